Source: an optimization exercise on an open RTL-to-GDS flow (aim: small area, a short achievable clock period and few clock cycles). Production flows keep margins and buffers that such runs may drop. At most, simulation tests tie the RTL to the original design; equivalence was not proved. The runs stand in the order in which they began. Some may have run side by side, so a run need not build on the results above it, and the first need not be the original design. Not every run is shown, and edits may drop behaviour that the tests do not exercise. For run 2, only the layout was checked, not whether the RTL still works.

<file path="flow/config.mk">
export PLATFORM = sky130hd
export DESIGN_NAME = gbgr_calc
export DESIGN_NICKNAME = gbgr_calc
export VERILOG_FILES = /design/flow/design.v
export SDC_FILE = /design/flow/constraint.sdc
export NUM_CORES = 4
export LEC_CHECK = 0
export CAP_MARGIN = 20
export CORE_MARGIN = 2
export CORE_UTILIZATION = 40
export PLACE_DENSITY = 0.6
export SLEW_MARGIN = 20
</file>
<file path="flow/constraint.sdc">
create_clock -name core_clock -period 18.0 [get_ports {clk}]
set_input_delay 3.6000 -clock core_clock [delete_from_list [all_inputs] [get_ports {clk}]]
set_output_delay 3.6000 -clock core_clock [all_outputs]
set_load 0.01 [all_outputs]
</file>
<file path="flow/design.v">
module gbgr_calc (
    input  wire        clk,
    input  wire        rst,           
    input  wire        start,         
    input  wire        op,            
    input  wire [1:0]  cadence_sel,   
    input  wire        fs_wr,
    input  wire        f0_wr,
    input  wire        f1_wr,
    input  wire        pps_wr,
    input  wire        period_wr,
    input  wire        defp_wr,
    input  wire [63:0] fs,
    input  wire [63:0] f0,
    input  wire [63:0] f1,
    input  wire [63:0] pps,
    input  wire [63:0] period,
    input  wire [63:0] defp,
    output wire        busy,
    output reg         done,
    output reg         ok,
    output reg         err_config,
    output reg         err_invalid,
    output reg         err_range,
    output reg  [31:0] ftw0,
    output reg  [31:0] ftw1,
    output reg  [63:0] period_res,
    output reg  [63:0] s2s
);
    localparam [63:0] F64_ONE = 64'h3FF0000000000000;
    localparam [2:0] S_IDLE  = 3'd0,
                     S_CHECK = 3'd1,
                     S_DSET  = 3'd2,
                     S_DIV   = 3'd3,
                     S_DRND  = 3'd4,
                     S_MSET  = 3'd5,
                     S_MUL   = 3'd6,
                     S_MRND  = 3'd7;
    function is_nan;
        input [63:0] w;
        is_nan = (w[62:52] == 11'h7FF) && (w[51:0] != 52'd0);
    endfunction
    function is_finite;
        input [63:0] w;
        is_finite = (w[62:52] != 11'h7FF);
    endfunction
    function is_zero;
        input [63:0] w;
        is_zero = (w[62:0] == 63'd0);
    endfunction
    function is_pos;
        input [63:0] w;
        is_pos = !w[63] && !is_zero(w) && !is_nan(w);
    endfunction
    function [5:0] top_bit;
        input [51:0] f;
        integer i;
        begin
            top_bit = 6'd0;
            for (i = 0; i < 52; i = i + 1)
                if (f[i])
                    top_bit = i[5:0];
        end
    endfunction
    function [52:0] unpack_sig;
        input [63:0] w;
        begin
            if (w[62:52] != 11'd0)
                unpack_sig = {1'b1, w[51:0]};
            else
                unpack_sig = {1'b0, w[51:0]} << (6'd52 - top_bit(w[51:0]));
        end
    endfunction
    function signed [13:0] unpack_exp;
        input [63:0] w;
        begin
            if (w[62:52] != 11'd0)
                unpack_exp = $signed({3'b000, w[62:52]}) - 14'sd1023;
            else
                unpack_exp = $signed({8'd0, top_bit(w[51:0])}) - 14'sd1074;
        end
    endfunction
    function [63:0] round64;
        input        sign;
        input [55:0] m_in;
        input        sticky;
        input signed [13:0] e_in;
        reg   [55:0] m;
        reg signed [13:0] be;
        reg   [63:0] res;
        reg   [56:0] t;
        reg   [55:0] mask;
        reg          lost, g, inc;
        integer      sh;
        begin
            m  = m_in;
            be = e_in + 14'sd1078;           
            if (!m[55]) begin
                m  = m << 1;
                be = be - 14'sd1;
            end
            if (be >= 14'sd2047) begin
                res = {sign, 11'h7FF, 52'd0};
            end else if (be >= 14'sd1) begin
                g    = m[2];
                lost = m[1] | m[0] | sticky;
                inc  = g & (lost | m[3]);
                res  = {1'b0, be[10:0], m[54:3]} + {63'd0, inc};
                res[63] = sign;
            end else begin
                sh = 3 - be;                 
                if (sh >= 57) begin
                    t    = 57'd0;
                    lost = (m != 56'd0) | sticky;
                end else begin
                    t    = {1'b0, m} >> sh;
                    mask = (56'd1 << sh) - 56'd1;
                    lost = ((m & mask) != 56'd0) | sticky;
                end
                g   = t[0];
                inc = g & (lost | t[1]);
                res = {12'd0, t[52:1]} + {63'd0, inc};
                res[63] = sign;
            end
            round64 = res;
        end
    endfunction
    function [63:0] rint_mag;
        input [63:0] w;
        input [5:0]  scale;
        reg   [52:0] m;
        reg   [63:0] mm;
        reg signed [13:0] x;
        reg   [63:0] r, mask;
        reg          g, st;
        integer      rs;
        begin
            if (w[62:52] != 11'd0) begin
                m = {1'b1, w[51:0]};
                x = $signed({3'b000, w[62:52]}) - 14'sd1075 + $signed({8'd0, scale});
            end else begin
                m = {1'b0, w[51:0]};
                x = -14'sd1074 + $signed({8'd0, scale});
            end
            if (x >= 14'sd64) begin
                r = 64'd0;
            end else if (x >= 14'sd0) begin
                r = {11'd0, m} << x;
            end else if (x < -14'sd54) begin
                r = 64'd0;
            end else begin
                rs   = -x;
                mm   = {11'd0, m};
                r    = mm >> rs;
                g    = mm[rs - 1];
                mask = (64'd1 << (rs - 1)) - 64'd1;
                st   = ((mm & mask) != 64'd0);
                if (g & (st | r[0]))
                    r = r + 64'd1;
            end
            rint_mag = r;
        end
    endfunction
    reg  [2:0]   state;
    reg          op_r;
    reg  [1:0]   step;           
    reg  [6:0]   cnt;
    reg          q_sign;
    reg          q_zero;
    reg  signed [13:0] q_exp;
    reg  [54:0]  rem;
    reg  [52:0]  dvsr;
    reg  [55:0]  quo;
    reg  signed [13:0] p_exp;
    reg  [52:0]  mcand;
    reg  [105:0] prod;
    reg  [63:0]  per_r;           
    assign busy = (state != S_IDLE);
    reg  [63:0] opa, opb;
    always @(*) begin
        if (state == S_MSET) begin
            opa = per_r;
            opb = fs;
        end else begin
            case (step)
                2'd0:    begin opa = f0;      opb = fs;  end
                2'd1:    begin opa = f1;      opb = fs;  end
                default: begin opa = F64_ONE; opb = pps; end
            endcase
        end
    end
    wire [52:0]        sig_a = unpack_sig(opa);
    wire [52:0]        sig_b = unpack_sig(opb);
    wire signed [13:0] exp_a = unpack_exp(opa);
    wire signed [13:0] exp_b = unpack_exp(opb);
    wire [55:0] rem_diff = {1'b0, rem} - {3'b000, dvsr};
    wire        q_bit    = !rem_diff[55];
    wire [54:0] rem_next = q_bit ? rem_diff[54:0] : rem;
    wire [53:0] mul_sum = {1'b0, prod[105:53]} + (prod[0] ? {1'b0, mcand} : 54'd0);
    reg  [55:0]        rnd_m;
    reg                rnd_st;
    reg signed [13:0]  rnd_e;
    reg                rnd_s;
    always @(*) begin
        if (state == S_MRND) begin
            rnd_m  = prod[105:50];
            rnd_st = (prod[49:0] != 50'd0);
            rnd_e  = p_exp;
            rnd_s  = 1'b0;
        end else begin
            rnd_m  = quo;
            rnd_st = (rem != 55'd0);
            rnd_e  = q_exp;
            rnd_s  = q_sign;
        end
    end
    wire [63:0] rnd_raw  = round64(rnd_s, rnd_m, rnd_st, rnd_e);
    wire [63:0] q_val    = q_zero ? {q_sign, 63'd0} : rnd_raw;
    wire [63:0] rint_in  = (state == S_MRND) ? rnd_raw : q_val;
    wire [63:0] rint_out = rint_mag(rint_in, (state == S_MRND) ? 6'd0 : 6'd32);
    wire [31:0] ftw_val  = rint_in[63] ? (32'd0 - rint_out[31:0]) : rint_out[31:0];
    wire fs_ok = fs_wr && is_finite(fs) && is_pos(fs);
    always @(posedge clk) begin
        if (rst) begin
            state       <= S_IDLE;
            done        <= 1'b0;
            ok          <= 1'b0;
            err_config  <= 1'b0;
            err_invalid <= 1'b0;
            err_range   <= 1'b0;
            step        <= 2'd0;
        end else begin
            done <= 1'b0;
            case (state)
                S_IDLE: begin
                    if (start) begin
                        op_r        <= op;
                        ok          <= 1'b0;
                        err_config  <= 1'b0;
                        err_invalid <= 1'b0;
                        err_range   <= 1'b0;
                        state       <= S_CHECK;
                    end
                end
                S_CHECK: begin
                    if (!op_r) begin
                        if (fs_ok && f0_wr && is_finite(f0) && f1_wr && is_finite(f1)) begin
                            step  <= 2'd0;
                            state <= S_DSET;
                        end else begin
                            err_config <= 1'b1;
                            done       <= 1'b1;
                            state      <= S_IDLE;
                        end
                    end else begin
                        if (cadence_sel[0]) begin
                            if (!pps_wr || !fs_ok) begin
                                err_config  <= 1'b1;
                                err_invalid <= pps_wr && !is_pos(pps);
                                done        <= 1'b1;
                                state       <= S_IDLE;
                            end else if (!is_pos(pps)) begin
                                err_invalid <= 1'b1;
                                done        <= 1'b1;
                                state       <= S_IDLE;
                            end else begin
                                step  <= 2'd2;
                                state <= S_DSET;
                            end
                        end else if (cadence_sel[1]) begin
                            if (!period_wr || !fs_ok) begin
                                err_config  <= 1'b1;
                                err_invalid <= period_wr && !is_pos(period);
                                done        <= 1'b1;
                                state       <= S_IDLE;
                            end else if (!is_pos(period)) begin
                                err_invalid <= 1'b1;
                                done        <= 1'b1;
                                state       <= S_IDLE;
                            end else begin
                                per_r <= period;
                                state <= S_MSET;
                            end
                        end else begin
                            if (!defp_wr || !fs_ok) begin
                                err_config  <= 1'b1;
                                err_invalid <= defp_wr && !is_pos(defp);
                                done        <= 1'b1;
                                state       <= S_IDLE;
                            end else if (!is_pos(defp)) begin
                                err_invalid <= 1'b1;
                                done        <= 1'b1;
                                state       <= S_IDLE;
                            end else begin
                                per_r <= defp;
                                state <= S_MSET;
                            end
                        end
                    end
                end
                S_DSET: begin
                    q_sign <= opa[63] ^ opb[63];
                    q_exp  <= exp_a - exp_b - 14'sd55;
                    rem    <= {2'b00, sig_a};
                    dvsr   <= sig_b;
                    quo    <= 56'd0;
                    cnt    <= 7'd56;
                    if (is_zero(opa) || !is_finite(opb)) begin
                        q_zero <= 1'b1;
                        state  <= S_DRND;
                    end else begin
                        q_zero <= 1'b0;
                        state  <= S_DIV;
                    end
                end
                S_DIV: begin
                    quo <= {quo[54:0], q_bit};
                    rem <= {rem_next[53:0], 1'b0};
                    cnt <= cnt - 7'd1;
                    if (cnt == 7'd1)
                        state <= S_DRND;
                end
                S_DRND: begin
                    if (step == 2'd2) begin
                        per_r <= q_val;
                        state <= S_MSET;
                    end else if (!is_finite(q_val)) begin
                        err_config <= 1'b1;
                        done       <= 1'b1;
                        state      <= S_IDLE;
                    end else if (step == 2'd0) begin
                        ftw0  <= ftw_val;
                        step  <= 2'd1;
                        state <= S_DSET;
                    end else begin
                        ftw1  <= ftw_val;
                        ok    <= 1'b1;
                        done  <= 1'b1;
                        state <= S_IDLE;
                    end
                end
                S_MSET: begin
                    period_res <= per_r;
                    p_exp      <= exp_a + exp_b - 14'sd54;
                    mcand      <= sig_a;
                    prod       <= {53'd0, sig_b};
                    cnt        <= 7'd53;
                    if (!is_finite(per_r)) begin
                        err_range <= 1'b1;
                        done      <= 1'b1;
                        state     <= S_IDLE;
                    end else if (is_zero(per_r)) begin
                        s2s   <= 64'd0;
                        ok    <= 1'b1;
                        done  <= 1'b1;
                        state <= S_IDLE;
                    end else begin
                        state <= S_MUL;
                    end
                end
                S_MUL: begin
                    prod <= {mul_sum, prod[52:1]};
                    cnt  <= cnt - 7'd1;
                    if (cnt == 7'd1)
                        state <= S_MRND;
                end
                S_MRND: begin
                    if (rnd_raw[62:52] >= 11'd1086) begin
                        err_range <= 1'b1;
                    end else begin
                        s2s <= rint_out;
                        ok  <= 1'b1;
                    end
                    done  <= 1'b1;
                    state <= S_IDLE;
                end
                default: state <= S_IDLE;
            endcase
        end
    end
endmodule
</file>
<file path="flow/run.sh">
#!/bin/bash
# synth_recipe.tcl (not shown) runs the flow's synth.tcl, then flattens the netlist and writes it again
# the make line also repeats each setting of config.mk as NAME=value (left out here)
make -C /OpenROAD-flow-scripts/flow DESIGN_CONFIG=/design/flow/config.mk WORK_HOME=/design/flow/orfs CLKGATE_MAP_FILE= SYNTH_SCRIPT=/design/flow/synth_recipe.tcl finish
</file>
==> results of run 1 <==
[how the worst max path moves through the flow]
stage	from	to	slack (ns)	cells after the start
detailed placement	state[2]	ftw0[31]	0.06	66
floorplan	state[1]	ftw0[31]	0.05	91
global route	state[2]	ftw0[31]	0.0008	68
global placement	state[2]	ftw0[31]	0.37	66
CTS	state[2]	ftw1[31]	0.04	66
finish	state[2]	ftw1[28]	0.74	65
[kinds of logic (layout without fill, tap and decap cells)]
family                   count (synthesis)  count (layout)
AND/OR/NAND/NOR                       3496            3496
AO/OA/AOI/OAI                         2379            2380
buffers and inverters                  851            1346
multiplexers                           836             836
flip-flops                             627             627
XOR/XNOR                               334             334
adder cells (fa/ha/maj)                196             196
other                                    0              40
[critical path: cells and delay by family (launching register included)]
kind | cells | cell delay, ns
AND/OR/NAND/NOR | 32 | 9.27
AO/OA/AOI/OAI | 15 | 3.19
adder cells (fa/ha/maj) | 6 | 1.56
buffers and inverters | 7 | 1.17
multiplexers | 2 | 0.80
XOR/XNOR | 3 | 0.60
flip-flops | 1 | 0.34
[stage by stage]
| step | worst slack [ns] | utilization | cell area, µm² | instances |
|---|---|---|---|---|
| after CTS | 0.0426 | 0.472 | 81900 | 11500 |
| final | 0.740 | 0.474 | 82300 | 11600 |
| after global placement | 0.372 | 0.457 | 79300 | 11400 |
| after detailed placement | 0.0601 | 0.457 | 79400 | 11400 |
| after global routing | 0.000764 | 0.474 | 82300 | 11600 |
| after floorplan | 0.0498 | - | 69800 | 8719 |
[sequential cells by signal, indices dropped and copies added, names as in the netlist, 53 cells and up]
register    cells
prod          106
per_r          64
period_res     64
s2s            64
quo            56
rem            55
dvsr           53
mcand          53
[metal layers]
metal	share of wire	routed length, µm	GRT usage	vias up
met5	0.00082	339	0	-
met4	0.084	34900	0.304	40
met3	0.12	48500	0.118	1329
met2	0.42	176000	0.661	5772
met1	0.38	156000	0.559	38700
li1	-	-	-	33900
[cells in the final DEF (no fill, tap or decap), types with 59 or more instances in the layout]
| cell type | Yosys | final |
|---|---|---|
| o21a_1 | 61 | 60 |
| nand2_1 | 943 | 940 |
| o21ai_0 | 514 | 506 |
| mux2_2 | 129 | 129 |
| nor2_1 | 1001 | 987 |
| nand2b_1 | 60 | 59 |
| clkbuf_16 | 0 | 76 |
| nor3_1 | 265 | 259 |
| o22ai_1 | 144 | 144 |
| and3_1 | 85 | 84 |
| mux4_2 | 91 | 91 |
| a211oi_1 | 125 | 118 |
| edfxtp_1 | 617 | 617 |
| nand3_1 | 277 | 275 |
| nand4_1 | 155 | 155 |
| clkdlybuf4s50_1 | 0 | 592 |
| xnor2_1 | 218 | 206 |
| xor2_1 | 113 | 109 |
| or3_1 | 66 | 66 |
| mux2i_1 | 610 | 601 |
| nor4_1 | 193 | 182 |
| and2_1 | 200 | 199 |
| a31oi_1 | 109 | 106 |
| inv_1 | 252 | 251 |
| a21oi_1 | 562 | 559 |
| o211ai_1 | 112 | 112 |
| a21o_1 | 85 | 85 |
| buf_4 | 11 | 347 |
| ha_1 | 191 | 187 |
[synthesized netlist by cell type, drive strengths merged, types with 27 or more instances]
master,number
nor2,1005
nand3,283
o31ai,58
o21a,61
nand2,944
a21oi,565
o32ai,28
a21o,86
ha,191
and3,85
a211oi,129
o211ai,113
mux2i,614
and2,202
buf,188
inv,259
a22oi,38
nand4,157
clkbuf,404
or2,35
nand2b,60
mux4,91
a211o,29
edfxtp,617
o311ai,30
xor2,114
mux2,131
or4,27
or3,67
a21boi,42
and4,32
a2111oi,29
nor3,277
nor4,207
o22ai,144
o21bai,41
a31oi,111
nor2b,39
xnor2,218
o21ai,542
[timing repair]
item / in CTS / in global routing
setup endpoints to repair: 0 / 80
setup buffers: 0 / 9
resized for setup: 0 / 42
[layout make-up]
| class | count | area share |
|---|---|---|
| multi-input cells | 7242 | 0.588 |
| repair buffers | 946 | 0.105 |
| diodes | 40 | 0.00122 |
| inverters | 259 | 0.0119 |
| flip-flops and latches | 627 | 0.228 |
| clock buffers | 87 | 0.0237 |
| clock inverters | 54 | 0.00697 |
| well taps | 2325 | 0.0353 |
==> reports/summary.log, run 1 <==
qor: timing.final.period_utilization 0.959
qor: cts.cts_made_buffers 76
qor: timing.slew_headroom 0.130
qor: synthesis.yosysUniqueCellTypes 128
qor: timing.final.hold.worst_slack 0.469 ns
qor: global_route.grt_pass1_vias 72600
qor: worst_hold_path.hold_path_startpoint err_range
qor: floorplan.rows 153
qor: routing.drc_errors 0
qor: synthesis.synth.largest_area_cell edfxtp_1
qor: setup_path.required 18.45 ns
qor: routing.drt-pass1-iter-count 9
qor: timing.setup-violations-final 0
qor: outcome.run_status no timing/DRC/antenna violations
qor: setup_path.largest_fanout_on_the_critical_path 28
qor: cts.insertion_delay 0.75 ns
qor: cts.clock_sink_count 627
qor: synthesis.synth_xor_area_frac 0.0424
qor: floorplan.io-pin-count 594
qor: setup_path.setup.worst_path.end_class flip-flop
qor: finish.filler_cell_count 17000
qor: global_route.groute.usage.overall 0.444
qor: routing.detail_route.iter0.violations 12800
qor: worst_hold_path.min_path_cells 1
qor: setup_path.r2r_start state[2]
qor: synthesis.synth_comb_area_leader simple AND/OR/NAND/NOR gates
qor: timing.slew_at_the_pin_closest_to_its_max_slew_limit 1.29 ns
qor: routing.routed_wire_length_per_instance 35.9 µm
qor: synthesis.area_share_of_fa_ha_maj_cells_after_synthesis 0.0355
qor: timing.fin_setup_tns 0 ns
qor: synthesis.synth_compound_gate_area_share 0.224
qor: timing.timing.fmax 57.9 MHz
qor: setup_path.critical_path.startpoint_type flip-flop
qor: timing.finalMaxSlewViolations 0
qor: synthesis.synth-simple-area-share 0.242
qor: finish.finish.net_count 9743
qor: cts.ctsHoldBuffers 0
qor: routing.vias 79700
qor: timing.final.min_clock_period 17.26 ns
qor: setup_path.arrival_time_at_the_worst_endpoint 17.71 ns
qor: finish.drive_gt1_frac 0.102
qor: timing.finClkSkew 0.0679 ns
qor: finish.area_of_the_multi_input_gates 48400 µm²
qor: cts.cts.root.buffer_cell clkbuf_16
qor: place.gp_congestion 1.09
qor: worst_hold_path.hold_class flip-flop to flip-flop
qor: floorplan.fp.dieW 422 µm
qor: synthesis.syn_nets 9310
qor: synthesis.number_of_enable_flip_flop_cells_after_synthesis 617
qor: synthesis.netlist_area 69800 µm²
qor: routing.residual_antenna_violating_net_count_after_detailed_routing 0
qor: routing.routed_via_density 6.88
qor: timing.finalHoldViolations 0
qor: setup_path.r2r_end ftw1[28]
qor: synthesis.netlist_top_cells_area edfxtp_1, mux2i_1, nor2_1
qor: cts.clkTransAtPathRegs 0.06 ns
qor: cts.tritoncts done
qor: synthesis.synth.yosys.seq_area_share 0.268
qor: synthesis.post_synth_mux_area_share 0.139
qor: cts.htree_levels 3
qor: global_route.maximum_number_of_pins_on_one_net_before_global_route_repair 131
qor: setup_path.critical_path.slowest_cell or4b_4
qor: setup_path.timing.reg2reg.setup_slack 0.74 ns
qor: setup_path.cpPeakStageDelay 0.72 ns
qor: worst_hold_path.worstHoldEndpoint err_range
qor: floorplan.core_area 174000 µm²
qor: floorplan.floorplan.die_area 178000 µm²
qor: finish.syn2layout_area_growth 18.0%
qor: synthesis.synthesis.yosys.warnings 1
qor: finish.seqCellArea 18700 µm²
qor: place.place.detailed.hpwl 333 mm
qor: global_route.grt_pass1_wl 569 mm
qor: synthesis.post_synthesis_area_per_instance 8.01 µm²
qor: run.cap_violations 0
qor: timing.unrepaired_setup_endpoints_after_global_routing false
qor: place.portBuffers 593
qor: floorplan.start_util 0.402
qor: cts.max-clock-path-buffers 3
qor: routing.postRouteWirelength 416 mm
qor: synthesis.yosys.area.top_type_share 0.265
qor: synthesis.ys_ff_latch 627
qor: global_route.gr-total-overflow 0
qor: setup_path.crit_path_kind flip-flop to flip-flop
qor: floorplan.floorplan.die.height 422 µm
qor: synthesis.synth_ff_type edfxtp_1
qor: global_route.antenna_found_initial 54
qor: setup_path.r2r.worst_path.cells 65
qor: synthesis.postSynth.asyncResetShare 0
qor: synthesis.syn-instance-count 8719
Testbench counts, summed over its fixed seeds: cycles 407,026.
Power of run 1 is not shown: the default activity estimate is doubtful for this run.
==> run 2: changes to the inputs <==
==> flow/design.v (replaced) <==
module gbgr_calc (
    input  wire        clk,
    input  wire        rst,           
    input  wire        start,         
    input  wire        op,            
    input  wire [1:0]  cadence_sel,   
    input  wire        fs_wr,
    input  wire        f0_wr,
    input  wire        f1_wr,
    input  wire        pps_wr,
    input  wire        period_wr,
    input  wire        defp_wr,
    input  wire [63:0] fs,
    input  wire [63:0] f0,
    input  wire [63:0] f1,
    input  wire [63:0] pps,
    input  wire [63:0] period,
    input  wire [63:0] defp,
    output wire        busy,
    output reg         done,
    output reg         ok,
    output reg         err_config,
    output reg         err_invalid,
    output reg         err_range,
    output wire [31:0] ftw0,
    output wire [31:0] ftw1,
    output wire [63:0] period_res,
    output wire [63:0] s2s
);
    localparam integer K   = 2;                     
    localparam integer KW  = 6;                     
    localparam integer NF  = (56 + K - 1) / K;      
    localparam integer SF  = NF * K;                
    localparam integer NM  = (53 + K - 1) / K;      
    localparam integer THI = 116 - NM * K - K;      
    localparam integer PLO = THI - 53;              
    localparam [4:0] S_IDLE  = 5'd0,
                     S_DIV   = 5'd1,
                     S_FIN   = 5'd2,
                     S_NORMD = 5'd3,
                     S_NORMR = 5'd4,
                     S_RQ1   = 5'd5,
                     S_SUBN  = 5'd6,
                     S_RQ2   = 5'd7,
                     S_TSH   = 5'd8,
                     S_TFIN  = 5'd9,
                     S_PENC  = 5'd10,
                     S_NORMM = 5'd11,
                     S_MUL   = 5'd12,
                     S_PRND  = 5'd13,
                     S_PSH   = 5'd14,
                     S_PFIN  = 5'd15,
                     S_PREP  = 5'd16;
    function f_zero;
        input [63:0] w;
        f_zero = (w[62:0] == 63'd0);
    endfunction
    function f_finite;
        input [63:0] w;
        f_finite = (w[62:52] != 11'h7FF);
    endfunction
    function f_nan;
        input [63:0] w;
        f_nan = (w[62:52] == 11'h7FF) && (w[51:0] != 52'd0);
    endfunction
    function f_pos;
        input [63:0] w;
        f_pos = !w[63] && !f_zero(w) && !f_nan(w);
    endfunction
    function f_inf;
        input [63:0] w;
        f_inf = (w[62:52] == 11'h7FF) && (w[51:0] == 52'd0);
    endfunction
    function [52:0] f_sig;
        input [63:0] w;
        f_sig = {(w[62:52] != 11'd0), w[51:0]};
    endfunction
    function signed [12:0] f_exp;
        input [63:0] w;
        f_exp = (w[62:52] == 11'd0) ? -13'sd1022
                                    : $signed({2'b00, w[62:52]}) - 13'sd1023;
    endfunction
    function [10:0] f_bexp;
        input [63:0] w;
        f_bexp = (w[62:52] == 11'd0) ? 11'd1 : w[62:52];
    endfunction
    reg  [4:0]  state;
    reg  [1:0]  ph;           
    reg         full;         
    reg         first;        
    reg         pend;         
    reg         pph;          
    reg         sg0, sg1;     
    reg         fz;           
    reg         subq;         
    reg         g, st;        
    reg         phi;          
    reg  signed [12:0] ex;    
    reg  signed [12:0] eb;    
    reg  [10:0] xa0, xa1;     
    reg  [10:0] xfs;          
    reg         fz0, fz1;     
    reg         op_r, s0_r;   
    reg         c_ok, c_cfg, c_inv, c_rinf, c_dsub, c_msub, c_fssub;
    reg         c_triv, c_big;    
    reg  signed [7:0]  cnt;
    reg  [63:0] R;
    reg  [63:0] Q;
    reg  [52:0] D;
    reg  [63:0] B;
    reg         busy_r;
    assign busy       = busy_r;
    assign s2s        = R;
    assign period_res = Q;
    assign ftw0       = B[63:32];
    assign ftw1       = B[31:0];
    reg         m_div, m_mul, m_add;
    reg         dinv;
    reg  [54:0] D3;
    reg         d3v;              
    wire [52:0] d_true = D ^ {53{dinv}};
    wire [54:0] d3_true = {2'b00, d_true} + {1'b0, d_true, 1'b0};
    reg  [63:0] inc_vec;
    reg  [63:0] inc_mask;
    wire [63:0] y1 = {dinv, dinv, D, {9{dinv}}};
    wire [63:0] y2 = {dinv, D, {10{dinv}}};
    wire [63:0] y3 = {D3, {9{dinv}}};
    wire [65:0] t1w = {1'b0, R, 1'b1} + {1'b0, y1, dinv};
    wire [65:0] t2w = {1'b0, R, 1'b1} + {1'b0, y2, dinv};
    wire [65:0] t3w = {1'b0, R, 1'b1} + {1'b0, y3, dinv};
    wire [64:0] t1 = t1w[65:1];
    wire [64:0] t2 = t2w[65:1];
    wire [64:0] t3 = t3w[65:1];
    wire [1:0]  qd = t3[64] ? 2'd3 : t2[64] ? 2'd2 : t1[64] ? 2'd1 : 2'd0;
    wire [K-1:0] qb = qd;
    wire [55:0] b_ext = {3'b000, B[52:0]};
    wire [1:0]  b_dig = b_ext[2*cnt[4:0] +: 2];
    wire [1:0]  rq = m_mul ? b_dig : qd;
    reg  [7:0]  b_tz;
    integer     z;
    always @(*) begin
        b_tz = NM - 1;
        for (z = NM - 2; z >= 0; z = z - 1)
            if (b_ext[2*z +: 2] != 2'd0)
                b_tz = z;
    end
    reg  [63:0] r_out;
    always @(*) begin
        case (rq)
            2'd0: r_out = R;
            2'd1: r_out = t1[63:0];
            2'd2: r_out = t2[63:0];
            default: r_out = t3[63:0];
        endcase
    end
    wire [63:0] r_inc = (sh_r + inc_vec) & inc_mask;
    wire fs_ok = fs_wr && f_finite(fs) && f_pos(fs);
    wire [63:0]        dvin   = (op && cadence_sel[0]) ? pps : fs;
    reg  [1:0]  ld_ph;
    reg         ld_full;
    wire [63:0] fsel_w  = ld_ph[0] ? f1 : f0;
    wire signed [12:0] ld_ea  = (ld_ph == 2'd2) ? 13'sd1023 :
                                $signed({2'b00, ld_ph[0] ? xa1 : xa0});
    wire signed [12:0] ld_e0  = ld_ea - eb;
    wire [10:0]        bx_dv  = f_bexp(dvin);
    wire               ld_pad = !ld_full && (state != S_IDLE) && ld_e0[0];
    wire signed [12:0] ld_tot = (ld_e0 + 13'sd34 + KW + $signed({12'd0, ld_pad})) >>> 1;
    wire [52:0]        ld_sig = (ld_ph == 2'd2) ? {1'b1, 52'd0} : f_sig(fsel_w);
    wire [63:0]        ld_r   = {1'b0, ld_sig, 10'd0} >> ld_pad;
    wire               ld_z   = (state == S_IDLE) ? f_zero(f0) :
                                (ld_ph != 2'd2) && (ld_ph[0] ? fz1 : fz0);
    wire [31:0] fq_k   = Q[KW+32:KW+1];
    wire        fq_g   = Q[KW];
    wire [KW-1:0] fq_w = Q[KW-1:0];
    wire        fq_bad = fq_g ? (fq_w == {KW{1'b0}}) : (fq_w == {KW{1'b1}});
    wire        fq_s   = pph ? sg1 : sg0;
    wire        sl_r   = g & (st | R[0]);
    wire        sl_s   = ph[0] ? sg1 : sg0;
    wire        ftw_fast = pend;
    wire [31:0] ftw_k  = ftw_fast ? fq_k : R[31:0];
    wire        ftw_r  = ftw_fast ? fq_g : sl_r;
    wire        ftw_sg = ftw_fast ? fq_s : sl_s;
    wire [31:0] ftw_v  = (ftw_k ^ {32{ftw_sg}}) + {31'd0, ftw_r ^ ftw_sg};
    wire        lead   = Q[SF-1];
    wire [52:0] fm_m   = lead ? Q[SF-1:SF-53] : Q[SF-2:SF-54];
    wire        fm_rb  = lead ? Q[SF-54] : Q[SF-55];
    reg         fm_st;
    integer     m;
    always @(*) begin
        fm_st = (R != 64'd0);
        for (m = 0; m < SF - 55; m = m + 1)
            fm_st = fm_st | Q[m];
        if (lead)
            fm_st = fm_st | Q[SF-55];
    end
    wire        p_hi   = R[THI];
    wire        p_inc  = p_hi ? (R[PLO] & (st | (R[PLO-1:0] != 0) | R[PLO+1]))
                              : (R[PLO-1] & (st | (R[PLO-2:0] != 0) | R[PLO+1]));
    reg  [2:0]  sh_sel;       
    reg  signed [7:0] sh_n;
    always @(*) begin
        if (state == S_NORMR)    begin sh_sel = 3'd5; sh_n = -8'sd1; end
        else if (state == S_SUBN || state == S_PREP) begin sh_sel = 3'd1; sh_n = 8'sd1; end
        else if (state != S_TSH && state != S_PSH) begin sh_sel = 3'd0; sh_n = 8'sd0; end
        else if (cnt >= 8'sd32)       begin sh_sel = 3'd4; sh_n = 8'sd32; end
        else if (cnt >= 8'sd8)   begin sh_sel = 3'd3; sh_n = 8'sd8;  end
        else if (cnt >= K)       begin sh_sel = 3'd2; sh_n = K;      end
        else if (cnt >= 8'sd1)   begin sh_sel = 3'd1; sh_n = 8'sd1;  end
        else if (cnt < 8'sd0)    begin sh_sel = 3'd5; sh_n = -8'sd1; end
        else                     begin sh_sel = 3'd0; sh_n = 8'sd0;  end
    end
    reg  [63:0] sh_r;
    reg         sh_g, sh_st;
    always @(*) begin
        case (sh_sel)
            3'd1: begin sh_r = R >> 1;  sh_g = R[0];   sh_st = st | g; end
            3'd2: begin sh_r = R >> K;  sh_g = R[K-1]; sh_st = st | g | ((R & ((64'd1 << (K-1)) - 1)) != 0); end
            3'd3: begin sh_r = R >> 8;  sh_g = R[7];   sh_st = st | g | (R[6:0] != 0); end
            3'd4: begin sh_r = R >> 32; sh_g = R[31];  sh_st = st | g | (R[30:0] != 0); end
            3'd5: begin sh_r = R << 1;  sh_g = g;      sh_st = st; end
            default: begin sh_r = R;    sh_g = g;      sh_st = st; end
        endcase
    end
    wire signed [7:0] cnt_next = cnt - sh_n;
    wire tune_pre = fs_ok && f0_wr && f_finite(f0) && f1_wr && f_finite(f1);
    reg [63:0] rv;
    reg        rv_wr;
    reg        rv_inf;
    always @(*) begin
        if (cadence_sel[0])      begin rv = pps;    rv_wr = pps_wr;    end
        else if (cadence_sel[1]) begin rv = period; rv_wr = period_wr; end
        else                     begin rv = defp;   rv_wr = defp_wr;   end
        rv_inf = f_inf(rv);
    end
    wire r_cfg = !rv_wr || !fs_ok;
    wire r_inv = rv_wr && !f_pos(rv);
    wire signed [12:0] pe_e   = ex + $signed({12'd0, R[53]});
    wire [10:0]        pe_exp = subq ? {10'd0, R[52]} : pe_e[10:0] + 11'd1023;
    wire               pe_inf = !subq && (pe_e > 13'sd1023);
    wire signed [12:0] pe_eu  = subq ? -13'sd1022 : pe_e;
    always @(*) begin
        inc_vec  = 64'd0;
        inc_mask = {64{1'b1}};
        if (state == S_PRND) begin
            if (p_hi) begin
                inc_vec[PLO+1]  = p_inc;
                inc_mask = {64{1'b1}} << (PLO + 1);
            end else begin
                inc_vec[PLO]  = p_inc;
                inc_mask = {64{1'b1}} << PLO;
            end
        end else begin
            inc_vec[0] = sh_g & (sh_st | sh_r[0]);
        end
    end
    always @(*) begin
        ld_ph   = 2'd0;
        ld_full = 1'b0;
        case (state)
            S_IDLE:  begin ld_ph = op ? 2'd2 : 2'd0; ld_full = op; end
            S_DIV:   begin
                if (pend && fq_bad)        begin ld_ph = {1'b0, pph}; ld_full = 1'b1; end
                else if (first && !c_triv) begin ld_ph = ph; ld_full = 1'b1; end
                else                       begin ld_ph = 2'd1; ld_full = 1'b0; end
            end
            S_FIN:   begin ld_ph = {1'b0, pph}; ld_full = 1'b1; end
            S_NORMD: begin ld_ph = ph; ld_full = (ph == 2'd2); end
            S_TFIN:  begin ld_ph = 2'd1; ld_full = 1'b0; end
            default: begin ld_ph = ph; ld_full = full; end
        endcase
    end
    reg [4:0] ns;
    localparam [2:0] RS_HOLD = 3'd0, RS_LD = 3'd1, RS_ZERO = 3'd2, RS_DIV = 3'd3,
                     RS_MUL = 3'd4, RS_INC = 3'd5, RS_FM = 3'd6, RS_SH = 3'd7;
    localparam [2:0] QS_HOLD = 3'd0, QS_LD = 3'd1, QS_DIV0 = 3'd2, QS_DIV = 3'd3, QS_ENC = 3'd4;
    localparam [2:0] DS_HOLD = 3'd0, DS_LD = 3'd1, DS_ND = 3'd2, DS_FS = 3'd3, DS_NM = 3'd4;
    localparam [1:0] BS_HOLD = 2'd0, BS_FTW = 2'd1, BS_ZERO = 2'd2, BS_FULL = 2'd3;
    localparam [1:0] BF_LD = 2'd0, BF_ENC = 2'd1, BF_NM = 2'd2, BF_MUL = 2'd3;
    reg [2:0] rsel, qsel, dsel;
    reg [1:0] bhi, blo, bfs;
    reg [63:0] b_full;
    task do_load;
        begin
            rsel = RS_LD;
            ex    <= ld_e0;
            ph    <= ld_ph;
            full  <= ld_full;
            first <= !ld_full;
            fz    <= ld_z;
            cnt   <= ld_full ? NF - 1 : ld_tot[7:0] - 8'sd1;
            c_triv <= ld_z || (ld_e0 < -13'sd33);
            c_big  <= (ld_e0 > 13'sd19 - KW);
            if (ld_full && (ld_ph != 2'd2) && (fsel_w[62:52] == 11'd0))
                ns = S_NORMR;
            else
                ns = S_DIV;
        end
    endtask
    task finish;
        input f_ok, f_cfg, f_inv, f_rng;
        begin
            ok          <= f_ok;
            err_config  <= f_cfg;
            err_invalid <= f_inv;
            err_range   <= f_rng;
            done        <= 1'b1;
            ns = S_IDLE;
        end
    endtask
    always @(posedge clk) begin
        ns = state;
        rsel = RS_HOLD;
        qsel = QS_HOLD;
        dsel = DS_HOLD;
        bhi = BS_HOLD;
        blo = BS_HOLD;
        bfs = BF_LD;
        begin
            done <= 1'b0;
            pend <= 1'b0;
            if (pend && !fq_bad) begin
                if (pph) blo = BS_FTW;
                else     bhi = BS_FTW;
            end
            case (state)
                S_IDLE: begin
                    if (start) begin
                        sg0  <= f0[63];
                        sg1  <= f1[63];
                        g    <= 1'b0;
                        st   <= 1'b0;
                        subq <= 1'b0;
                        do_load;
                        dsel = DS_LD;
                        eb   <= $signed({2'b00, bx_dv});
                        xa0  <= op ? f_bexp(rv) : f_bexp(f0);
                        xa1  <= f_bexp(f1);
                        xfs  <= f_bexp(fs);
                        fz0  <= f_zero(f0);
                        fz1  <= f_zero(f1);
                        op_r <= op;
                        s0_r <= cadence_sel[0];
                        c_ok   <= tune_pre;
                        c_cfg  <= r_cfg;
                        c_inv  <= r_inv;
                        c_rinf <= rv_inf;
                        c_dsub <= (dvin[62:52] == 11'd0);
                        c_msub <= (rv[62:52] == 11'd0) || (fs[62:52] == 11'd0);
                        c_fssub <= (fs[62:52] == 11'd0);
                        qsel = QS_LD;
                        bhi = BS_FULL; blo = BS_FULL; bfs = BF_LD;
                        ns = S_PREP;
                    end
                end
                S_PREP: begin
                    if (!op_r) begin
                        ex <= ld_e0;
                        cnt <= ld_tot[7:0] - 8'sd1;
                        c_triv <= ld_z || (ld_e0 < -13'sd33);
                        c_big  <= (ld_e0 > 13'sd19 - KW);
                        if (ld_e0[0])
                            rsel = RS_SH;      
                        if (!c_ok)
                            finish(1'b0, 1'b1, 1'b0, 1'b0);
                        else if (c_dsub)
                            ns = S_NORMD;
                        else
                            ns = S_DIV;
                    end else if (c_cfg || c_inv) begin
                        finish(1'b0, c_cfg, c_inv, 1'b0);
                    end else if (s0_r) begin
                        ex <= ld_e0;
                        if (c_rinf) begin
                            rsel = RS_ZERO;
                            finish(1'b1, 1'b0, 1'b0, 1'b0);
                        end else if (c_dsub)
                            ns = S_NORMD;
                        else
                            ns = S_DIV;
                    end else begin
                        rsel = RS_ZERO;
                        ex   <= $signed({2'b00, xa0}) + $signed({2'b00, xfs}) - 13'sd2046;
                        cnt  <= b_tz;
                        if (c_rinf)
                            finish(1'b0, 1'b0, 1'b0, 1'b1);
                        else if (c_msub)
                            ns = S_NORMM;
                        else
                            ns = S_MUL;
                    end
                end
                S_NORMD: begin
                    if (D[52]) begin
                        dsel = DS_ND;
                        eb <= eb - 13'sd1;
                    end else begin
                        do_load;
                    end
                end
                S_NORMR: begin
                    if (!R[62]) begin
                        rsel = RS_SH;
                        ex <= ex - 13'sd1;
                    end else begin
                        ns = S_DIV;
                    end
                end
                S_DIV: begin
                    if (d3v) begin
                        rsel = RS_DIV;
                        qsel = first ? QS_DIV0 : QS_DIV;
                        cnt <= cnt - 8'sd1;
                        first <= 1'b0;
                        if (pend && fq_bad) begin
                            do_load;
                        end else if (first) begin
                            if (c_triv) begin
                                if (ph[0]) begin
                                    blo = BS_ZERO;
                                    ns = S_FIN;
                                end else begin
                                    bhi = BS_ZERO;
                                    do_load;       
                                end
                            end else if (c_big) begin
                                do_load;           
                            end
                        end else if (cnt == 8'sd0) begin
                            if (full) begin
                                ns = S_RQ1;
                            end else begin
                                pend <= 1'b1;
                                pph  <= ph[0];
                                if (ph[0])
                                    ns = S_FIN;
                                else
                                    do_load;       
                            end
                        end
                    end
                end
                S_FIN: begin
                    if (pend && fq_bad)
                        do_load;
                    else
                        finish(1'b1, 1'b0, 1'b0, 1'b0);
                end
                S_RQ1: begin
                    rsel = RS_FM;
                    g  <= fm_rb;
                    st <= fm_st;
                    ex <= ex - 13'sd1 + $signed({12'd0, lead});
                    if (ph == 2'd2 && (ex - 13'sd1 + $signed({12'd0, lead})) < -13'sd1022)
                        ns = S_SUBN;
                    else
                        ns = S_RQ2;
                end
                S_SUBN: begin
                    subq <= 1'b1;
                    if (ex < -13'sd1022) begin
                        rsel = RS_SH;
                        g  <= R[0];
                        st <= st | g;
                        ex <= ex + 13'sd1;
                    end else begin
                        ns = S_RQ2;
                    end
                end
                S_RQ2: begin
                    rsel = RS_INC;
                    g  <= 1'b0;
                    st <= 1'b0;
                    if (ph == 2'd2) begin
                        ns = S_PENC;
                    end else begin
                        cnt   <= 8'sd20 - ex[7:0];
                        ns = S_TSH;
                        if (ex > 13'sd51)
                            cnt <= 8'sd0;
                    end
                end
                S_TSH: begin
                    if (ex + $signed({12'd0, R[53]}) > 13'sd1023) begin
                        finish(1'b0, 1'b1, 1'b0, 1'b0);
                    end else begin
                        if (ex > 13'sd51)
                            rsel = RS_ZERO;
                        else
                            rsel = RS_SH;
                        ex  <= 13'sd0;
                        g   <= sh_g;
                        st  <= sh_st;
                        cnt <= cnt_next;
                        if (cnt_next == 8'sd0 || ex > 13'sd51)
                            ns = S_TFIN;
                    end
                end
                S_TFIN: begin
                    if (ph[0]) begin
                        blo = BS_FTW;
                        finish(1'b1, 1'b0, 1'b0, 1'b0);
                    end else begin
                        bhi = BS_FTW;
                        do_load;               
                    end
                end
                S_PENC: begin
                    if (pe_inf) begin
                        finish(1'b0, 1'b0, 1'b0, 1'b1);
                    end else begin
                        qsel = QS_ENC;
                        bhi = BS_FULL; blo = BS_FULL; bfs = BF_ENC;
                        dsel = DS_FS;
                        ex  <= pe_eu + $signed({2'b00, xfs}) - 13'sd1023;
                        rsel = RS_ZERO;
                        st  <= 1'b0;
                        cnt <= NM - 1;
                        if (pe_exp == 11'd0 || c_fssub)
                            ns = S_NORMM;
                        else
                            ns = S_MUL;
                    end
                end
                S_NORMM: begin
                    if (!D[52] || !B[52]) begin
                        if (!D[52]) dsel = DS_NM;
                        if (!B[52]) begin bhi = BS_FULL; blo = BS_FULL; bfs = BF_NM; end
                        ex <= ex - $signed({12'd0, !D[52]}) - $signed({12'd0, !B[52]});
                    end else begin
                        cnt <= b_tz;
                        ns = S_MUL;
                    end
                end
                S_MUL: begin
                    if (d3v) begin
                        rsel = RS_MUL;
                        st  <= st | ((r_out & ((64'd1 << K) - 1)) != 0);
                        cnt <= cnt + 8'sd1;
                        if (cnt == NM - 1)
                            ns = S_PRND;
                    end else begin
                        cnt <= b_tz;
                    end
                end
                S_PRND: begin
                    rsel = RS_INC;
                    phi <= p_hi;
                    ex  <= ex + $signed({12'd0, p_hi});
                    g   <= 1'b0;
                    st  <= 1'b0;
                    first <= 1'b1;
                    cnt <= (ex < -13'sd2) ? 8'sd0 : (PLO + 52 - ex[7:0]);
                    ns = S_PSH;
                end
                S_PSH: begin
                    first <= 1'b0;
                    if (first && (ex + $signed({12'd0, (phi ? R[PLO+54] : R[PLO+53])}) > 13'sd62)) begin
                        finish(1'b0, 1'b0, 1'b0, 1'b1);
                    end else if (first && ex < -13'sd1) begin
                        rsel = RS_ZERO;
                        finish(1'b1, 1'b0, 1'b0, 1'b0);
                    end else begin
                        rsel = RS_SH;
                        g   <= sh_g;
                        st  <= sh_st;
                        cnt <= cnt_next;
                        if (cnt_next == 8'sd0) begin
                            rsel = RS_INC;
                            finish(1'b1, 1'b0, 1'b0, 1'b0);
                        end
                    end
                end
                S_PFIN: begin
                    rsel = RS_INC;
                    finish(1'b1, 1'b0, 1'b0, 1'b0);
                end
                default: ns = S_IDLE;
            endcase
        end
        if (rst) begin
            ns = S_IDLE;
            done <= 1'b0;
            pend <= 1'b0;
        end
        case (rsel)
            RS_LD:   R <= ld_r;
            RS_ZERO: R <= 64'd0;
            RS_DIV:  R <= r_out << K;
            RS_MUL:  R <= r_out >> K;
            RS_INC:  R <= r_inc;
            RS_FM:   R <= {11'd0, fm_m};
            RS_SH:   R <= sh_r;
            default: ;
        endcase
        case (qsel)
            QS_LD:   Q <= cadence_sel[0] ? 64'd0 : rv;
            QS_DIV0: Q <= {{(64-K){1'b0}}, qb};
            QS_DIV:  Q <= {Q[63-K:0], qb};
            QS_ENC:  Q <= {1'b0, pe_exp, R[51:0]};
            default: ;
        endcase
        case (dsel)
            DS_LD:   begin
                D    <= (op && cadence_sel[0]) ? ~f_sig(pps) : (op ? f_sig(rv) : ~f_sig(fs));
                dinv <= !(op && !cadence_sel[0]);
            end
            DS_ND:   D <= {D[51:0], 1'b1};
            DS_FS:   begin D <= {(pe_exp != 11'd0), R[51:0]}; dinv <= 1'b0; end
            DS_NM:   D <= D << 1;
            default: ;
        endcase
        D3  <= d3_true ^ {55{dinv}};
        d3v <= (dsel == DS_HOLD);
        case (bfs)
            BF_LD:   b_full = {11'd0, f_sig(fs)};
            BF_ENC:  b_full = {11'd0, f_sig(fs)};
            BF_NM:   b_full = B << 1;
            default: b_full = B >> K;
        endcase
        case (bhi)
            BS_FTW:  B[63:32] <= ftw_v;
            BS_ZERO: B[63:32] <= 32'd0;
            BS_FULL: B[63:32] <= b_full[63:32];
            default: ;
        endcase
        case (blo)
            BS_FTW:  B[31:0] <= ftw_v;
            BS_ZERO: B[31:0] <= 32'd0;
            BS_FULL: B[31:0] <= b_full[31:0];
            default: ;
        endcase
        state  <= ns;
        busy_r <= (ns != S_IDLE);
        m_div  <= (ns == S_DIV);
        m_mul  <= (ns == S_MUL);
        m_add  <= (ns == S_RQ2) || (ns == S_PRND) || (ns == S_PFIN);
    end
endmodule
==> run 2 against run 1 <==
Against the previous run:
- non-clock buffer count is 154 lower
- clock skew is 0.037 ns lower
- synthesized cell count is 20% lower
- sequential share of layout area is 4.5 points lower
- flip-flop and latch count is 221 lower
- first-iteration DRC count is 24% lower
- die area is 23% lower
- routed wire length is 23% lower
- critical path type unchanged
- highest routed layer unchanged
==> reports/summary.log, run 2 <==
qor: timing.finalMaxSlewViolations 0
qor: setup_path.setup.worst_path.end_class flip-flop
qor: synthesis.netlist_area 53600 µm²
qor: cts.max-clock-path-buffers 3
qor: place.gp_congestion 1.07
qor: finish.finish.net_count 7928
qor: finish.mostFrequentLayoutCell nand2_1
qor: floorplan.floorplan.die_area 137000 µm²
qor: synthesis.synth_most_common_cell nand2_1
qor: synthesis.post_synthesis_area_per_instance 7.70 µm²
qor: global_route.groute.usage.overall 0.447
qor: timing.final.min_clock_period 7.70 ns
qor: cts.tritoncts done
qor: timing.final.period_utilization 0.428
qor: synthesis.yosysUniqueCellTypes 119
qor: routing.routed_wire_length_per_instance 35.3 µm
qor: setup_path.critical_path.startpoint_type flip-flop
qor: floorplan.core_area 133000 µm²
qor: cts.clkTransAtPathRegs 0.07 ns
qor: floorplan.start_util 0.402
qor: finish.syn2layout_area_growth 17.7%
qor: cts.insertion_delay 0.72 ns
qor: routing.residual_antenna_violating_net_count_after_detailed_routing 0
qor: setup_path.arrival_time_at_the_worst_endpoint 8.10 ns
qor: global_route.grt_pass1_wl 442 mm
qor: cts.clock_sink_count 406
qor: setup_path.required 18.40 ns
qor: timing.final.hold.worst_slack 0.550 ns
qor: synthesis.synth.largest_area_cell edfxtp_1
qor: floorplan.floorplan.die.height 370 µm
qor: timing.timing.fmax 130 MHz
qor: synthesis.yosys.area.top_type_share 0.191
qor: setup_path.crit_path_kind flip-flop to flip-flop
qor: timing.slew_at_the_pin_closest_to_its_max_slew_limit 1.27 ns
qor: finish.drive_gt1_frac 0.0684
qor: cts.cts_made_buffers 55
qor: synthesis.number_of_enable_flip_flop_cells_after_synthesis 341
qor: synthesis.synth.top_cells.by_count nand2_1, nor2_1, o21ai_0
qor: place.place.detailed.hpwl 248 mm
qor: global_route.maximum_number_of_pins_on_one_net_before_global_route_repair 106
qor: synthesis.synthesis.yosys.warnings 1
qor: timing.finClkSkew 0.0305 ns
qor: setup_path.largest_fanout_on_the_critical_path 35
qor: setup_path.total_buffers_and_inverters_traversed_by_the_critical_path 6
qor: synthesis.synth.yosys.seq_area_share 0.215
qor: timing.slew_headroom 0.144
qor: synthesis.syn_nets 7648
qor: setup_path.critical_path.slowest_cell o21ai_4
qor: floorplan.fp.dieW 370 µm
qor: routing.vias 63500
qor: timing.setup-violations-final 0
qor: synthesis.postSynth.asyncResetShare 0
qor: cts.postCtsSetupRepairBufs 0
qor: outcome.run_status no timing/DRC/antenna violations
qor: floorplan.io-pin-count 594
qor: routing.detail_route.iter0.violations 9769
qor: finish.mostFrequentLayoutCells nand2_1, clkdlybuf4s50_1, nor2_1
qor: setup_path.worst_path_cell_chain buf_4, inv_1, ha_1, nor4b_2, o2111a_1, o21ai_4, nand2_1, inv_1, ha_1, inv_1, fa_1, a211o_1, a21o_1, a21oi_1, xnor2_1, or4_1, o31a_1, or2_1, buf_4, nor4_2, nand2_2, buf_4
qor: routing.routed_via_density 7.01
qor: worst_hold_path.hold_class flip-flop to flip-flop
qor: cts.htree_levels 2
qor: setup_path.crit_family compound AO/OA/AOI/OAI gates
qor: cts.cts.root.buffer_cell clkbuf_16
qor: synthesis.synth_ff_type edfxtp_1
qor: cts.ctsHoldBuffers 0
qor: synthesis.syn-instance-count 6958
qor: routing.drt-pass1-iter-count 13
qor: synthesis.netlist_top_cells_area edfxtp_1, ha_1, xnor2_1
qor: synthesis.ys_ff_latch 406
qor: cts.count_of_cells_resized_by_post_cts_repair 0
qor: timing.unrepaired_setup_endpoints_after_global_routing false
qor: global_route.antenna_found_initial 29
qor: timing.finalHoldViolations 0
qor: timing.fin_setup_tns 0 ns
qor: place.portBuffers 593
qor: run.cap_violations 0
qor: global_route.grt_pass1_vias 58200
qor: routing.postRouteWirelength 320 mm
qor: floorplan.rows 134
qor: routing.drc_errors 0
qor: finish.top_regs B: 64 flops, Q: 64 flops, R: 64 flops
qor: global_route.gr-total-overflow 0
qor: setup_path.cpPeakStageDelay 0.64 ns
## run 2: area by class of cell
class | instances | area [µm²]
multi-input combinational | 5761 | 39100
fill | 13300 | 70200
inverter | 222 | 833
timing repair buffer | 792 | 7430
tap | 1768 | 2210
sequential | 406 | 11500
clock inverter | 42 | 578
antenna | 11 | 27.5
clock buffer | 59 | 1390
## run 2: worst paths after layout
path                            startpoint    end  slack (ns)  depth (start not counted)
worst max-delay path                cnt[1]  R[48]       10.30                         22
worst min-delay path                 B[53]  B[54]        0.55                          2
worst max register to register      cnt[1]  R[48]       10.30                         22
worst min register to register       B[53]  B[54]        0.55                          2
## run 2: stage by stage
stage | setup slack (ns) | instance area, µm² | utilization | cells
after floorplan | 9.86 | 53600 | - | 6958
after global placement | 9.94 | 61100 | 0.458 | 8948
after detailed placement | 9.83 | 61100 | 0.458 | 8948
after CTS | 10.46 | 63100 | 0.473 | 9049
after global routing | 10.04 | 63100 | 0.473 | 9051
final | 10.30 | 63100 | 0.473 | 9061
## run 2: metal layers
metal | GRT usage | vias up | part of all wire
met5 | 0 | - | 0.00071
met4 | 0.300 | 26 | 0.081
met3 | 0.118 | 1078 | 0.12
met2 | 0.686 | 4883 | 0.43
met1 | 0.548 | 30500 | 0.36
li1 | - | 27000 | -
## run 2: cell families after synthesis
| group | count (synthesis) | share of synthesized area |
|---|---|---|
| buf+inv | 791 | 0.0591 |
| fa+ha+maj | 296 | 0.0698 |
| simple gates | 2256 | 0.206 |
| flops | 406 | 0.215 |
| compound gates | 2363 | 0.299 |
| xor+xnor | 514 | 0.0841 |
| mux | 332 | 0.0669 |
## run 2: worst min-delay path, delay by kind of cell, from the launching register on
kind | cells | cell delay (ns)
AOI/OAI and AO/OA | 1 | 0.06
and+or+nand+nor | 1 | 0.04
DFF | 1 | 0.34
Power of run 2 is not shown: the default activity estimate is doubtful for this run.
==> run 3: changes to the inputs <==
--- a/flow/design.v
+++ b/flow/design.v
@@ -104,3 +104,2 @@
     reg         c_ok, c_cfg, c_inv, c_rinf, c_dsub, c_msub, c_fssub;
-    reg         c_triv, c_big;    
     reg  signed [7:0]  cnt;
@@ -127,8 +126,8 @@
     wire [63:0] y3 = {D3, {9{dinv}}};
-    wire [65:0] t1w = {1'b0, R, 1'b1} + {1'b0, y1, dinv};
-    wire [65:0] t2w = {1'b0, R, 1'b1} + {1'b0, y2, dinv};
-    wire [65:0] t3w = {1'b0, R, 1'b1} + {1'b0, y3, dinv};
-    wire [64:0] t1 = t1w[65:1];
-    wire [64:0] t2 = t2w[65:1];
-    wire [64:0] t3 = t3w[65:1];
+    wire [56:0] t1w = {1'b0, R[63:9], 1'b1} + {1'b0, y1[63:9], dinv};
+    wire [56:0] t2w = {1'b0, R[63:9], 1'b1} + {1'b0, y2[63:9], dinv};
+    wire [56:0] t3w = {1'b0, R[63:9], 1'b1} + {1'b0, y3[63:9], dinv};
+    wire [64:0] t1 = {t1w[56:1], R[8:0]};
+    wire [64:0] t2 = {t2w[56:1], R[8:0]};
+    wire [64:0] t3 = {t3w[56:1], R[8:0]};
     wire [1:0]  qd = t3[64] ? 2'd3 : t2[64] ? 2'd2 : t1[64] ? 2'd1 : 2'd0;
@@ -164,5 +163,6 @@
     wire signed [12:0] ld_e0  = ld_ea - eb;
+    wire [10:0]        bx_f0  = f_bexp(f0);
     wire [10:0]        bx_dv  = f_bexp(dvin);
-    wire               ld_pad = !ld_full && (state != S_IDLE) && ld_e0[0];
-    wire signed [12:0] ld_tot = (ld_e0 + 13'sd34 + KW + $signed({12'd0, ld_pad})) >>> 1;
+    wire               pad_in = bx_f0[0] ^ bx_dv[0];
+    wire               ld_pad = !ld_full && ((state == S_IDLE) ? pad_in : ld_e0[0]);
     wire [52:0]        ld_sig = (ld_ph == 2'd2) ? {1'b1, 52'd0} : f_sig(fsel_w);
@@ -202,3 +202,3 @@
         if (state == S_NORMR)    begin sh_sel = 3'd5; sh_n = -8'sd1; end
-        else if (state == S_SUBN || state == S_PREP) begin sh_sel = 3'd1; sh_n = 8'sd1; end
+        else if (state == S_SUBN) begin sh_sel = 3'd1; sh_n = 8'sd1; end
         else if (state != S_TSH && state != S_PSH) begin sh_sel = 3'd0; sh_n = 8'sd0; end
@@ -236,2 +236,6 @@
     wire r_inv = rv_wr && !f_pos(rv);
+    wire signed [12:0] fd_n   = ex + 13'sd34 + KW;
+    wire signed [12:0] fd_pad = (K - (fd_n % K)) % K;
+    wire signed [12:0] fd_tot = (fd_n + fd_pad) / K;
+    wire               fd_triv = fz || (ex < -13'sd33);
     wire signed [12:0] pe_e   = ex + $signed({12'd0, R[53]});
@@ -262,3 +266,3 @@
                 if (pend && fq_bad)        begin ld_ph = {1'b0, pph}; ld_full = 1'b1; end
-                else if (first && !c_triv) begin ld_ph = ph; ld_full = 1'b1; end
+                else if (first && !fd_triv) begin ld_ph = ph; ld_full = 1'b1; end
                 else                       begin ld_ph = 2'd1; ld_full = 1'b0; end
@@ -289,5 +293,3 @@
             fz    <= ld_z;
-            cnt   <= ld_full ? NF - 1 : ld_tot[7:0] - 8'sd1;
-            c_triv <= ld_z || (ld_e0 < -13'sd33);
-            c_big  <= (ld_e0 > 13'sd19 - KW);
+            cnt   <= NF - 1;
             if (ld_full && (ld_ph != 2'd2) && (fsel_w[62:52] == 11'd0))
@@ -357,7 +359,2 @@
                         ex <= ld_e0;
-                        cnt <= ld_tot[7:0] - 8'sd1;
-                        c_triv <= ld_z || (ld_e0 < -13'sd33);
-                        c_big  <= (ld_e0 > 13'sd19 - KW);
-                        if (ld_e0[0])
-                            rsel = RS_SH;      
                         if (!c_ok)
@@ -416,3 +413,3 @@
                         end else if (first) begin
-                            if (c_triv) begin
+                            if (fd_triv) begin
                                 if (ph[0]) begin
@@ -424,4 +421,6 @@
                                 end
-                            end else if (c_big) begin
+                            end else if (ex > 13'sd19 - KW) begin
                                 do_load;           
+                            end else begin
+                                cnt <= fd_tot[7:0] - 8'sd2;
                             end
==> run 3 against run 2 <==
Against the previous run:
- synthesized cell count is 7.0% lower
- still clean on timing, DRC and antenna
- hold slack improved by 0.024 ns
- clock skew increased by 0.012 ns
- via count down 6.8%
- critical endpoint is now R[45]
==> reports/summary.log, run 3 <==
qor: outcome.run_status no timing/DRC/antenna violations
qor: floorplan.io-pin-count 594
qor: routing.detail_route.iter0.violations 9788
qor: global_route.grt_pass1_wl 414 mm
qor: setup_path.cpPeakStageDelay 1.05 ns
qor: floorplan.floorplan.die_area 130000 µm²
qor: global_route.antenna_found_initial 19
qor: place.gp_congestion 1.06
qor: timing.unrepaired_setup_endpoints_after_global_routing false
qor: synthesis.post_synthesis_area_per_instance 7.83 µm²
qor: routing.residual_antenna_violating_net_count_after_detailed_routing 0
qor: cts.max-clock-path-buffers 3
qor: timing.finClkSkew 0.0427 ns
qor: routing.vias 59200
qor: synthesis.syn_nets 7192
qor: setup_path.worst_path_cell_chain or3b_1, o32ai_4, buf_4, and4_1, inv_2, ha_1, nor2b_1, a221o_1, a211oi_1, nand4_1, a211oi_2, o311ai_2, buf_4, nor4_1, and2_1, xnor2_1, o221ai_1, a221o_1
qor: setup_path.arrival_time_at_the_worst_endpoint 8.20 ns
qor: synthesis.ys_ff_latch 405
qor: cts.clock_sink_count 405
qor: finish.filler_cell_count 12600
qor: synthesis.netlist_top_cells_area edfxtp_1, ha_1, xnor2_1
qor: synthesis.number_of_enable_flip_flop_cells_after_synthesis 340
qor: worst_hold_path.hold_class flip-flop to flip-flop
qor: timing.final.min_clock_period 7.77 ns
qor: finish.mostFrequentLayoutCell clkdlybuf4s50_1
qor: synthesis.yosys.area.top_type_share 0.202
qor: setup_path.total_buffers_and_inverters_traversed_by_the_critical_path 3
qor: timing.final.period_utilization 0.432
qor: routing.drc_errors 0
qor: routing.routed_wire_length_per_instance 35.1 µm
qor: setup_path.crit_path_kind flip-flop to flip-flop
qor: timing.setup-violations-final 0
qor: cts.count_of_cells_resized_by_post_cts_repair 0
qor: finish.mostFrequentLayoutCells clkdlybuf4s50_1, nand2_1, o21ai_0
qor: cts.tritoncts done
qor: setup_path.critical_path.slowest_cell nor4_1
qor: setup_path.crit_family simple AND/OR/NAND/NOR gates
qor: finish.syn2layout_area_growth 19.3%
qor: synthesis.netlist_area 50700 µm²
qor: cts.cts_made_buffers 53
qor: place.place.detailed.hpwl 235 mm
qor: synthesis.syn-instance-count 6471
qor: timing.finalHoldViolations 0
qor: cts.postCtsSetupRepairBufs 0
qor: synthesis.synth.top_cells.by_count nand2_1, o21ai_0, a21oi_1
qor: synthesis.synth.largest_area_cell edfxtp_1
qor: routing.drt-pass1-iter-count 12
qor: cts.ctsHoldBuffers 0
qor: synthesis.synth_ff_type edfxtp_1
qor: timing.timing.fmax 129 MHz
qor: setup_path.required 18.42 ns
qor: finish.top_regs B: 64 flops, Q: 64 flops, R: 64 flops
qor: cts.htree_levels 2
qor: run.cap_violations 0
qor: timing.slew_at_the_pin_closest_to_its_max_slew_limit 1.31 ns
qor: timing.finalMaxSlewViolations 0
qor: floorplan.core_area 126000 µm²
qor: setup_path.setup.worst_path.end_class flip-flop
qor: finish.drive_gt1_frac 0.0734
qor: cts.insertion_delay 0.71 ns
qor: synthesis.synth_most_common_cell nand2_1
qor: global_route.groute.usage.overall 0.440
qor: timing.slew_headroom 0.128
qor: floorplan.floorplan.die.height 360 µm
qor: routing.routed_via_density 6.93
qor: synthesis.synthesis.yosys.warnings 1
qor: finish.seqCellArea 11500 µm²
qor: synthesis.synth.yosys.seq_area_share 0.227
qor: global_route.gr-total-overflow 0
qor: setup_path.critical_path.startpoint_type flip-flop
qor: floorplan.fp.dieW 360 µm
qor: cts.clkTransAtPathRegs 0.06 ns
qor: synthesis.postSynth.asyncResetShare 0
qor: timing.fin_setup_tns 0 ns
qor: setup_path.largest_fanout_on_the_critical_path 35
qor: floorplan.start_util 0.403
qor: cts.cts.root.buffer_cell clkbuf_16
qor: global_route.grt_pass1_vias 53900
qor: routing.postRouteWirelength 300 mm
qor: global_route.maximum_number_of_pins_on_one_net_before_global_route_repair 118
qor: synthesis.yosysUniqueCellTypes 108
qor: place.portBuffers 593
qor: finish.finish.net_count 7555
qor: floorplan.rows 130
qor: finish.area_of_the_multi_input_gates 37000 µm²
==> run 3: final timing paths <==
path	start	endpoint	slack [ns]	depth (start not counted)
max reg2reg	state[3]	R[45]	10.23	18
min	B[60]	B[61]	0.57	2
max	state[3]	R[45]	10.23	18
min reg2reg	B[60]	B[61]	0.57	2
==> run 3: layout make-up <==
type                            instances  area share
Sequential cell                       405       0.191
Inverter                              172      0.0107
Clock buffer                           62      0.0228
Clock inverter                         36     0.00791
Timing Repair Buffer                  780       0.122
Antenna cell                           15    0.000621
Multi-Input combinational cell       5422       0.611
Tap cell                             1650      0.0342
==> run 3: stage by stage <==
stage          area, µm²  hold slack, ns  worst slack (ns)  std cells  utilization
2_1_floorplan      50700           0.501             10.71       6471            -
3_5_place_dp       58500           0.561              9.89       8427        0.465
4_1_cts            60400           0.569             10.51       8525        0.480
6_report           60400           0.574             10.23       8542        0.481
5_1_grt            60400           0.584             10.05       8529        0.480
3_3_place_gp       58500           0.567              9.96       8427        0.465
==> run 3: logic make-up after synthesis <==
logic type                 after synthesis  synth area share
AOI/OAI and AO/OA                     2227             0.290
adders and majority gates              325            0.0816
muxes                                  289            0.0628
and+or+nand+nor                       2053             0.198
buffers and inverters                  644            0.0489
DFF                                    405             0.227
xor gates and xnor gates               528            0.0914
==> run 3: tightest hold or removal path: stages, from the launching register on <==
cell and delay (ns):
edfxtp_1 0.35, nand2_1 0.05, o21ai_0 0.06
==> run 3: per-layer routing <==
metal | up-vias | global-route usage | routed length [µm]
met1 | 28300 | 0.575 | 116000
li1 | 25400 | - | -
met3 | 888 | 0.147 | 40900
met4 | 12 | 0.263 | 22200
met2 | 4581 | 0.626 | 121000
met5 | - | 0 | 85
Testbench counts for the RTL of run 3, summed over its fixed seeds: cycles 159,310.
Power of run 3 is not shown: the default activity estimate is doubtful for this run.
==> run 4: changes to the inputs <==
--- a/flow/design.v
+++ b/flow/design.v
@@ -30,3 +30,2 @@
     localparam integer K   = 2;                     
-    localparam integer KW  = 6;                     
     localparam integer NF  = (56 + K - 1) / K;      
@@ -97,2 +96,3 @@
     reg         phi;          
+    reg         pe_big, pe_62, pe_small;    
     reg  signed [12:0] ex;    
@@ -102,4 +102,6 @@
     reg         fz0, fz1;     
+    reg         sb0, sb1;     
     reg         op_r, s0_r;   
     reg         c_ok, c_cfg, c_inv, c_rinf, c_dsub, c_msub, c_fssub;
+    reg         c_triv, c_big;    
     reg  signed [7:0]  cnt;
@@ -160,9 +162,18 @@
     wire [63:0] fsel_w  = ld_ph[0] ? f1 : f0;
-    wire signed [12:0] ld_ea  = (ld_ph == 2'd2) ? 13'sd1023 :
-                                $signed({2'b00, ld_ph[0] ? xa1 : xa0});
-    wire signed [12:0] ld_e0  = ld_ea - eb;
-    wire [10:0]        bx_f0  = f_bexp(f0);
+    wire signed [12:0] e0_f0  = $signed({2'b00, xa0}) - eb;
+    wire signed [12:0] e0_f1  = $signed({2'b00, xa1}) - eb;
+    wire signed [12:0] e0_p   = 13'sd1023 - eb;
+    wire signed [12:0] tot_f0 = (e0_f0 + 13'sd34 + $signed({12'd0, e0_f0[0]})) >>> 1;
+    wire signed [12:0] tot_f1 = (e0_f1 + 13'sd34 + $signed({12'd0, e0_f1[0]})) >>> 1;
+    wire               triv_f0 = fz0 || (e0_f0 < -13'sd33);
+    wire               triv_f1 = fz1 || (e0_f1 < -13'sd33);
+    wire               big_f0  = (e0_f0 > 13'sd13);
+    wire               big_f1  = (e0_f1 > 13'sd13);
+    wire signed [12:0] ld_e0  = (ld_ph == 2'd2) ? e0_p : (ld_ph[0] ? e0_f1 : e0_f0);
+    wire signed [12:0] ld_tot = ld_ph[0] ? tot_f1 : tot_f0;
+    wire               ld_tv  = ld_ph[0] ? triv_f1 : triv_f0;
+    wire               ld_bg  = ld_ph[0] ? big_f1 : big_f0;
     wire [10:0]        bx_dv  = f_bexp(dvin);
-    wire               pad_in = bx_f0[0] ^ bx_dv[0];
-    wire               ld_pad = !ld_full && ((state == S_IDLE) ? pad_in : ld_e0[0]);
+    wire               ld_pad = !ld_full && (state != S_IDLE) &&
+                                (ld_ph[0] ? e0_f1[0] : e0_f0[0]);
     wire [52:0]        ld_sig = (ld_ph == 2'd2) ? {1'b1, 52'd0} : f_sig(fsel_w);
@@ -171,6 +182,7 @@
                                 (ld_ph != 2'd2) && (ld_ph[0] ? fz1 : fz0);
-    wire [31:0] fq_k   = Q[KW+32:KW+1];
-    wire        fq_g   = Q[KW];
-    wire [KW-1:0] fq_w = Q[KW-1:0];
-    wire        fq_bad = fq_g ? (fq_w == {KW{1'b0}}) : (fq_w == {KW{1'b1}});
+    wire [31:0] fq_k   = Q[32:1];
+    wire        fq_g   = Q[0];
+    wire [7:0]  fq_rt  = {1'b0, R[63:57]};           
+    wire [7:0]  fq_d7  = {1'b0, d_true[52:46]};      
+    wire        fq_bad = fq_g ? (R[63:58] == 6'd0) : (fq_rt + 8'd3 > fq_d7);
     wire        fq_s   = pph ? sg1 : sg0;
@@ -198,3 +210,27 @@
                               : (R[PLO-1] & (st | (R[PLO-2:0] != 0) | R[PLO+1]));
-    reg  [2:0]  sh_sel;       
+    function [2:0] pick;
+        input signed [7:0] c;
+        begin
+            if (c >= 8'sd32)      pick = 3'd4;
+            else if (c >= 8'sd8)  pick = 3'd3;
+            else if (c >= K)      pick = 3'd2;
+            else if (c >= 8'sd1)  pick = 3'd1;
+            else if (c < 8'sd0)   pick = 3'd5;
+            else                  pick = 3'd0;
+        end
+    endfunction
+    function signed [7:0] step;
+        input [2:0] p;
+        case (p)
+            3'd4: step = 8'sd32;
+            3'd3: step = 8'sd8;
+            3'd2: step = K;
+            3'd1: step = 8'sd1;
+            3'd5: step = -8'sd1;
+            default: step = 8'sd0;
+        endcase
+    endfunction
+    reg  [2:0]  shs;
+    reg         shl;
+    reg  [2:0]  sh_sel;
     reg  signed [7:0] sh_n;
@@ -202,10 +238,5 @@
         if (state == S_NORMR)    begin sh_sel = 3'd5; sh_n = -8'sd1; end
-        else if (state == S_SUBN) begin sh_sel = 3'd1; sh_n = 8'sd1; end
+        else if (state == S_SUBN || state == S_PREP) begin sh_sel = 3'd1; sh_n = 8'sd1; end
         else if (state != S_TSH && state != S_PSH) begin sh_sel = 3'd0; sh_n = 8'sd0; end
-        else if (cnt >= 8'sd32)       begin sh_sel = 3'd4; sh_n = 8'sd32; end
-        else if (cnt >= 8'sd8)   begin sh_sel = 3'd3; sh_n = 8'sd8;  end
-        else if (cnt >= K)       begin sh_sel = 3'd2; sh_n = K;      end
-        else if (cnt >= 8'sd1)   begin sh_sel = 3'd1; sh_n = 8'sd1;  end
-        else if (cnt < 8'sd0)    begin sh_sel = 3'd5; sh_n = -8'sd1; end
-        else                     begin sh_sel = 3'd0; sh_n = 8'sd0;  end
+        else                     begin sh_sel = shs; sh_n = step(shs); end
     end
@@ -224,2 +255,14 @@
     wire signed [7:0] cnt_next = cnt - sh_n;
+    wire signed [7:0] cnt_nx = cnt - step(shs);
+    wire [2:0]        nx_shs = pick(cnt_nx);
+    function one_step;
+        input signed [7:0] c;
+        one_step = (c == 8'sd32) || (c == 8'sd8) || (c == K) || (c == 8'sd1) ||
+                   (c == 8'sd0) || (c == -8'sd1);
+    endfunction
+    wire signed [7:0] tq_cnt = (ex > 13'sd51) ? 8'sd0 : (8'sd20 - ex[7:0]);
+    wire signed [7:0] pr_cnt = (ex < -13'sd2) ? 8'sd0 : (PLO + 52 - ex[7:0]);
+    wire signed [7:0] cnt_sh = (state == S_PRND) ? pr_cnt : tq_cnt;
+    wire [2:0]        cs_shs = pick(cnt_sh);
+    wire signed [12:0] pr_ep = ex + $signed({12'd0, p_hi});
     wire tune_pre = fs_ok && f0_wr && f_finite(f0) && f1_wr && f_finite(f1);
@@ -228,14 +271,14 @@
     reg        rv_inf;
+    reg        rv_pos;
     always @(*) begin
-        if (cadence_sel[0])      begin rv = pps;    rv_wr = pps_wr;    end
-        else if (cadence_sel[1]) begin rv = period; rv_wr = period_wr; end
-        else                     begin rv = defp;   rv_wr = defp_wr;   end
-        rv_inf = f_inf(rv);
+        if (cadence_sel[0]) begin
+            rv = pps;    rv_wr = pps_wr;    rv_inf = f_inf(pps);    rv_pos = f_pos(pps);
+        end else if (cadence_sel[1]) begin
+            rv = period; rv_wr = period_wr; rv_inf = f_inf(period); rv_pos = f_pos(period);
+        end else begin
+            rv = defp;   rv_wr = defp_wr;   rv_inf = f_inf(defp);   rv_pos = f_pos(defp);
+        end
     end
     wire r_cfg = !rv_wr || !fs_ok;
-    wire r_inv = rv_wr && !f_pos(rv);
-    wire signed [12:0] fd_n   = ex + 13'sd34 + KW;
-    wire signed [12:0] fd_pad = (K - (fd_n % K)) % K;
-    wire signed [12:0] fd_tot = (fd_n + fd_pad) / K;
-    wire               fd_triv = fz || (ex < -13'sd33);
+    wire r_inv = rv_wr && !rv_pos;
     wire signed [12:0] pe_e   = ex + $signed({12'd0, R[53]});
@@ -263,9 +306,12 @@
         case (state)
-            S_IDLE:  begin ld_ph = op ? 2'd2 : 2'd0; ld_full = op; end
+            S_IDLE:  begin ld_ph = 2'd0; ld_full = 1'b0; end
+            S_PREP:  begin ld_ph = op_r ? 2'd2 : 2'd0; ld_full = op_r; end
             S_DIV:   begin
-                if (pend && fq_bad)        begin ld_ph = {1'b0, pph}; ld_full = 1'b1; end
-                else if (first && !fd_triv) begin ld_ph = ph; ld_full = 1'b1; end
+                if (first && !c_triv) begin ld_ph = ph; ld_full = 1'b1; end
                 else                       begin ld_ph = 2'd1; ld_full = 1'b0; end
             end
-            S_FIN:   begin ld_ph = {1'b0, pph}; ld_full = 1'b1; end
+            S_FIN:   begin
+                if (pend && fq_bad) begin ld_ph = {1'b0, pph}; ld_full = 1'b1; end
+                else                begin ld_ph = 2'd1; ld_full = 1'b0; end
+            end
             S_NORMD: begin ld_ph = ph; ld_full = (ph == 2'd2); end
@@ -293,4 +339,6 @@
             fz    <= ld_z;
-            cnt   <= NF - 1;
-            if (ld_full && (ld_ph != 2'd2) && (fsel_w[62:52] == 11'd0))
+            cnt   <= ld_full ? NF - 1 : ld_tot[7:0] - 8'sd1;
+            c_triv <= ld_tv;
+            c_big  <= ld_bg;
+            if (ld_full && (ld_ph != 2'd2) && (ld_ph[0] ? sb1 : sb0))
                 ns = S_NORMR;
@@ -328,29 +376,29 @@
                 S_IDLE: begin
-                    if (start) begin
-                        sg0  <= f0[63];
-                        sg1  <= f1[63];
-                        g    <= 1'b0;
-                        st   <= 1'b0;
-                        subq <= 1'b0;
-                        do_load;
-                        dsel = DS_LD;
-                        eb   <= $signed({2'b00, bx_dv});
-                        xa0  <= op ? f_bexp(rv) : f_bexp(f0);
-                        xa1  <= f_bexp(f1);
-                        xfs  <= f_bexp(fs);
-                        fz0  <= f_zero(f0);
-                        fz1  <= f_zero(f1);
-                        op_r <= op;
-                        s0_r <= cadence_sel[0];
-                        c_ok   <= tune_pre;
-                        c_cfg  <= r_cfg;
-                        c_inv  <= r_inv;
-                        c_rinf <= rv_inf;
-                        c_dsub <= (dvin[62:52] == 11'd0);
-                        c_msub <= (rv[62:52] == 11'd0) || (fs[62:52] == 11'd0);
-                        c_fssub <= (fs[62:52] == 11'd0);
-                        qsel = QS_LD;
-                        bhi = BS_FULL; blo = BS_FULL; bfs = BF_LD;
-                        ns = S_PREP;
-                    end
+                    sg0  <= f0[63];
+                    sg1  <= f1[63];
+                    g    <= 1'b0;
+                    st   <= 1'b0;
+                    subq <= 1'b0;
+                    do_load;
+                    dsel = DS_LD;
+                    eb   <= $signed({2'b00, bx_dv});
+                    xa0  <= op ? f_bexp(rv) : f_bexp(f0);
+                    xa1  <= f_bexp(f1);
+                    xfs  <= f_bexp(fs);
+                    fz0  <= f_zero(f0);
+                    fz1  <= f_zero(f1);
+                    sb0  <= (f0[62:52] == 11'd0);
+                    sb1  <= (f1[62:52] == 11'd0);
+                    op_r <= op;
+                    s0_r <= cadence_sel[0];
+                    c_ok   <= tune_pre;
+                    c_cfg  <= r_cfg;
+                    c_inv  <= r_inv;
+                    c_rinf <= rv_inf;
+                    c_dsub <= (dvin[62:52] == 11'd0);
+                    c_msub <= (rv[62:52] == 11'd0) || (fs[62:52] == 11'd0);
+                    c_fssub <= (fs[62:52] == 11'd0);
+                    qsel = QS_LD;
+                    bhi = BS_FULL; blo = BS_FULL; bfs = BF_LD;
+                    ns = start ? S_PREP : S_IDLE;
                 end
@@ -359,2 +407,7 @@
                         ex <= ld_e0;
+                        cnt <= ld_tot[7:0] - 8'sd1;
+                        c_triv <= ld_tv;
+                        c_big  <= ld_bg;
+                        if (ld_e0[0])
+                            rsel = RS_SH;      
                         if (!c_ok)
@@ -368,3 +421,3 @@
                     end else if (s0_r) begin
-                        ex <= ld_e0;
+                        do_load;               
                         if (c_rinf) begin
@@ -374,4 +427,2 @@
                             ns = S_NORMD;
-                        else
-                            ns = S_DIV;
                     end else begin
@@ -410,18 +461,12 @@
                         first <= 1'b0;
-                        if (pend && fq_bad) begin
-                            do_load;
-                        end else if (first) begin
-                            if (fd_triv) begin
-                                if (ph[0]) begin
-                                    blo = BS_ZERO;
-                                    ns = S_FIN;
-                                end else begin
-                                    bhi = BS_ZERO;
-                                    do_load;       
-                                end
-                            end else if (ex > 13'sd19 - KW) begin
-                                do_load;           
+                        if (first && c_triv) begin
+                            if (ph[0]) begin
+                                blo = BS_ZERO;
+                                ns = S_FIN;
                             end else begin
-                                cnt <= fd_tot[7:0] - 8'sd2;
+                                bhi = BS_ZERO;
+                                do_load;           
                             end
+                        end else if (first && c_big) begin
+                            do_load;               
                         end else if (cnt == 8'sd0) begin
@@ -432,6 +477,3 @@
                                 pph  <= ph[0];
-                                if (ph[0])
-                                    ns = S_FIN;
-                                else
-                                    do_load;       
+                                ns = S_FIN;
                             end
@@ -442,3 +484,5 @@
                     if (pend && fq_bad)
-                        do_load;
+                        do_load;               
+                    else if (pend && !pph)
+                        do_load;               
                     else
@@ -474,6 +518,6 @@
                     end else begin
-                        cnt   <= 8'sd20 - ex[7:0];
+                        cnt   <= tq_cnt;
+                        shs   <= cs_shs;
+                        shl   <= one_step(cnt_sh);
                         ns = S_TSH;
-                        if (ex > 13'sd51)
-                            cnt <= 8'sd0;
                     end
@@ -491,4 +535,6 @@
                         st  <= sh_st;
-                        cnt <= cnt_next;
-                        if (cnt_next == 8'sd0 || ex > 13'sd51)
+                        cnt <= cnt_nx;
+                        shs <= nx_shs;
+                        shl <= one_step(cnt_nx);
+                        if (shl || ex > 13'sd51)
                             ns = S_TFIN;
@@ -550,3 +596,8 @@
                     first <= 1'b1;
-                    cnt <= (ex < -13'sd2) ? 8'sd0 : (PLO + 52 - ex[7:0]);
+                    cnt <= pr_cnt;
+                    shs <= cs_shs;
+                    shl <= one_step(cnt_sh);
+                    pe_big   <= (pr_ep > 13'sd62);
+                    pe_62    <= (pr_ep == 13'sd62);
+                    pe_small <= (pr_ep < -13'sd1);
                     ns = S_PSH;
@@ -555,5 +606,5 @@
                     first <= 1'b0;
-                    if (first && (ex + $signed({12'd0, (phi ? R[PLO+54] : R[PLO+53])}) > 13'sd62)) begin
+                    if (first && (pe_big || (pe_62 && (phi ? R[PLO+54] : R[PLO+53])))) begin
                         finish(1'b0, 1'b0, 1'b0, 1'b1);
-                    end else if (first && ex < -13'sd1) begin
+                    end else if (first && pe_small) begin
                         rsel = RS_ZERO;
@@ -564,4 +615,6 @@
                         st  <= sh_st;
-                        cnt <= cnt_next;
-                        if (cnt_next == 8'sd0) begin
+                        cnt <= cnt_nx;
+                        shs <= nx_shs;
+                        shl <= one_step(cnt_nx);
+                        if (shl) begin
                             rsel = RS_INC;
==> run 4 against run 3 <==
Against the previous run:
- still clean on timing, DRC and antenna
- maximum frequency up 11%
- setup slack better by 0.79 ns
- critical path depth down 2
- global-route usage down 0.97 points
- synthesized area up 4.7%
- first-iteration DRC count down 7.9%
- routed wire length up 1.9%
- clock-buffer cell count up 8
- cell area up 3.9%
- via count up 2.8%
- core utilization down 0.30 points
- register-to-register slack better by 0.79 ns
- critical path type unchanged
- largest cell class unchanged
- highest routed layer unchanged
==> reports/summary.log, run 4 <==
qor: outcome.run_status no timing/DRC/antenna violations
qor: finish.fin_cells 9057
qor: cts.clock_sink_count 415
qor: synthesis.yosysUniqueCellTypes 111
qor: global_route.antenna_found_initial 19
qor: setup_path.critical_path.slowest_cell a21oi_1
qor: routing.drt-pass1-iter-count 10
qor: timing.finClkSkew 0.0462 ns
qor: worst_hold_path.hold_class flip-flop to flip-flop
qor: synthesis.ys_ff_latch 415
qor: routing.postRouteWirelength 306 mm
qor: setup_path.critical_path.startpoint_type flip-flop
qor: synthesis.synth.yosys.seq_area_share 0.223
qor: synthesis.yosys.area.top_type_share 0.198
qor: synthesis.syn-instance-count 6916
qor: floorplan.fp.dieW 368 µm
qor: global_route.groute.usage.overall 0.431
qor: cts.cts.root.buffer_cell clkbuf_16
qor: place.place.detailed.hpwl 240 mm
qor: setup_path.setup.worst_path.start dinv
qor: synthesis.number_of_enable_flip_flop_cells_after_synthesis 350
qor: setup_path.cpPeakStageDelay 0.86 ns
qor: cts.tritoncts done
qor: global_route.gr-total-overflow 0
qor: cts.htree_levels 2
qor: floorplan.core_area 131000 µm²
qor: setup_path.setup.worst_path.end_class flip-flop
qor: global_route.grt_pass1_wl 424 mm
qor: timing.final.period_utilization 0.388
qor: routing.routed_via_density 6.72
qor: setup_path.largest_fanout_on_the_critical_path 70
qor: timing.timing.fmax 143 MHz
qor: timing.setup-violations-final 0
qor: finish.syn2layout_area_growth 18.4%
qor: finish.filler_cell_count 13200
qor: floorplan.floorplan.die_area 136000 µm²
qor: routing.vias 60900
qor: synthesis.netlist_area 53000 µm²
qor: cts.postCtsSetupRepairBufs 0
qor: setup_path.required 18.47 ns
qor: timing.finalMaxSlewViolations 0
qor: timing.slew_at_the_pin_closest_to_its_max_slew_limit 1.31 ns
qor: cts.clkTransAtPathRegs 0.06 ns
qor: timing.slew_headroom 0.119
qor: timing.final.min_clock_period 6.99 ns
qor: setup_path.r2r_start dinv
qor: floorplan.rows 133
qor: run.cap_violations 0
qor: finish.finish.net_count 7998
qor: global_route.maximum_number_of_pins_on_one_net_before_global_route_repair 105
qor: floorplan.floorplan.die.height 368 µm
qor: routing.detail_route.iter0.violations 9012
qor: place.place.detailed.instances 8943
qor: floorplan.start_util 0.403
qor: routing.residual_antenna_violating_net_count_after_detailed_routing 0
qor: floorplan.io-pin-count 594
qor: cts.insertion_delay 0.74 ns
qor: setup_path.arrival_time_at_the_worst_endpoint 7.46 ns
qor: synthesis.synth_most_common_cell nand2_1
qor: synthesis.synthesis.yosys.warnings 1
qor: finish.drive_gt1_frac 0.0677
qor: synthesis.synth_ff_type edfxtp_1
qor: finish.mostFrequentLayoutCell nand2_1
qor: cts.count_of_cells_resized_by_post_cts_repair 0
qor: synthesis.postSynth.asyncResetShare 0
qor: setup_path.worst_path_cell_chain buf_4, xor2_1, ha_1, nand4_1, nand2b_1, a21oi_1, nor3_1, a21oi_4, inv_2, o2111ai_4, buf_4, nor2_1, a21oi_1, o22ai_1, a221oi_1, nand2_1
qor: cts.ctsHoldBuffers 0
qor: worst_hold_path.min_path_cells 2
qor: place.portBuffers 593
qor: synthesis.synth.top_cells.by_count nand2_1, a21oi_1, o21ai_0
qor: worst_hold_path.hold_path_startpoint B[53]
qor: cts.max-clock-path-buffers 3
qor: finish.mostFrequentLayoutCells nand2_1, a21oi_1, clkdlybuf4s50_1
qor: synthesis.netlist_top_cells_area edfxtp_1, ha_1, a21oi_1
qor: setup_path.crit_path_kind flip-flop to flip-flop
qor: finish.top_regs B: 64 flops, Q: 64 flops, R: 64 flops
qor: timing.fin_setup_tns 0 ns
qor: synthesis.syn_nets 7666
qor: synthesis.synth.largest_area_cell edfxtp_1
qor: cts.cts_made_buffers 57
qor: global_route.grt_pass1_vias 57100
qor: synthesis.post_synthesis_area_per_instance 7.67 µm²
qor: timing.finalHoldViolations 0
qor: timing.unrepaired_setup_endpoints_after_global_routing false
qor: setup_path.r2r.worst_path.cells 16
qor: routing.routed_wire_length_per_instance 33.8 µm
qor: routing.drc_errors 0
qor: place.gp_congestion 1.03
run 4: changes by cell type in the layout (fill, tap and decap cells not counted), moves of 35 or more:
| cell | delta |
|---|---|
| inv_1 | +64 |
| nand3_1 | +81 |
| nand2_1 | +140 |
| a21oi_1 | +127 |
| o221ai_1 | -35 |
| a22oi_1 | -83 |
run 4: stage by stage:
stage | setup WS, ns | cell area, µm² | hold WS [ns] | util
6_report | 11.01 | 62800 | 0.587 | 0.478
5_1_grt | 10.85 | 62800 | 0.602 | 0.478
4_1_cts | 11.29 | 62800 | 0.588 | 0.477
3_5_place_dp | 11.08 | 60800 | 0.561 | 0.463
3_3_place_gp | 11.11 | 60800 | 0.570 | 0.463
2_1_floorplan | 11.86 | 53000 | 0.447 | -
run 4: cell type report:
type                    instances  area [µm²]  share of cell area
flip-flops and latches        415       11800               0.188
diodes                          7        17.5            0.000279
well taps                    1755        2200              0.0350
inverters                     231         868              0.0138
clock inverters                36         367             0.00584
multi-input cells            5762       38600               0.615
repair buffers                781        7360               0.117
clock buffers                  70        1550              0.0246
run 4: worst paths after layout:
path	to	slack, ns
worst min-delay path	B[54]	0.59
worst min register to register	B[54]	0.59
worst max-delay path	R[31]	11.01
worst max register to register	R[31]	11.01
run 4: kinds of logic after synthesis:
group / Yosys count / share of synthesized area
muxes: 269 / 0.0562
xor gates and xnor gates: 541 / 0.0893
DFF: 415 / 0.223
buffers and inverters: 739 / 0.0546
adders and majority gates: 355 / 0.0851
and+or+nand+nor: 2334 / 0.215
AOI/OAI and AO/OA: 2263 / 0.277
run 4: critical path, delay by kind of cell, from the launching register on:
family | cells | cell delay, ns
adder cells (fa/ha/maj) | 1 | 0.33
buffers and inverters | 3 | 1.47
flip-flops | 1 | 0.35
AO/OA/AOI/OAI | 6 | 3.40
AND/OR/NAND/NOR | 5 | 0.59
XOR/XNOR | 1 | 0.48
run 4: per-layer routing:
| metal | vias up | global-route usage | wire [µm] |
|---|---|---|---|
| li1 | 26700 | - | - |
| met1 | 29200 | 0.534 | 116000 |
| met2 | 4043 | 0.652 | 130000 |
| met3 | 835 | 0.119 | 35400 |
| met4 | 14 | 0.282 | 23700 |
| met5 | - | 0.00962 | 262 |
Testbench counts for the RTL of run 4, summed over its fixed seeds: cycles 150,584.
Power of run 4 is not shown: the default activity estimate is doubtful for this run.
==> run 5: changes to the inputs <==
--- a/flow/design.v
+++ b/flow/design.v
@@ -184,5 +184,6 @@
     wire        fq_g   = Q[0];
-    wire [7:0]  fq_rt  = {1'b0, R[63:57]};           
+    reg  [6:0]  rtop;                                
+    wire [7:0]  fq_rt  = {1'b0, rtop};               
     wire [7:0]  fq_d7  = {1'b0, d_true[52:46]};      
-    wire        fq_bad = fq_g ? (R[63:58] == 6'd0) : (fq_rt + 8'd3 > fq_d7);
+    wire        fq_bad = fq_g ? (rtop[6:1] == 6'd0) : (fq_rt + 8'd3 > fq_d7);
     wire        fq_s   = pph ? sg1 : sg0;
@@ -309,3 +310,4 @@
             S_DIV:   begin
-                if (first && !c_triv) begin ld_ph = ph; ld_full = 1'b1; end
+                if (pend && fq_bad)        begin ld_ph = {1'b0, pph}; ld_full = 1'b1; end
+                else if (first && !c_triv) begin ld_ph = ph; ld_full = 1'b1; end
                 else                       begin ld_ph = 2'd1; ld_full = 1'b0; end
@@ -461,3 +463,6 @@
                         first <= 1'b0;
-                        if (first && c_triv) begin
+                        rtop <= r_out[61:55];
+                        if (pend && fq_bad) begin
+                            do_load;
+                        end else if (first && c_triv) begin
                             if (ph[0]) begin
@@ -477,3 +482,6 @@
                                 pph  <= ph[0];
-                                ns = S_FIN;
+                                if (ph[0])
+                                    ns = S_FIN;
+                                else
+                                    do_load;       
                             end
==> run 5 against run 4 <==
Against the previous run:
- cell area increased by 2.6%
- global-route usage increased by 0.86 points
- routed wire length increased by 5.7%
- final cell count increased by 1.2%
- maximum frequency decreased by 1.6%
- flip-flop and latch count increased by 7
- critical endpoint is now R[59]
==> reports/summary.log, run 5 <==
qor: synthesis.netlist_top_cells_area edfxtp_1, ha_1, xnor2_1
qor: finish.area_of_the_multi_input_gates 39900 µm²
qor: cts.clkTransAtPathRegs 0.07 ns
qor: global_route.gr-total-overflow 0
qor: cts.postCtsSetupRepairBufs 0
qor: floorplan.start_util 0.403
qor: setup_path.timing.reg2reg.setup_slack 10.90 ns
qor: global_route.groute.layer.met2.usage 0.645
qor: cts.htree_levels 2
qor: finish.filler_cell_count 13500
qor: place.gp_congestion 1.06
qor: cts.max-clock-path-buffers 3
qor: setup_path.r2r_end R[59]
qor: finish.mostFrequentLayoutCells nand2_1, clkdlybuf4s50_1, a21oi_1
qor: setup_path.cpPeakStageDelay 1.13 ns
qor: synthesis.synthesis.yosys.warnings 1
qor: setup_path.crit_path_frequent_cell buf_4
qor: global_route.top_usage_layer met2
qor: routing.vias 63300
qor: timing.fin_setup_tns 0 ns
qor: synthesis.syn_nets 7729
qor: synthesis.synth_ff_type edfxtp_1
qor: timing.slew_at_the_pin_closest_to_its_max_slew_limit 1.33 ns
qor: cts.cts.root.buffer_cell clkbuf_16
qor: finish.mostFrequentLayoutCell nand2_1
qor: cts.insertion_delay 0.76 ns
qor: floorplan.floorplan.die_area 140000 µm²
qor: cts.count_of_cells_resized_by_post_cts_repair 0
qor: synthesis.yosysUniqueCellTypes 124
qor: setup_path.critical_path.startpoint_type flip-flop
qor: synthesis.number_of_enable_flip_flop_cells_after_synthesis 357
qor: timing.final.min_clock_period 7.10 ns
qor: worst_hold_path.hold_path_startpoint B[61]
qor: routing.routed_via_density 6.91
qor: synthesis.synth.yosys.seq_area_share 0.220
qor: finish.syn2layout_area_growth 17.9%
qor: timing.unrepaired_setup_endpoints_after_global_routing false
qor: synthesis.ys_ff_latch 422
qor: setup_path.setup.worst_path.end_class flip-flop
qor: synthesis.synth.top_cells.by_count nand2_1, a21oi_1, nor2_1
qor: finish.seqCellArea 12000 µm²
qor: synthesis.synth_most_common_cell nand2_1
qor: global_route.grt_pass1_vias 58900
qor: global_route.grt_pass1_wl 446 mm
qor: timing.finClkSkew 0.0907 ns
qor: cts.ctsHoldBuffers 0
qor: timing.slew_headroom 0.112
qor: worst_hold_path.hold_class flip-flop to flip-flop
qor: synthesis.postSynth.asyncResetShare 0
qor: floorplan.rows 135
qor: routing.drc_errors 0
qor: finish.final_core_utilization 0.476
qor: setup_path.largest_fanout_on_the_critical_path 38
qor: setup_path.arrival_time_at_the_worst_endpoint 7.49 ns
qor: finish.top_regs B: 64 flops, Q: 64 flops, R: 64 flops
qor: routing.detail_route.iter0.violations 9797
qor: timing.setup-violations-final 0
qor: floorplan.floorplan.die.height 374 µm
qor: finish.drive_gt1_frac 0.0730
qor: synthesis.syn-instance-count 6982
qor: routing.routed_wire_length_per_instance 35.3 µm
qor: timing.timing.fmax 141 MHz
qor: global_route.globalRouteMet3Util 0.110
qor: worst_hold_path.min_path_cells 2
qor: synthesis.yosys.area.top_type_share 0.196
qor: setup_path.required 18.38 ns
qor: global_route.gr-usage-met1 0.557
qor: timing.final.period_utilization 0.395
qor: global_route.maximum_number_of_pins_on_one_net_before_global_route_repair 81
qor: place.place.detailed.hpwl 255 mm
qor: setup_path.worst_path_cell_chain buf_4, inv_1, ha_1, o21ai_0, a221oi_1, o2111ai_1, a211oi_1, o21ai_1, a21bo_2, a311oi_2, buf_4, or2_2, buf_4, nor2_1, a221oi_1, o221ai_1
qor: floorplan.io-pin-count 594
qor: cts.clock_sink_count 422
qor: place.portBuffers 593
qor: routing.residual_antenna_violating_net_count_after_detailed_routing 0
qor: routing.drt-pass1-iter-count 9
qor: finish.finish.net_count 8068
qor: setup_path.r2r_start R[9]
qor: synthesis.post_synthesis_area_per_instance 7.83 µm²
qor: global_route.antenna_found_initial 22
qor: floorplan.core_area 135000 µm²
qor: timing.finalMaxSlewViolations 0
qor: outcome.run_status no timing/DRC/antenna violations
qor: timing.finalHoldViolations 0
qor: routing.postRouteWirelength 323 mm
qor: worst_hold_path.worstHoldEndpoint B[62]
qor: setup_path.crit_path_kind flip-flop to flip-flop
qor: synthesis.netlist_area 54700 µm²
qor: global_route.groute.usage.overall 0.439
qor: run.cap_violations 0
qor: setup_path.r2r.worst_path.cells 16
qor: cts.cts_made_buffers 59
qor: setup_path.critical_path.slowest_cell a211oi_1
qor: floorplan.fp.dieW 374 µm
qor: cts.tritoncts done
qor: synthesis.synth.largest_area_cell edfxtp_1
## run 5: worst max path at each step
stage	endpoint	slack [ns]	start
finish	R[59]	10.90	R[9]
global route	R[50]	10.78	state[2]
CTS	R[35]	11.20	dinv
detailed placement	D[52]	11.10	cadence_sel[0]
global placement	c_ok	11.11	fs[41]
floorplan	R[0]	10.51	dinv
## run 5: area by class of cell
class                      instances  share of cell area
antenna                           14            0.000544
sequential                       422               0.187
inverter                         202              0.0118
tap                             1781              0.0346
clock inverter                    44             0.00790
multi-input combinational       5845               0.620
clock buffer                      67              0.0240
timing repair buffer             791               0.115
## run 5: through the flow
step | instances | hold WS (ns) | area, µm² | setup slack [ns]
CTS | 9152 | 0.595 | 64400 | 11.20
global placement | 9040 | 0.564 | 62300 | 11.11
global route | 9156 | 0.634 | 64400 | 10.78
detailed placement | 9041 | 0.574 | 62300 | 11.10
finish | 9166 | 0.599 | 64400 | 10.90
floorplan | 6982 | 0.421 | 54700 | 10.51
## run 5: worst max-delay path, delay by kind of cell, from the launching register on
kind	cells	cell delay (ns)
simple gates	2	0.65
buf+inv	4	1.33
compound gates	9	3.97
fa+ha+maj	1	0.21
flops	1	0.48
## run 5: kinds of logic (layout without fill, tap and decap cells)
family | count (synthesis) | after routing | share of synthesized area
other cells | 0 | 14 | 0
simple gates | 2272 | 2272 | 0.204
xor+xnor | 552 | 552 | 0.0891
flops | 422 | 422 | 0.220
mux | 385 | 385 | 0.0765
fa+ha+maj | 352 | 352 | 0.0819
compound gates | 2284 | 2284 | 0.274
buf+inv | 715 | 1104 | 0.0540
## run 5: per-layer routing
layer / share of wire / routed length, µm / vias to the layer above
met2: 0.41 / 134000 / 4703
met3: 0.12 / 37800 / 1003
met4: 0.089 / 28600 / 16
met1: 0.38 / 123000 / 30500
met5: 0.00030 / 97 / -
li1: - / - / 27100
Testbench counts for the RTL of run 5, summed over its fixed seeds: cycles 148,624.
Power of run 5 is not shown: the default activity estimate is doubtful for this run.

port drivers added, routing unchanged:
No port has a modelled driver above. Below, the same layouts with a new extraction and two added sets of constraints.
Step 1 (the two cells are an assumption about what drives the block):
set clk [get_ports {clk}]
set_driving_cell -lib_cell sky130_fd_sc_hd__clkbuf_16 $clk
set_driving_cell -lib_cell sky130_fd_sc_hd__buf_2 [delete_from_list [all_inputs] $clk]
Step 2, shift: input delay + t, output delay - t, t = (earliest + latest rising clock arrival at the registers) / 2. This alone moves slack from input paths to output paths.
Slacks: ideal / step 1 / step 2; pairs: ideal / step 1.
| run | t (ns) | setup slack, ns | worst slew at a driven data input, ns |
|---|---|---|---|
| run 1 | 0.798 | 0.740 / 0.740 / 0.740 | 0.26 |
| run 2 | 0.798 | 10.302 / 10.302 / 9.707 | 0.09 |
| run 3 | 0.772 | 10.226 / 10.226 / 9.747 | 0.09 |
| run 4 | 0.809 | 11.011 / 11.011 / 10.928 | 0.17 |
| run 5 | 0.806 | 10.897 / 10.897 / 10.897 | 0.21 |
After both steps every run listed still meets setup and hold. The setup slack of run 2, which loses most, moves by 0.000 ns with the drivers and by -0.595 ns with both steps.
